Background: an optimization exercise with open tools, aiming at small area. Do not read the settings as production practice.
Where RTL was checked, it was by simulation tests only, not by an equivalence proof against the original.
Runs are listed by start time; runs that overlapped did not see each other's results, and the first one shown may already differ from the original design.
The series may have gaps, and a smaller design here may also do less where the tests do not look.
No functional check of the RTL was part of run 2.

File: design/flow/run.sh
#!/bin/bash
# synth_recipe.tcl (not shown) runs the flow's synth.tcl, then flattens the netlist and writes it again
# the make line also repeats each setting of config.mk as NAME=value (left out here)
make -C /OpenROAD-flow-scripts/flow DESIGN_CONFIG=/design/flow/config.mk WORK_HOME=/design/flow/orfs CLKGATE_MAP_FILE= SYNTH_SCRIPT=/design/flow/synth_recipe.tcl finish
File: design/flow/config.mk
export PLATFORM = sky130hd
export DESIGN_NAME = lldp_rx
export DESIGN_NICKNAME = lldp_rx
export VERILOG_FILES = /design/flow/design.v
export SDC_FILE = /design/flow/constraint.sdc
export NUM_CORES = 4
export LEC_CHECK = 0
export CAP_MARGIN = 20
export CORE_MARGIN = 2
export CORE_UTILIZATION = 40
export SLEW_MARGIN = 20
File: design/flow/constraint.sdc
create_clock -name core_clock -period 8.0 [get_ports {clk}]
set_input_delay 1.6000 -clock core_clock [delete_from_list [all_inputs] [get_ports {clk}]]
set_output_delay 1.6000 -clock core_clock [all_outputs]
set_load 0.01 [all_outputs]
File: design/flow/design.v
module lldp_rx (
    input  wire        clk,
    input  wire        rst,           
    input  wire [47:0] local_mac,     
    input  wire        s_valid,
    input  wire [7:0]  s_data,
    input  wire        s_last,
    output wire        s_ready,
    output reg         r_valid,
    output reg         r_qual,
    output reg         r_ok,
    output reg  [4:0]  r_cause,
    output reg         r_tv,
    output reg  [6:0]  r_type,
    output reg  [10:0] r_off,
    output reg  [1:0]  r_stop,
    output reg         r_complete,
    output reg  [9:0]  r_count,
    output reg  [15:0] r_ttl,
    output reg  [2:0]  r_chassis_sub,
    output reg  [2:0]  r_port_sub
);
    localparam [4:0] E_NONE          = 5'd0;
    localparam [4:0] E_TRUNC_HDR     = 5'd1;
    localparam [4:0] E_TRUNC_PAYLOAD = 5'd2;
    localparam [4:0] E_TRAILING      = 5'd3;
    localparam [4:0] E_LEN_RANGE     = 5'd4;
    localparam [4:0] E_SUBTYPE       = 5'd5;
    localparam [4:0] E_AF            = 5'd6;
    localparam [4:0] E_UTF8          = 5'd7;
    localparam [4:0] E_UNKNOWN_TYPE  = 5'd9;
    localparam [4:0] E_ORD_POSITION  = 5'd11;
    localparam [4:0] E_ORD_TRIPLE    = 5'd12;
    localparam [4:0] E_CAP_SUBSET    = 5'd15;
    localparam [4:0] E_SIZE          = 5'd16;
    localparam [2:0] P_ENV  = 3'd0;   
    localparam [2:0] P_HDR0 = 3'd1;   
    localparam [2:0] P_HDR1 = 3'd2;   
    localparam [2:0] P_PAY  = 3'd3;   
    localparam [2:0] P_SKIP = 3'd4;   
    localparam [1:0] O_NONE  = 2'd0;
    localparam [1:0] O_END   = 2'd1;
    localparam [1:0] O_FAULT = 2'd2;
    localparam [1:0] O_NOQ   = 2'd3;
    localparam [2:0] U_80BF = 3'd0;
    localparam [2:0] U_A0BF = 3'd1;
    localparam [2:0] U_809F = 3'd2;
    localparam [2:0] U_90BF = 3'd3;
    localparam [2:0] U_808F = 3'd4;
    reg        fin;             
    reg [2:0]  phase;
    reg [1:0]  outcome;
    reg [3:0]  env_pos;
    reg        dst_ok;
    reg        src_eq;
    reg        etype_ok;
    reg [10:0] off;             
    reg [9:0]  n;               
    reg [7:0]  hdr0;
    reg [6:0]  t;
    reg [8:0]  len;
    reg [8:0]  pcnt;            
    reg [4:0]  pf;              
    reg        is_text;         
    reg        is_net;          
    reg [1:0]  u_need;
    reg [2:0]  u_rng;
    reg [7:0]  sub;
    reg [15:0] sup;
    reg [7:0]  ma_s;
    reg [7:0]  ma_af;
    reg [7:0]  ma_ifsub;
    reg [15:0] ttl;
    reg [2:0]  ch_sub;
    reg [2:0]  pt_sub;
    reg [4:0]  f_cause;
    reg        f_tv;
    reg [6:0]  f_type;
    assign s_ready = !fin;
    wire take = s_valid && s_ready;
    wire [7:0] d = s_data;
    reg [7:0] mac_byte;
    always @(*) begin
        case (env_pos)
            4'd6:    mac_byte = local_mac[47:40];
            4'd7:    mac_byte = local_mac[39:32];
            4'd8:    mac_byte = local_mac[31:24];
            4'd9:    mac_byte = local_mac[23:16];
            4'd10:   mac_byte = local_mac[15:8];
            default: mac_byte = local_mac[7:0];
        endcase
    end
    reg dst_byte_ok;
    always @(*) begin
        case (env_pos)
            4'd0:    dst_byte_ok = (d == 8'h01);
            4'd1:    dst_byte_ok = (d == 8'h80);
            4'd2:    dst_byte_ok = (d == 8'hC2);
            4'd3:    dst_byte_ok = (d == 8'h00);
            4'd4:    dst_byte_ok = (d == 8'h00);
            default: dst_byte_ok = (d == 8'h00) || (d == 8'h03) || (d == 8'h0E);
        endcase
    end
    wire [6:0] h_t = hdr0[7:1];
    wire [8:0] h_l = {hdr0[0], d};
    wire h_known = (h_t <= 7'd8) || (h_t == 7'd127);
    reg [4:0] h_pf;
    always @(*) begin
        h_pf = E_NONE;
        case (h_t)
            7'd0:   if (h_l != 9'd0)   h_pf = E_LEN_RANGE;
            7'd1,
            7'd2:   if (h_l == 9'd0)   h_pf = E_LEN_RANGE;
            7'd3:   if (h_l != 9'd2)   h_pf = E_LEN_RANGE;
            7'd4,
            7'd5,
            7'd6:   if (h_l > 9'd255)  h_pf = E_LEN_RANGE;
            7'd7:   if (h_l != 9'd4)   h_pf = E_LEN_RANGE;
            7'd8:   if (h_l == 9'd0)   h_pf = E_TRUNC_PAYLOAD;
            7'd127: if (h_l < 9'd4)    h_pf = E_LEN_RANGE;
            default: h_pf = E_NONE;
        endcase
    end
    reg       u_bad;
    reg [1:0] u_need_nx;
    reg [2:0] u_rng_nx;
    always @(*) begin
        u_bad     = 1'b0;
        u_need_nx = u_need;
        u_rng_nx  = U_80BF;
        if (u_need != 2'd0) begin
            case (u_rng)
                U_A0BF:  u_bad = (d < 8'hA0) || (d > 8'hBF);
                U_809F:  u_bad = (d < 8'h80) || (d > 8'h9F);
                U_90BF:  u_bad = (d < 8'h90) || (d > 8'hBF);
                U_808F:  u_bad = (d < 8'h80) || (d > 8'h8F);
                default: u_bad = (d < 8'h80) || (d > 8'hBF);
            endcase
            u_need_nx = u_need - 2'd1;
        end else if (d <= 8'h7F) begin
            u_need_nx = 2'd0;
        end else if (d >= 8'hC2 && d <= 8'hDF) begin
            u_need_nx = 2'd1;
        end else if (d == 8'hE0) begin
            u_need_nx = 2'd2; u_rng_nx = U_A0BF;
        end else if (d == 8'hED) begin
            u_need_nx = 2'd2; u_rng_nx = U_809F;
        end else if (d >= 8'hE1 && d <= 8'hEF) begin
            u_need_nx = 2'd2;
        end else if (d == 8'hF0) begin
            u_need_nx = 2'd3; u_rng_nx = U_90BF;
        end else if (d >= 8'hF1 && d <= 8'hF3) begin
            u_need_nx = 2'd3;
        end else if (d == 8'hF4) begin
            u_need_nx = 2'd3; u_rng_nx = U_808F;
        end else begin
            u_bad = 1'b1;
        end
    end
    wire        pay_last = (pcnt == len - 9'd1);
    wire [9:0]  ma_end   = {2'b00, ma_s} + 10'd7;                  
    wire [10:0] ma_total = {3'b000, ma_s} + 11'd7 + {3'b000, d};   
    wire id_mac = (t == 7'd1 && d == 8'd4) || (t == 7'd2 && d == 8'd3);
    wire id_net = (t == 7'd1 && d == 8'd5) || (t == 7'd2 && d == 8'd4);
    reg [4:0] b_pf;
    reg       b_text;         
    always @(*) begin
        b_pf   = E_NONE;
        b_text = 1'b0;
        if (is_text && u_bad) b_pf = E_UTF8;
        case (t)
            7'd1, 7'd2: begin
                if (pcnt == 9'd0) begin
                    if (d < 8'd1 || d > 8'd7)
                        b_pf = E_SUBTYPE;
                    else if (id_mac) begin
                        if (len != 9'd7) b_pf = E_LEN_RANGE;
                    end else if (id_net) begin
                        if (len < 9'd2) b_pf = E_LEN_RANGE;
                    end else
                        b_text = 1'b1;
                end else if (pcnt == 9'd1 && is_net) begin
                    if (d != 8'd1 && d != 8'd2)
                        b_pf = E_AF;
                    else if (len - 9'd2 != ((d == 8'd1) ? 9'd4 : 9'd16))
                        b_pf = E_LEN_RANGE;
                end
            end
            7'd7: begin
                if (pcnt == 9'd2 && (d & ~sup[15:8]) != 8'd0) b_pf = E_CAP_SUBSET;
                if (pcnt == 9'd3 && (d & ~sup[7:0])  != 8'd0) b_pf = E_CAP_SUBSET;
            end
            7'd8: begin
                if (pcnt == 9'd0) begin
                    if ({1'b0, len} < {2'b00, d} + 10'd7) b_pf = E_TRUNC_PAYLOAD;
                end else if ({1'b0, pcnt} == ma_end - 10'd1) begin
                    if ({2'b00, len} < ma_total)
                        b_pf = E_TRUNC_PAYLOAD;
                    else if ({2'b00, len} > ma_total)
                        b_pf = E_TRAILING;
                    else if (ma_s < 8'd1)
                        b_pf = E_LEN_RANGE;
                    else if (ma_af != 8'd1 && ma_af != 8'd2)
                        b_pf = E_AF;
                    else if (ma_s - 8'd1 != ((ma_af == 8'd1) ? 8'd4 : 8'd16))
                        b_pf = E_LEN_RANGE;
                    else if (d > 8'd128)
                        b_pf = E_LEN_RANGE;
                    else if (ma_ifsub < 8'd1 || ma_ifsub > 8'd3)
                        b_pf = E_SUBTYPE;
                end
            end
            default: ;
        endcase
    end
    wire [4:0] pf_nx = (pf != E_NONE) ? pf : b_pf;
    function [4:0] order_fault(input [6:0] ty, input [9:0] cnt);
        begin
            order_fault = E_NONE;
            case (ty)
                7'd1:    if (cnt != 10'd0) order_fault = E_ORD_POSITION;
                7'd2:    if (cnt != 10'd1) order_fault = E_ORD_POSITION;
                7'd3:    if (cnt != 10'd2) order_fault = E_ORD_POSITION;
                default: if (cnt <  10'd3) order_fault = E_ORD_TRIPLE;
            endcase
        end
    endfunction
    wire [11:0] next_off_h = {1'b0, off} + 12'd2 + {3'b000, h_l};
    wire [11:0] next_off_p = {1'b0, off} + 12'd2 + {3'b000, len};
    wire [4:0] h_done_fault = (h_pf != E_NONE) ? h_pf :
                              (order_fault(h_t, n) != E_NONE) ? order_fault(h_t, n) :
                              (next_off_h > 12'd1500) ? E_SIZE : E_NONE;
    wire text_open = (is_text || b_text) && (u_need_nx != 2'd0);
    wire [4:0] p_done_fault = (pf_nx != E_NONE) ? pf_nx :
                              text_open ? E_UTF8 :
                              (order_fault(t, n) != E_NONE) ? order_fault(t, n) :
                              (next_off_p > 12'd1500) ? E_SIZE : E_NONE;
    always @(posedge clk) begin
        if (rst) begin
            fin      <= 1'b0;
            phase    <= P_ENV;
            outcome  <= O_NONE;
            env_pos  <= 4'd0;
            dst_ok   <= 1'b1;
            src_eq   <= 1'b1;
            etype_ok <= 1'b1;
            off      <= 11'd0;
            n        <= 10'd0;
            r_valid  <= 1'b0;
        end else if (fin) begin
            r_valid <= 1'b1;
            r_ttl         <= 16'd0;
            r_chassis_sub <= 3'd0;
            r_port_sub    <= 3'd0;
            if (phase == P_ENV || outcome == O_NOQ) begin
                r_qual     <= 1'b0;
                r_ok       <= 1'b1;
                r_cause    <= E_NONE;
                r_tv       <= 1'b0;
                r_type     <= 7'd0;
                r_off      <= 11'd0;
                r_stop     <= 2'd0;
                r_complete <= 1'b0;
                r_count    <= 10'd0;
            end else if (outcome == O_FAULT || phase == P_HDR1 || phase == P_PAY) begin
                r_qual     <= 1'b1;
                r_ok       <= 1'b0;
                r_off      <= off;
                r_stop     <= 2'd3;
                r_complete <= 1'b0;
                r_count    <= 10'd0;
                if (outcome == O_FAULT) begin
                    r_cause <= f_cause;
                    r_tv    <= f_tv;
                    r_type  <= f_type;
                end else if (phase == P_HDR1) begin
                    r_cause <= E_TRUNC_HDR;
                    r_tv    <= 1'b0;
                    r_type  <= 7'd0;
                end else begin
                    r_cause <= E_TRUNC_PAYLOAD;
                    r_tv    <= 1'b1;
                    r_type  <= t;
                end
            end else begin
                r_qual     <= 1'b1;
                r_ok       <= 1'b1;
                r_cause    <= E_NONE;
                r_tv       <= 1'b0;
                r_type     <= 7'd0;
                r_off      <= off;
                r_stop     <= (outcome == O_END) ? 2'd1 : 2'd2;
                r_complete <= (outcome == O_END) && (n >= 10'd4);
                r_count    <= n;
                if (n >= 10'd3) begin
                    r_ttl         <= ttl;
                    r_chassis_sub <= ch_sub;
                    r_port_sub    <= pt_sub;
                end
            end
            fin      <= 1'b0;
            phase    <= P_ENV;
            outcome  <= O_NONE;
            env_pos  <= 4'd0;
            dst_ok   <= 1'b1;
            src_eq   <= 1'b1;
            etype_ok <= 1'b1;
            off      <= 11'd0;
            n        <= 10'd0;
        end else begin
            r_valid <= 1'b0;
            if (take) begin
                if (s_last) fin <= 1'b1;
                case (phase)
                    P_ENV: begin
                        if (env_pos <= 4'd5 && !dst_byte_ok) dst_ok <= 1'b0;
                        if (env_pos >= 4'd6 && env_pos <= 4'd11 && d != mac_byte) src_eq <= 1'b0;
                        if (env_pos == 4'd12 && d != 8'h88) etype_ok <= 1'b0;
                        if (env_pos == 4'd13) begin
                            if (dst_ok && !src_eq && etype_ok && d == 8'hCC)
                                phase <= P_HDR0;
                            else begin
                                phase   <= P_SKIP;
                                outcome <= O_NOQ;
                            end
                        end
                        env_pos <= env_pos + 4'd1;
                    end
                    P_HDR0: begin
                        hdr0  <= d;
                        phase <= P_HDR1;
                    end
                    P_HDR1: begin
                        t       <= h_t;
                        len     <= h_l;
                        pcnt    <= 9'd0;
                        pf      <= h_pf;
                        is_text <= (h_t == 7'd4 || h_t == 7'd5 || h_t == 7'd6);
                        u_need  <= 2'd0;
                        u_rng   <= U_80BF;
                        if (!h_known) begin
                            phase   <= P_SKIP;
                            outcome <= O_FAULT;
                            f_cause <= E_UNKNOWN_TYPE;
                            f_tv    <= 1'b1;
                            f_type  <= h_t;
                        end else if (h_l == 9'd0) begin
                            if (h_done_fault != E_NONE) begin
                                phase   <= P_SKIP;
                                outcome <= O_FAULT;
                                f_cause <= h_done_fault;
                                f_tv    <= 1'b1;
                                f_type  <= h_t;
                            end else begin
                                n   <= n + 10'd1;
                                off <= next_off_h[10:0];
                                if (h_t == 7'd0) begin
                                    phase   <= P_SKIP;
                                    outcome <= O_END;
                                end else
                                    phase <= P_HDR0;
                            end
                        end else
                            phase <= P_PAY;
                    end
                    P_PAY: begin
                        pcnt <= pcnt + 9'd1;
                        pf   <= pf_nx;
                        if (b_text) is_text <= 1'b1;
                        if (pcnt == 9'd0) is_net <= id_net;
                        if (is_text) begin
                            u_need <= u_need_nx;
                            u_rng  <= u_rng_nx;
                        end
                        case (t)
                            7'd1: if (pcnt == 9'd0) sub <= d;
                            7'd2: if (pcnt == 9'd0) sub <= d;
                            7'd3: begin
                                if (pcnt == 9'd0) ttl[15:8] <= d;
                                if (pcnt == 9'd1) ttl[7:0]  <= d;
                            end
                            7'd7: begin
                                if (pcnt == 9'd0) sup[15:8] <= d;
                                if (pcnt == 9'd1) sup[7:0]  <= d;
                            end
                            7'd8: begin
                                if (pcnt == 9'd0) ma_s <= d;
                                if (pcnt == 9'd1) ma_af <= d;
                                if ({1'b0, pcnt} == {2'b00, ma_s} + 10'd1 && pcnt != 9'd0) ma_ifsub <= d;
                            end
                            default: ;
                        endcase
                        if (pay_last) begin
                            if (p_done_fault != E_NONE) begin
                                phase   <= P_SKIP;
                                outcome <= O_FAULT;
                                f_cause <= p_done_fault;
                                f_tv    <= 1'b1;
                                f_type  <= t;
                            end else begin
                                n   <= n + 10'd1;
                                off <= next_off_p[10:0];
                                if (t == 7'd1) ch_sub <= (pcnt == 9'd0) ? d[2:0] : sub[2:0];
                                if (t == 7'd2) pt_sub <= (pcnt == 9'd0) ? d[2:0] : sub[2:0];
                                phase <= P_HDR0;
                            end
                        end
                    end
                    default: ;   
                endcase
            end
        end
    end
endmodule
==> results of run 1 <==
logic make-up after synthesis:
| group | after synthesis | synth area share (%) |
|---|---|---|
| AO/OA/AOI/OAI | 329 | 16.1 |
| XOR/XNOR | 78 | 5.04 |
| adder cells (fa/ha/maj) | 83 | 7.82 |
| buffers and inverters | 131 | 3.76 |
| flip-flops | 218 | 45.7 |
| multiplexers | 8 | 0.609 |
| AND/OR/NAND/NOR | 532 | 21.0 |
flip-flops by register name, indices dropped and copies added (netlist names), 4 cells and up:
| name | count |
|---|---|
| env_pos | 4 |
| f_cause | 5 |
| f_type | 7 |
| hdr0 | 8 |
| len | 9 |
| ma_af | 8 |
| ma_ifsub | 8 |
| ma_s | 8 |
| n | 10 |
| off | 11 |
| pcnt | 9 |
| pf | 5 |
| r_cause | 5 |
| r_count | 10 |
| r_off | 11 |
| r_ttl | 16 |
| r_type | 7 |
| sup | 16 |
| t | 7 |
| ttl | 16 |
per-stage QoR:
step	utilization (%)	hold slack (ns)	setup WS, ns
global placement	45.7	0.433	1.10
CTS	48.0	0.452	1.50
floorplan	-	0.415	0.963
global route	48.0	0.465	1.16
detailed placement	45.7	0.443	0.984
finish	48.0	0.448	1.43
worst max-delay path by stage:
stage	start	end	slack (ns)	cells past startpoint
final	s_data[2]	ch_sub[2]	1.43	23
after global routing	s_data[2]	ch_sub[2]	1.16	23
after CTS	s_data[2]	ch_sub[2]	1.50	23
after detailed placement	s_data[2]	ch_sub[1]	0.98	23
after global placement	s_data[2]	ch_sub[2]	1.10	23
after floorplan	s_data[2]	f_cause[0]	0.96	21
critical path: cells and delay by family:
family,cells,cell delay (ns)
xor+xnor,1,0.09
fa+ha+maj,3,0.86
simple gates,7,1.96
compound gates,8,1.41
buf+inv,4,0.79
per-layer routing:
metal | vias to the layer above | part of all wire, % | track usage (%)
met3 | 55 | 7.2 | 2.64
met4 | 0 | 1.9 | 5.36
met1 | 5417 | 45 | 30.5
met2 | 394 | 45 | 35.1
li1 | 5418 | - | -
met5 | - | 0 | 0
cell type report:
type	instances	area, um^2
sequential	218	6200
clock buffer	27	611
inverter	64	240
multi-input combinational	1030	6880
tap	448	561
fill	3079	17400
timing repair buffer	146	1400
clock inverter	14	160
placed cells by master, fill, tap and decap left out, types with 10 or more instances in the layout:
cell type / netlist / routed
edfxtp_1: 183 / 183
clkdlybuf4s50_1: 0 / 122
nand2_1: 104 / 104
nor2_1: 89 / 87
ha_1: 80 / 80
a21oi_1: 77 / 77
o21ai_0: 70 / 69
nand3_1: 63 / 63
inv_1: 62 / 62
xnor2_1: 54 / 54
nor3_1: 39 / 38
and2_1: 36 / 36
dfxtp_1: 35 / 35
nand4_1: 33 / 33
and3_1: 28 / 28
nor4_1: 28 / 27
xor2_1: 24 / 24
buf_4: 0 / 24
or3_1: 23 / 23
clkbuf_16: 0 / 23
a211oi_1: 19 / 19
o21a_1: 18 / 18
nand2b_1: 16 / 16
o22ai_1: 16 / 16
or4_1: 14 / 14
nor2b_1: 12 / 12
a21o_1: 11 / 11
o211ai_1: 10 / 10
a22o_1: 10 / 10
a22oi_1: 10 / 10
==> flow_metrics.tcl, run 1 <==
set metrics [dict create \
    timing.rr.start "ma_s[2]" \
    reg2regPathDepth 21 \
    cts_tree "built" \
    crit_type "in -> reg" \
    start_util_pct 40.5 \
    grt_antenna_before_repair 0 \
    cts-root-buf "clkbuf_16" \
    dp_hpwl_um 28600 \
    yosys_warnings 1 \
    finalCritPeriodShare_pct 82.2 \
    worstMarginPinSlew_ns 1.06 \
    slowest_delay_ns 0.49 \
    netlist_area_um2 13600 \
    path_cells "clkdlybuf4s50_1 -> clkinv_1 -> buf_4 -> ha_1 -> inv_1 -> ha_1 -> a21o_1 -> a21oi_1 -> o21bai_1 -> a21oi_1 -> o21bai_1 -> a21oi_1 -> xor2_1 -> ha_1 -> and3_1 -> and4_1 -> and3_1 -> o2111ai_1 -> o2111ai_1 -> nand4_2 -> nor2_1 -> nand3_1 -> nor4_1" \
    cts.reportedPaths.clkPinSlew_ns 0.07 \
    end_kind "flip-flop" \
    grt_usage_pct 21.5 \
    cts_setup_buffers 0 \
    holdPathStages 2 \
    rows 67 \
    wire_per_inst_um 19.9 \
    rsz0062_at_grt "false" \
    design_area_um2 16100 \
    hold_end "src_eq" \
    drt_first_pass_iters 7 \
    syn_to_final_growth_pct 18.4 \
    worst_ep_arrival_time_ns 6.74 \
    viasPerCell 5.80 \
    slowest_stage "clkdlybuf4s50_1" \
    hold_viol 0 \
    synth_area_leader_cell "edfxtp_1" \
    final_max_slew_viol_count 0 \
    hold_path.class "reg -> reg" \
    yosysMostFrequentCell "edfxtp_1" \
    hold_start "src_eq" \
    htree_levels 1 \
    cts_hold_buffers 0 \
    drv_cap 0 \
    drc 0 \
    syn_inst 1379 \
    synthTopCellsByArea "edfxtp_1 (41%), ha_1 (7.4%), dfxtp_1 (5.2%), xnor2_1 (3.5%), nand2_1 (2.9%)" \
    die_h_um 188 \
    wl_um 38700 \
    numCtsBuffers 23 \
    first_iter_violations 1045 \
    synth_nets 1522 \
    routed-via-count 11300 \
    dpl_cell_area_um2 15300 \
    port-buffer-count 122 \
    nets 1626 \
    seq_area_frac_synth_pct 45.7 \
    dieArea_um2 35400 \
    slew_headroom_pct 28.2 \
    period_needed_ns 6.57 \
    ys_top_cells_by_count "edfxtp_1 (183), nand2_1 (104), nor2_1 (89), ha_1 (80), a21oi_1 (77)" \
    ys_ff_latch 218 \
    synth_ff_type "edfxtp_1" \
    cp.required_ns 8.16 \
    stdcell_count 1947 \
    gr-total-overflow 0 \
    timing.rr.end "ch_sub[2]" \
    reg2reg_setup_slack_ns 2.32 \
    synth_top_area_share_pct 40.5 \
    routabilityCongestion 0.918 \
    cts_resized 0 \
    avgSynthCellArea_um2 9.83 \
    final_layout_size_suffix_gt1_share_pct 6.00 \
    n_antenna_cell 0 \
    crit_fanout 7 \
    grt_pass1_vias 10800 \
    clock_latency_ns 0.52 \
    synth_edf_count 183 \
    tns_ns 0 \
    cts_sinks 218 \
    fin_worst_skew_ns 0.0170 \
    dp.cells 1906 \
    io_pins 123 \
    grt_max_degree 62 \
    async_flop_share_pct 0 \
    synth_cell_types 80 \
    cts.path.max_buffers 3 \
    status "complete, no violations" \
    grt_pass1_wl_um 60700 \
    setup_violations 0 \
    core_um2 33400 \
    die_w_um 188 \
    ant_nets 0 \
    fmax_mhz 152 \
    cp-start-kind "input port" \
]
Power of run 1 is not shown: the default activity estimate is doubtful for this run.
==> inputs of run 2 (changes only) <==
==> design/flow/design.v (replaced) <==
module lldp_rx (
    input  wire        clk,
    input  wire        rst,           
    input  wire [47:0] local_mac,     
    input  wire        s_valid,
    input  wire [7:0]  s_data,
    input  wire        s_last,
    output wire        s_ready,
    output reg         r_valid,
    output reg         r_qual,
    output reg         r_ok,
    output reg  [4:0]  r_cause,
    output reg         r_tv,
    output reg  [6:0]  r_type,
    output reg  [10:0] r_off,
    output reg  [1:0]  r_stop,
    output reg         r_complete,
    output reg  [9:0]  r_count,
    output reg  [15:0] r_ttl,
    output reg  [2:0]  r_chassis_sub,
    output reg  [2:0]  r_port_sub
);
    localparam [4:0] E_NONE          = 5'd0;
    localparam [4:0] E_TRUNC_HDR     = 5'd1;
    localparam [4:0] E_TRUNC_PAYLOAD = 5'd2;
    localparam [4:0] E_TRAILING      = 5'd3;
    localparam [4:0] E_LEN_RANGE     = 5'd4;
    localparam [4:0] E_SUBTYPE       = 5'd5;
    localparam [4:0] E_AF            = 5'd6;
    localparam [4:0] E_UTF8          = 5'd7;
    localparam [4:0] E_UNKNOWN_TYPE  = 5'd9;
    localparam [4:0] E_ORD_POSITION  = 5'd11;
    localparam [4:0] E_ORD_TRIPLE    = 5'd12;
    localparam [4:0] E_CAP_SUBSET    = 5'd15;
    localparam [4:0] E_SIZE          = 5'd16;
    localparam [3:0] S_ENV = 4'b0000;   
    localparam [3:0] S_NOQ = 4'b0001;   
    localparam [3:0] S_H0  = 4'b0010;   
    localparam [3:0] S_END = 4'b0011;   
    localparam [3:0] S_H1  = 4'b1000;   
    localparam [3:0] S_FLT = 4'b1001;   
    localparam [3:0] S_P0  = 4'b1100;   
    localparam [3:0] S_P1  = 4'b1101;   
    localparam [3:0] S_PN  = 4'b1110;   
    localparam [3:0] S_PT  = 4'b1111;   
    localparam [2:0] U_0   = 3'd0;      
    localparam [2:0] U_A1  = 3'd1;      
    localparam [2:0] U_B80 = 3'd2;      
    localparam [2:0] U_C80 = 3'd3;      
    localparam [2:0] U_BA0 = 3'd4;      
    localparam [2:0] U_B9F = 3'd5;      
    localparam [2:0] U_C90 = 3'd6;      
    localparam [2:0] U_C8F = 3'd7;      
    reg        fin;             
    reg [3:0]  st;
    reg [6:0]  t;               
    reg [8:0]  len;             
    reg [8:0]  rem;             
    reg [10:0] off;             
    reg [9:0]  n;               
    reg [4:0]  pf;              
    reg [2:0]  u;               
    reg [15:0] sc;              
    reg [15:0] ttl;
    reg [2:0]  ch_sub;
    reg [2:0]  pt_sub;
    assign s_ready = !fin;
    wire take = s_valid && !fin;
    wire [7:0] d = s_data;
    wire got3 = (st == S_END) || (st == S_H0 && n >= 10'd3);
    always @(*) begin
        r_valid       = fin;
        r_qual        = st[3] | st[1];
        r_ok          = !st[3];
        r_cause       = (st == S_H1) ? E_TRUNC_HDR :
                        (st == S_FLT) ? pf :
                        (st[3] & st[2]) ? E_TRUNC_PAYLOAD : E_NONE;
        r_tv          = st[3] & (st[2] | st[0]);
        r_type        = r_tv ? t : 7'd0;
        r_off         = off;
        r_stop        = {st[3] | (st[1] & ~st[0]), st[3] | (st[1] & st[0])};
        r_complete    = (st == S_END);
        r_count       = st[3] ? 10'd0 : n;
        r_ttl         = got3 ? ttl : 16'd0;
        r_chassis_sub = got3 ? ch_sub : 3'd0;
        r_port_sub    = got3 ? pt_sub : 3'd0;
    end
    reg [7:0] mac_byte;
    always @(*) begin
        case (rem[2:0])
            3'd7:    mac_byte = local_mac[47:40];
            3'd6:    mac_byte = local_mac[39:32];
            3'd5:    mac_byte = local_mac[31:24];
            3'd4:    mac_byte = local_mac[23:16];
            3'd3:    mac_byte = local_mac[15:8];
            default: mac_byte = local_mac[7:0];
        endcase
    end
    wire mac_ne = (d != mac_byte);
    reg env_bad;
    always @(*) begin
        case (rem[3:0])
            4'd13:   env_bad = (d != 8'h01);
            4'd12:   env_bad = (d != 8'h80);
            4'd11:   env_bad = (d != 8'hC2);
            4'd10:   env_bad = (d != 8'h00);
            4'd9:    env_bad = (d != 8'h00);
            4'd8:    env_bad = (d != 8'h00) && (d != 8'h03) && (d != 8'h0E);
            4'd1:    env_bad = (d != 8'h88);
            4'd0:    env_bad = (d != 8'hCC) || !pf[0];
            default: env_bad = 1'b0;
        endcase
    end
    wire [8:0] hl     = {len[8], d};
    wire h_known      = (t <= 7'd8) || (t == 7'd127);
    wire h_zero       = (hl == 9'd0);
    wire t_text       = (t == 7'd4) || (t == 7'd5) || (t == 7'd6);
    reg [4:0] h_pf;
    always @(*) begin
        case (t)
            7'd0:    h_pf = E_LEN_RANGE;
            7'd3:    h_pf = (hl != 9'd2) ? E_LEN_RANGE : E_NONE;
            7'd4,
            7'd5,
            7'd6:    h_pf = hl[8] ? E_LEN_RANGE : E_NONE;
            7'd7:    h_pf = (hl != 9'd4) ? E_LEN_RANGE : E_NONE;
            7'd127:  h_pf = (hl < 9'd4) ? E_LEN_RANGE : E_NONE;
            default: h_pf = E_NONE;
        endcase
    end
    reg [4:0] z_pf;
    always @(*) begin
        case (t)
            7'd1, 7'd2, 7'd3, 7'd7, 7'd127: z_pf = E_LEN_RANGE;
            7'd8:    z_pf = E_TRUNC_PAYLOAD;
            default: z_pf = E_NONE;
        endcase
    end
    reg [4:0] ord;
    always @(*) begin
        case (t)
            7'd1:    ord = (n != 10'd0) ? E_ORD_POSITION : E_NONE;
            7'd2:    ord = (n != 10'd1) ? E_ORD_POSITION : E_NONE;
            7'd3:    ord = (n != 10'd2) ? E_ORD_POSITION : E_NONE;
            default: ord = (n <  10'd3) ? E_ORD_TRIPLE : E_NONE;
        endcase
    end
    wire [8:0]  tl      = (st == S_H1) ? 9'd0 : len;
    wire [11:0] next_off = {1'b0, off} + 12'd2 + {3'b000, tl};
    wire size_bad = (next_off > 12'd1500);
    reg       u_bad;
    reg [2:0] u_nx;
    always @(*) begin
        u_bad = 1'b0;
        u_nx  = U_0;
        case (u)
            U_0: begin
                if (d <= 8'h7F)                    u_nx = U_0;
                else if (d >= 8'hC2 && d <= 8'hDF) u_nx = U_A1;
                else if (d == 8'hE0)               u_nx = U_BA0;
                else if (d == 8'hED)               u_nx = U_B9F;
                else if (d >= 8'hE1 && d <= 8'hEF) u_nx = U_B80;
                else if (d == 8'hF0)               u_nx = U_C90;
                else if (d >= 8'hF1 && d <= 8'hF3) u_nx = U_C80;
                else if (d == 8'hF4)               u_nx = U_C8F;
                else                               u_bad = 1'b1;
            end
            U_A1:  begin u_bad = (d[7:6] != 2'b10);                u_nx = U_0;   end
            U_B80: begin u_bad = (d[7:6] != 2'b10);                u_nx = U_A1;  end
            U_BA0: begin u_bad = (d[7:6] != 2'b10) || !d[5];       u_nx = U_A1;  end
            U_B9F: begin u_bad = (d[7:6] != 2'b10) || d[5];        u_nx = U_A1;  end
            U_C80: begin u_bad = (d[7:6] != 2'b10);                u_nx = U_B80; end
            U_C90: begin u_bad = (d[7:6] != 2'b10) || !(d[5] | d[4]); u_nx = U_B80; end
            default: begin u_bad = (d[7:6] != 2'b10) || d[5] || d[4]; u_nx = U_B80; end
        endcase
    end
    wire [8:0] rem_m1 = rem - 9'd1;
    wire       last   = (rem == 9'd1);
    wire       t12    = (t == 7'd1) || (t == 7'd2);
    wire       id_mac = (t == 7'd1 && d == 8'd4) || (t == 7'd2 && d == 8'd3);
    wire       id_net = (t == 7'd1 && d == 8'd5) || (t == 7'd2 && d == 8'd4);
    wire [7:0] k   = sc[7:0];
    wire [1:0] m   = sc[9:8];
    wire       kz  = (k == 8'd0);
    wire       at_ifsub = (t == 7'd8) && (m == 2'd0) && kz;
    wire       at_oid   = (t == 7'd8) && (m == 2'd1) && kz;
    reg [4:0] b_pf;           
    reg [3:0] p_st;           
    always @(*) begin
        b_pf = E_NONE;
        p_st = S_PN;
        case (st)
            S_P0: begin
                if (t12) begin
                    if (d < 8'd1 || d > 8'd7)
                        b_pf = E_SUBTYPE;
                    else if (id_mac) begin
                        if (rem != 9'd7) b_pf = E_LEN_RANGE;
                    end else if (id_net) begin
                        if (rem < 9'd2) b_pf = E_LEN_RANGE;
                        p_st = S_P1;
                    end else
                        p_st = S_PT;
                end else
                    p_st = S_P1;
            end
            S_P1: begin
                if (t12) begin
                    if (d != 8'd1 && d != 8'd2)
                        b_pf = E_AF;
                    else if (rem != ((d == 8'd1) ? 9'd5 : 9'd17))
                        b_pf = E_LEN_RANGE;
                end else begin
                    if (kz)
                        b_pf = E_LEN_RANGE;
                    else if (d != 8'd1 && d != 8'd2)
                        b_pf = E_AF;
                    else if (k != ((d == 8'd1) ? 8'd5 : 8'd17))
                        b_pf = E_LEN_RANGE;
                end
            end
            S_PT: begin
                if (u_bad) b_pf = E_UTF8;
                p_st = S_PT;
            end
            default: begin   
                if (t == 7'd7 && (rem == 9'd2 || rem == 9'd1) &&
                    (d & ~sc[15:8]) != 8'd0)
                    b_pf = E_CAP_SUBSET;
                if (at_ifsub && (d < 8'd1 || d > 8'd3))
                    b_pf = E_SUBTYPE;
            end
        endcase
    end
    reg [4:0] pf_nx;
    always @(*) begin
        pf_nx = (pf != E_NONE) ? pf : b_pf;
        if (st == S_PN && at_oid) begin
            if (rem_m1 < {1'b0, d})
                pf_nx = E_TRUNC_PAYLOAD;
            else if (rem_m1 > {1'b0, d})
                pf_nx = E_TRAILING;
            else if (pf == E_LEN_RANGE || pf == E_AF)
                pf_nx = pf;
            else if (d > 8'd128)
                pf_nx = E_LEN_RANGE;
        end
    end
    wire oid_seen = (m == 2'd2) || (st == S_PN && at_oid);
    wire [4:0] p_done = (t == 7'd8 && !oid_seen) ? E_TRUNC_PAYLOAD :
                        (pf_nx != E_NONE) ? pf_nx :
                        (st == S_PT && u_nx != U_0) ? E_UTF8 :
                        (ord != E_NONE) ? ord :
                        size_bad ? E_SIZE : E_NONE;
    wire [4:0] z_done = (z_pf != E_NONE) ? z_pf :
                        (ord != E_NONE) ? ord :
                        size_bad ? E_SIZE : E_NONE;
    always @(posedge clk) begin
        if (rst || fin) begin
            fin <= 1'b0;
            st  <= S_ENV;
            rem <= 9'd13;
            off <= 11'd0;
            n   <= 10'd0;
        end else if (take) begin
            fin <= s_last;
            case (st)
                S_ENV: begin
                    rem <= rem_m1;
                    if (rem[3:0] == 4'd7)
                        pf[0] <= mac_ne;
                    else if (rem[3:0] <= 4'd6 && rem[3:0] >= 4'd2)
                        pf[0] <= pf[0] | mac_ne;
                    if (env_bad)
                        st <= S_NOQ;
                    else if (rem[3:0] == 4'd0)
                        st <= S_H0;
                end
                S_H0: begin
                    t      <= d[7:1];
                    len[8] <= d[0];
                    st     <= S_H1;
                end
                S_H1: begin
                    len[7:0] <= d;
                    rem      <= hl;
                    u        <= U_0;
                    if (!h_known) begin
                        st <= S_FLT;
                        pf <= E_UNKNOWN_TYPE;
                    end else if (h_zero) begin
                        if (z_done != E_NONE) begin
                            st <= S_FLT;
                            pf <= z_done;
                        end else begin
                            n   <= n + 10'd1;
                            off <= next_off[10:0];
                            st  <= (t == 7'd0) ? S_END : S_H0;
                        end
                    end else begin
                        pf <= h_pf;
                        st <= (t12 || t == 7'd8) ? S_P0 : t_text ? S_PT : S_PN;
                    end
                end
                S_P0, S_P1, S_PN, S_PT: begin
                    rem <= rem_m1;
                    pf  <= pf_nx;
                    st  <= p_st;
                    if (st == S_PT) u <= u_nx;
                    if (st == S_P0 && t == 7'd1) ch_sub <= d[2:0];
                    if (st == S_P0 && t == 7'd2) pt_sub <= d[2:0];
                    if (t == 7'd3 && rem == 9'd2) ttl[15:8] <= d;
                    if (t == 7'd3 && rem == 9'd1) ttl[7:0]  <= d;
                    if (t == 7'd7) sc <= {sc[7:0], d};
                    if (t == 7'd8) begin
                        if (st == S_P0)
                            sc[9:0] <= {2'd0, d};
                        else if (m != 2'd2) begin
                            if (kz) sc[9:0] <= {m + 2'd1, 8'd4};
                            else    sc[7:0] <= k - 8'd1;
                        end
                    end
                    if (last) begin
                        if (p_done != E_NONE) begin
                            st <= S_FLT;
                            pf <= p_done;
                        end else begin
                            n   <= n + 10'd1;
                            off <= next_off[10:0];
                            st  <= S_H0;
                        end
                    end
                end
                default: ;   
            endcase
        end
    end
endmodule
==> flow_metrics.tcl, run 2 <==
set metrics [dict create \
    final_common_cell "clkdlybuf4s50_1" \
    path_cells "nor2b_1 -> nand2_1 -> and2_1 -> ha_1 -> ha_1 -> a21oi_1 -> a21boi_0 -> or4b_1 -> a2111oi_0 -> a211o_1 -> nand3b_1 -> a41oi_4 -> nor2_1 -> o21ai_0" \
    numCtsBuffers 9 \
    period_needed_ns 5.95 \
    die_w_um 144 \
    ys_ff_latch 97 \
    slowest_stage "dfxtp_1" \
    syn_inst 939 \
    synth_cell_types 83 \
    gr-total-overflow 0 \
    ant_nets 0 \
    die_h_um 144 \
    cts_tree "built" \
    place_ws_ns 1.73 \
    nets 1127 \
    fin_worst_skew_ns 0.0131 \
    hold_path.class "reg -> reg" \
    tns_ns 0 \
    syn_to_final_growth_pct 21.7 \
    grt_antenna_before_repair 0 \
    setup_violations 0 \
    final_layout_size_suffix_gt1_share_pct 6.21 \
    crit_type "reg -> reg" \
    core_um2 19300 \
    seq_area_frac_synth_pct 32.8 \
    synth_nets 1040 \
    largestRegisters "sc x16, ttl x16, off x11" \
    first_iter_violations 795 \
    fillCellCount 1865 \
    wire_per_inst_um 20.3 \
    grt_pass1_vias 6992 \
    synthTopCellsByArea "edfxtp_1 (24%), dfxtp_1 (9.0%), ha_1 (6.4%), and2_1 (4.2%), nor2_1 (3.9%)" \
    htree_levels 3 \
    drv_cap 0 \
    dp_hpwl_um 19400 \
    wl_um 26300 \
    cts-root-buf "clkbuf_16" \
    whs_ns 0.502 \
    rows 51 \
    use_met2_pct 38.3 \
    synth_comb_area_leader "simple AND/OR/NAND/NOR gates" \
    busiest_layer "met2" \
    slew_headroom_pct 23.1 \
    fmax_mhz 168 \
    avgSynthCellArea_um2 8.33 \
    yosysMostFrequentCell "nor2_1" \
    port-buffer-count 122 \
    layout_common_cells "clkdlybuf4s50_1 (122), nor2_1 (81), nand2_1 (71), edfxtp_1 (62), a21oi_1 (60)" \
    synth_edf_count 62 \
    muxShareOfSynthArea_pct 1.15 \
    cts.path.max_buffers 2 \
    synth_ff_type "edfxtp_1" \
    synth_area_leader_cell "edfxtp_1" \
    ys_top_cells_by_count "nor2_1 (81), nand2_1 (71), edfxtp_1 (62), a21oi_1 (60), o21ai_0 (53)" \
    final_max_slew_viol_count 0 \
    hold_viol 0 \
    routed-via-count 7853 \
    async_flop_share_pct 0 \
    yosys.area_share.simple_pct 30.0 \
    start_util_pct 40.5 \
    setup_ws_ns 2.05 \
    cts_setup_buffers 0 \
    grt_max_degree 41 \
    cp-start-kind "flip-flop" \
    end_kind "flip-flop" \
    cts.reportedPaths.clkPinSlew_ns 0.08 \
    status "complete, no violations" \
    grt_usage_pct 25.0 \
    crit_fanout 31 \
    synthXorXnorAreaFrac_pct 2.35 \
    worstMarginPinSlew_ns 1.15 \
    cts_resized 0 \
    synth_compound_area_share_pct 22.3 \
    drc 0 \
    path_delay_family "compound AO/OA/AOI/OAI gates" \
    dieArea_um2 20700 \
    drt_first_pass_iters 6 \
    use_met1_pct 36.4 \
    viasPerCell 6.06 \
    routabilityCongestion 0.983 \
    crit_buf_inv 0 \
    synth_top_area_share_pct 23.8 \
    crit_top_cell "ha_1" \
    cp.required_ns 8.29 \
    slowest_delay_ns 0.82 \
    finalCritPeriodShare_pct 74.4 \
    n_antenna_cell 0 \
    cts_hold_buffers 0 \
    netlist_area_um2 7820 \
    rsz0062_at_grt "false" \
    grt_pass1_wl_um 40000 \
    yosys_warnings 1 \
    clock_latency_ns 0.36 \
    yosys.area_share.adder_pct 6.65 \
    cts_sinks 97 \
    grtUsageMet3_pct 3.93 \
    io_pins 123 \
    worst_ep_arrival_time_ns 6.25 \
]
-- run 2: cell count changes after synthesis, sizes merged, moves of 17 or more --
cell and delta:
inv -36, and3 -18, clkbuf -22, xnor2 -43, a21oi -17, edfxtp -121
and2 +17, nand2 -33, nor4 -21, ha -40
-- run 2: stage by stage --
step / instance area (um^2) / util (%) / cells
floorplan: 7820 / - / 939
global placement: 9200 / 47.6 / 1280
detailed placement: 9200 / 47.6 / 1280
CTS: 9500 / 49.1 / 1296
global route: 9520 / 49.2 / 1296
finish: 9520 / 49.2 / 1296
-- run 2: per-layer routing --
layer  share of wire, %  vias to the layer above
met5                  0                        -
met4                2.0                        0
met3                7.2                       43
met2                 44                      313
met1                 46                     3778
li1                   -                     3719
-- run 2: worst paths after layout --
path / from / endpoint / slack, ns / cells after the start
setup / recovery: st[3] / off[6] / 2.05 / 14
hold / removal: n[9] / n[9] / 0.50 / 2
setup reg to reg: st[3] / off[6] / 2.05 / 14
hold reg to reg: n[9] / n[9] / 0.50 / 2
-- run 2: worst min-delay path, stage by stage, from the launching register on --
cell     delay, ns
dfxtp_1       0.34
o31ai_1       0.07
a21oi_1       0.06
-- run 2: area by class of cell --
type | instances | area (um^2) | area share, %
clock inverter | 7 | 72.6 | 0.762
timing repair buffer | 135 | 1320 | 13.9
inverter | 28 | 105 | 1.10
clock buffer | 9 | 225 | 2.37
tap | 265 | 332 | 3.48
sequential | 97 | 2560 | 26.9
multi-input combinational | 755 | 4900 | 51.5
-- run 2: cells by family after synthesis --
group | after synthesis
DFF | 97
muxes | 9
buffers and inverters | 87
xor gates and xnor gates | 21
adders and majority gates | 41
and+or+nand+nor | 430
AOI/OAI and AO/OA | 254
Power of run 2 is not shown: the default activity estimate is doubtful for this run.
==> inputs of run 3 (changes only) <==
--- a/design/flow/design.v
+++ b/design/flow/design.v
@@ -54,8 +54,9 @@
     reg        fin;             
     reg [3:0]  st;
     reg [6:0]  t;               
-    reg [8:0]  len;             
+    reg        lh;              
     reg [8:0]  rem;             
+    reg [10:0] pos;             
     reg [10:0] off;             
     reg [9:0]  n;               
     reg [4:0]  pf;              
@@ -87,31 +88,31 @@
     end
     reg [7:0] mac_byte;
     always @(*) begin
-        case (rem[2:0])
-            3'd7:    mac_byte = local_mac[47:40];
-            3'd6:    mac_byte = local_mac[39:32];
-            3'd5:    mac_byte = local_mac[31:24];
-            3'd4:    mac_byte = local_mac[23:16];
-            3'd3:    mac_byte = local_mac[15:8];
+        case (pos[3:0])
+            4'd8:    mac_byte = local_mac[47:40];
+            4'd9:    mac_byte = local_mac[39:32];
+            4'd10:   mac_byte = local_mac[31:24];
+            4'd11:   mac_byte = local_mac[23:16];
+            4'd12:   mac_byte = local_mac[15:8];
             default: mac_byte = local_mac[7:0];
         endcase
     end
     wire mac_ne = (d != mac_byte);
     reg env_bad;
     always @(*) begin
-        case (rem[3:0])
-            4'd13:   env_bad = (d != 8'h01);
-            4'd12:   env_bad = (d != 8'h80);
-            4'd11:   env_bad = (d != 8'hC2);
-            4'd10:   env_bad = (d != 8'h00);
-            4'd9:    env_bad = (d != 8'h00);
-            4'd8:    env_bad = (d != 8'h00) && (d != 8'h03) && (d != 8'h0E);
-            4'd1:    env_bad = (d != 8'h88);
-            4'd0:    env_bad = (d != 8'hCC) || !pf[0];
+        case (pos[3:0])
+            4'd2:    env_bad = (d != 8'h01);
+            4'd3:    env_bad = (d != 8'h80);
+            4'd4:    env_bad = (d != 8'hC2);
+            4'd5:    env_bad = (d != 8'h00);
+            4'd6:    env_bad = (d != 8'h00);
+            4'd7:    env_bad = (d != 8'h00) && (d != 8'h03) && (d != 8'h0E);
+            4'd14:   env_bad = (d != 8'h88);
+            4'd15:   env_bad = (d != 8'hCC) || !pf[0];
             default: env_bad = 1'b0;
         endcase
     end
-    wire [8:0] hl     = {len[8], d};
+    wire [8:0] hl     = {lh, d};
     wire h_known      = (t <= 7'd8) || (t == 7'd127);
     wire h_zero       = (hl == 9'd0);
     wire t_text       = (t == 7'd4) || (t == 7'd5) || (t == 7'd6);
@@ -145,9 +146,8 @@
             default: ord = (n <  10'd3) ? E_ORD_TRIPLE : E_NONE;
         endcase
     end
-    wire [8:0]  tl      = (st == S_H1) ? 9'd0 : len;
-    wire [11:0] next_off = {1'b0, off} + 12'd2 + {3'b000, tl};
-    wire size_bad = (next_off > 12'd1500);
+    wire [10:0] next_off = pos + 11'd1;
+    wire size_bad = (next_off > 11'd1500);
     reg       u_bad;
     reg [2:0] u_nx;
     always @(*) begin
@@ -259,30 +259,29 @@
         if (rst || fin) begin
             fin <= 1'b0;
             st  <= S_ENV;
-            rem <= 9'd13;
+            pos <= 11'd2034;
             off <= 11'd0;
             n   <= 10'd0;
         end else if (take) begin
             fin <= s_last;
+            pos <= next_off;
             case (st)
                 S_ENV: begin
-                    rem <= rem_m1;
-                    if (rem[3:0] == 4'd7)
+                    if (pos[3:0] == 4'd8)
                         pf[0] <= mac_ne;
-                    else if (rem[3:0] <= 4'd6 && rem[3:0] >= 4'd2)
+                    else if (pos[3:0] >= 4'd9 && pos[3:0] <= 4'd13)
                         pf[0] <= pf[0] | mac_ne;
                     if (env_bad)
                         st <= S_NOQ;
-                    else if (rem[3:0] == 4'd0)
+                    else if (pos[3:0] == 4'd15)
                         st <= S_H0;
                 end
                 S_H0: begin
                     t      <= d[7:1];
-                    len[8] <= d[0];
+                    lh     <= d[0];
                     st     <= S_H1;
                 end
                 S_H1: begin
-                    len[7:0] <= d;
                     rem      <= hl;
                     u        <= U_0;
                     if (!h_known) begin
--- a/design/flow/config.mk
+++ b/design/flow/config.mk
@@ -5,6 +5,7 @@
 export SDC_FILE = /design/flow/constraint.sdc
 export NUM_CORES = 4
 export LEC_CHECK = 0
+export ABC_AREA = 1
 export CAP_MARGIN = 20
 export CORE_MARGIN = 2
 export CORE_UTILIZATION = 40
==> flow_metrics.tcl, run 3 <==
set metrics [dict create \
    status "complete, no violations" \
    cts_tree "built" \
    nets 1269 \
    final_common_cell "nand2_1" \
    final-seq-area_um2 2630 \
    crit_top_cell "nand2_1" \
    synth_edf_count 63 \
    synth_top_area_share_pct 25.3 \
    wire_per_inst_um 16.6 \
    rsz0062_at_grt "false" \
    synth_area_leader_cell "edfxtp_1" \
    synth_ff_type "edfxtp_1" \
    ys_top_cells_by_count "nand2_1 (202), nor2_1 (171), inv_1 (144), o21ai_0 (73), nand3_1 (64)" \
    htree_levels 3 \
    slowest_delay_ns 0.88 \
    grt_antenna_before_repair 0 \
    synth_cell_types 53 \
    cts_hold_buffers 0 \
    grt_pass1_vias 7170 \
    holdPathStages 0 \
    io_pins 123 \
    cts-root-buf "clkbuf_16" \
    cts_sinks 100 \
    crit_fanout 18 \
    port-buffer-count 122 \
    grt_max_degree 27 \
    routed-via-count 7597 \
    syn_to_final_growth_pct 23.3 \
    drt_first_pass_iters 6 \
    cts.path.max_buffers 2 \
    start_util_pct 40.4 \
    cts.reportedPaths.clkPinSlew_ns 0.08 \
    crit_type "in -> reg" \
    stdcell_count 1422 \
    reg2regPathDepth 23 \
    timing.rr.start "rem[0]" \
    path_delay_family "simple AND/OR/NAND/NOR gates" \
    grt_usage_pct 23.9 \
    worstMarginPinSlew_ns 1.01 \
    crit_buf_inv 3 \
    end_kind "flip-flop" \
    gr-total-overflow 0 \
    ant_nets 0 \
    viasPerCell 5.34 \
    hold_end "sc[15]" \
    dp.cells 1406 \
    hold_start "sc[7]" \
    period_needed_ns 5.03 \
    final_max_slew_viol_count 0 \
    final_layout_size_suffix_gt1_share_pct 7.83 \
    largestRegisters "sc x16, ttl x16" \
    cts_setup_buffers 0 \
    reg2reg_setup_slack_ns 3.96 \
    numCtsBuffers 9 \
    routabilityCongestion 0.953 \
    hold_viol 0 \
    fillCellCount 1887 \
    core_um2 18500 \
    finalCritPeriodShare_pct 62.8 \
    yosys_warnings 1 \
    tns_ns 0 \
    first_iter_violations 606 \
    slew_headroom_pct 32.2 \
    drc 0 \
    async_flop_share_pct 0 \
    ys_ff_latch 100 \
    cts_resized 0 \
    n_antenna_cell 0 \
    layout_common_cells "nand2_1 (202), nor2_1 (170), inv_1 (144), clkdlybuf4s50_1 (122), o21ai_0 (73)" \
    cp.required_ns 8.27 \
    slowest_stage "clkdlybuf4s50_1" \
    dp_hpwl_um 18400 \
    multi_input_area_um2 4110 \
    cp-start-kind "input port" \
    avgSynthCellArea_um2 7.00 \
    fmax_mhz 199 \
    synth_nets 1155 \
    worst_ep_arrival_time_ns 5.29 \
    dieArea_um2 19800 \
    setup_violations 0 \
    seq_area_frac_synth_pct 35.2 \
    drv_cap 0 \
    die_h_um 141 \
    grt_pass1_wl_um 37700 \
    syn_inst 1069 \
    hold_path.class "reg -> reg" \
    synthTopCellsByArea "edfxtp_1 (25%), nand2_1 (10%), dfxtp_1 (9.9%), nor2_1 (8.6%), inv_1 (7.2%)" \
    clock_latency_ns 0.37 \
    yosysMostFrequentCell "nand2_1" \
    netlist_area_um2 7480 \
    rows 50 \
    fin_worst_skew_ns 0.0141 \
    wl_um 23600 \
    timing.rr.end "n[7]" \
    die_w_um 141 \
]
## run 3: kinds of logic after synthesis
logic type | Yosys count | share of synthesized area, %
AO/OA/AOI/OAI | 180 | 14.3
XOR/XNOR | 30 | 3.51
AND/OR/NAND/NOR | 544 | 32.6
buffers and inverters | 189 | 10.0
flip-flops | 100 | 35.2
adder cells (fa/ha/maj) | 26 | 4.35
## run 3: cell type report
cell class                      count  share of cell area [%]
Multi-Input combinational cell    780                    44.5
Timing Repair Buffer              128                    13.7
Inverter                          164                    6.78
Clock inverter                      6                   0.543
Clock buffer                       10                    2.71
Tap cell                          234                    3.17
Sequential cell                   100                    28.5
## run 3: per-stage QoR
| step | utilization [%] | hold slack (ns) | worst slack [ns] | instance area, um^2 |
|---|---|---|---|---|
| final | 49.8 | 0.485 | 2.97 | 9230 |
| after CTS | 49.8 | 0.484 | 2.99 | 9220 |
| after detailed placement | 48.2 | 0.466 | 2.62 | 8920 |
| after floorplan | - | 0.451 | 3.99 | 7480 |
| after global routing | 49.8 | 0.502 | 2.64 | 9230 |
| after global placement | 48.2 | 0.470 | 2.66 | 8920 |
## run 3: per-layer routing
layer	up-vias	part of all wire, %	global-route usage (%)	wire length [um]
met5	-	0	0	0
met4	0	1.7	6.79	403
met3	24	7.7	4.96	1830
met2	297	45	38.1	10700
met1	3496	45	33.0	10700
li1	3780	-	-	-
## run 3: how the worst max path moves through the flow
stage	startpoint	endpoint	slack, ns	depth (start not counted)
detailed placement	s_data[2]	off[9]	2.62	27
CTS	s_data[2]	off[9]	2.99	27
global route	s_data[2]	n[4]	2.64	24
global placement	s_data[2]	off[9]	2.66	27
finish	s_data[2]	off[9]	2.97	27
floorplan	s_data[7]	n[1]	3.99	23
Power of run 3 is not shown: the default activity estimate is doubtful for this run.
==> inputs of run 4 (changes only) <==
==> design/flow/flow/run.sh (new file) <==
#!/bin/bash
# Standard layout, with the smallest buffer on the ports instead of the default pick.
set -euo pipefail
export BUFFER_PORTS_ARGS="-buffer_cell sky130_fd_sc_hd__buf_1"
bash standard.sh > flow_make.log 2>&1
==> design/flow/standard.sh (new file) <==
#!/bin/bash
# synth_recipe.tcl (not shown) runs the flow's synth.tcl, then flattens the netlist and writes it again
# the make line also repeats each setting of config.mk as NAME=value (left out here)
make -C /OpenROAD-flow-scripts/flow DESIGN_CONFIG=/design/flow/config.mk WORK_HOME=/design/flow/orfs CLKGATE_MAP_FILE= SYNTH_SCRIPT=/design/flow/synth_recipe.tcl "${@:-finish}"
removed: design/flow/run.sh
==> flow_metrics.tcl, run 4 <==
set metrics [dict create \
    die_w_um 141 \
    core_um2 18500 \
    synth_comb_area_leader "simple AND/OR/NAND/NOR gates" \
    slowest_stage "buf_1" \
    cts_tree "built" \
    synth_nets 1155 \
    layout_common_cells "nand2_1 (202), nor2_1 (170), inv_1 (144), buf_1 (122), o21ai_0 (73)" \
    async_flop_share_pct 0 \
    worst_ep_arrival_time_ns 5.05 \
    crit_type "in -> reg" \
    die_h_um 141 \
    drt_first_pass_iters 7 \
    slew_headroom_pct 34.2 \
    ant_nets 0 \
    final_common_cell "nand2_1" \
    synth_compound_area_share_pct 14.3 \
    ys_ff_latch 100 \
    io_pins 123 \
    synth_top_area_share_pct 25.3 \
    whs_ns 0.488 \
    cts_resized 0 \
    met2_length_um 9910 \
    period_needed_ns 4.79 \
    synth_edf_count 63 \
    cts.path.max_buffers 2 \
    gr-total-overflow 0 \
    yosysMostFrequentCell "nand2_1" \
    grt_antenna_before_repair 0 \
    crit_buf_inv 3 \
    fmax_mhz 209 \
    hold_viol 0 \
    topRoutingLayerUsed "met4" \
    dieArea_um2 19800 \
    end_kind "flip-flop" \
    slowest_delay_ns 0.60 \
    drv_cap 0 \
    synth_area_leader_cell "edfxtp_1" \
    cts.reportedPaths.clkPinSlew_ns 0.08 \
    reg2reg_setup_slack_ns 3.97 \
    yosys_warnings 1 \
    first_iter_violations 611 \
    crit_fanout 18 \
    cp.required_ns 8.26 \
    synthXorXnorAreaFrac_pct 3.51 \
    drc 0 \
    htree_levels 3 \
    hold_path.class "reg -> reg" \
    path_delay_family "simple AND/OR/NAND/NOR gates" \
    yosys.area_share.simple_pct 32.6 \
    fillCellCount 1945 \
    crit_top_cell "nand2_1" \
    final_layout_size_suffix_gt1_share_pct 8.06 \
    rows 50 \
    clock_latency_ns 0.36 \
    numCtsBuffers 9 \
    synth_cell_types 53 \
    synth_ff_type "edfxtp_1" \
    wire_per_inst_um 16.0 \
    cts-root-buf "clkbuf_16" \
    grt_pass1_wl_um 36400 \
    ys_top_cells_by_count "nand2_1 (202), nor2_1 (171), inv_1 (144), o21ai_0 (73), nand3_1 (64)" \
    viasPerCell 5.34 \
    routabilityCongestion 0.957 \
    worstMarginPinSlew_ns 0.979 \
    tns_ns 0 \
    largestRegisters "sc x16, ttl x16" \
    status "complete, no violations" \
    cts_hold_buffers 0 \
    nets 1272 \
    dp_hpwl_um 17800 \
    grt_pass1_vias 6872 \
    cts_setup_buffers 0 \
    start_util_pct 40.4 \
    grt_usage_pct 23.1 \
    wl_met1_um 10800 \
    n_antenna_cell 0 \
    dr_wl_met3_um 1590 \
    finalCritPeriodShare_pct 59.8 \
    cp-start-kind "input port" \
    syn_inst 1069 \
    cts_sinks 100 \
    rsz0062_at_grt "false" \
    wl_um 22800 \
    fin_worst_skew_ns 0.0138 \
    grt_max_degree 27 \
    routed-via-count 7605 \
    avgSynthCellArea_um2 7.00 \
    final_max_slew_viol_count 0 \
    synthTopCellsByArea "edfxtp_1 (25%), nand2_1 (10%), dfxtp_1 (9.9%), nor2_1 (8.6%), inv_1 (7.2%)" \
    seq_area_frac_synth_pct 35.2 \
    setup_violations 0 \
    muxShareOfSynthArea_pct 0 \
    yosys.area_share.adder_pct 4.35 \
    final_util_pct 45.7 \
    port-buffer-count 122 \
    netlist_area_um2 7480 \
    syn_to_final_growth_pct 13.1 \
]
==> run 4: cell counts after synthesis <==
Identical to the previous run, type by type.
==> run 4: worst reg2reg max path, stage by stage, from the launching register on <==
cell     delay, ns
dfxtp_1       0.65
nand2_1       0.66
inv_4         0.50
nand3_1       0.17
nor3_2        0.32
nand2_1       0.18
nand2_1       0.09
nor2_1        0.05
nand2_1       0.10
a21oi_2       0.09
nand3_1       0.09
nand2_1       0.05
nand2_1       0.09
nand2_2       0.09
o21ai_0       0.27
nand4_1       0.28
nand2_1       0.14
a21oi_1       0.07
==> run 4: per-layer routing <==
layer / track usage (%) / vias up
met5: 0 / -
met4: 8.05 / 0
met3: 3.02 / 35
met2: 35.6 / 331
met1: 33.3 / 3450
li1: - / 3789
==> run 4: area by class of cell <==
cell class | count | area, um^2 | share of cell area, %
clock buffers | 10 | 239 | 2.82
clock inverters | 6 | 43.8 | 0.517
inverters | 164 | 626 | 7.39
repair buffers | 131 | 526 | 6.21
multi-input cells | 780 | 4110 | 48.5
flip-flops and latches | 100 | 2630 | 31.1
well taps | 234 | 293 | 3.46
==> run 4: cell families (layout without fill, tap and decap cells) <==
logic type	after synthesis	count (layout)
xor+xnor	30	30
compound gates	180	180
buf+inv	189	311
fa+ha+maj	26	26
simple gates	544	544
flops	100	100
==> run 4: worst paths after layout <==
kind                            startpoint     end  cells after the start
worst min register to register        n[8]    n[8]                      2
worst min-delay path                  n[8]    n[8]                      2
worst max register to register       st[3]    n[9]                     17
worst max-delay path             s_data[2]  off[9]                     27
==> run 4: per-stage QoR <==
step	instance area [um^2]	cells	setup WS [ns]
global placement	8180	1409	2.96
floorplan	7480	1069	3.99
finish	8470	1425	3.21
global route	8470	1425	2.85
detailed placement	8180	1409	2.90
CTS	8460	1425	3.27
Power of run 4 is not shown: the default activity estimate is doubtful for this run.
==> inputs of run 5 (changes only) <==
==> design/flow/flow/run.sh (replaced) <==
#!/bin/bash
# The standard layout with two changes:
#  - synthesis maps the logic with an area-oriented ABC script (flow/abc_area.script)
#    in place of ORFS's; everything else in synthesis is ORFS's own script, unchanged;
#  - the port buffers are the smallest buffer cell, buf_1.
# Each tool's full output is in orfs/logs/ (ORFS's own per-step logs) and make's in flow_make.log.
set -euo pipefail
rm -rf scripts_mod
cp -r "$FLOW_HOME/scripts" scripts_mod
cp flow/abc_area.script scripts_mod/abc_area.script
export SCRIPTS_DIR="$PWD/scripts_mod"
export BUFFER_PORTS_ARGS="-buffer_cell sky130_fd_sc_hd__buf_1"
bash standard.sh > flow_make.log 2>&1
==> design/flow/flow/abc_area.script (new file) <==
strash
balance -l
resub -K 6 -l
rewrite -l
resub -K 6 -N 2 -l
refactor -l
resub -K 8 -l
balance -l
resub -K 8 -N 2 -l
rewrite -l
resub -K 10 -l
rewrite -z -l
resub -K 10 -N 2 -l
balance -l
resub -K 12 -l
refactor -z -l
resub -K 12 -N 2 -l
rewrite -z -l
balance -l
dch -f
amap
strash
balance -l
resub -K 6 -l
rewrite -l
resub -K 6 -N 2 -l
refactor -l
resub -K 8 -l
balance -l
resub -K 8 -N 2 -l
rewrite -l
resub -K 10 -l
rewrite -z -l
resub -K 10 -N 2 -l
balance -l
resub -K 12 -l
refactor -z -l
resub -K 12 -N 2 -l
rewrite -z -l
balance -l
dch -f
amap
topo
==> flow_metrics.tcl, run 5 <==
set metrics [dict create \
    status "complete, no violations" \
    seq_area_frac_synth_pct 40.6 \
    viasPerCell 5.59 \
    worst_ep_arrival_time_ns 7.47 \
    cts_hold_buffers 0 \
    htree_levels 3 \
    slowest_stage "buf_1" \
    reg2reg_setup_slack_ns 1.72 \
    final_layout_size_suffix_gt1_share_pct 3.77 \
    n_antenna_cell 0 \
    cp-start-kind "input port" \
    numCtsBuffers 9 \
    cts-root-buf "clkbuf_16" \
    rows 46 \
    drc 0 \
    core_um2 15900 \
    layout_common_cells "nor2_1 (159), clkinv_1 (125), buf_1 (122), edfxtp_1 (63), nand2_1 (62)" \
    final_common_cell "nor2_1" \
    synth_edf_count 63 \
    synth_cell_types 44 \
    avgSynthCellArea_um2 7.87 \
    hold_path.class "reg -> reg" \
    ys_ff_latch 100 \
    rsz0062_at_grt "false" \
    io_pins 123 \
    fin_worst_skew_ns 0.00744 \
    synth_area_leader_cell "edfxtp_1" \
    setup_violations 0 \
    clock_latency_ns 0.35 \
    drt_first_pass_iters 6 \
    grt_antenna_before_repair 0 \
    period_needed_ns 7.22 \
    first_iter_violations 668 \
    grt_pass1_vias 6313 \
    wl_um 20500 \
    netlist_area_um2 6490 \
    yosys_warnings 1 \
    tns_ns 0 \
    hold_start "n[7]" \
    met2_length_um 9380 \
    worstMarginPinSlew_ns 1.06 \
    cts_resized 0 \
    topRoutingLayerUsed "met4" \
    async_flop_share_pct 0 \
    wire_per_inst_um 17.1 \
    grt_max_degree 29 \
    dr_wl_met3_um 1520 \
    end_kind "flip-flop" \
    final_max_slew_viol_count 0 \
    cts_setup_buffers 0 \
    timing.rr.end "n[9]" \
    fmax_mhz 139 \
    synthTopCellsByArea "edfxtp_1 (29%), dfxtp_1 (11%), nor2_1 (9.2%), clkinv_1 (7.3%), ha_1 (5.0%)" \
    synth_nets 910 \
    finalCritPeriodShare_pct 90.2 \
    grt_usage_pct 23.7 \
    slowest_delay_ns 0.46 \
    routabilityCongestion 1.01 \
    nets 1062 \
    dieArea_um2 17300 \
    syn_to_final_growth_pct 18.1 \
    cts.reportedPaths.clkPinSlew_ns 0.07 \
    holdPathStages 1 \
    timing.rr.start "sc[0]" \
    routed-via-count 6696 \
    die_w_um 131 \
    gr-total-overflow 0 \
    hold_end "n[8]" \
    start_util_pct 40.8 \
    synth_top_area_share_pct 29.2 \
    port-buffer-count 122 \
    yosysMostFrequentCell "nor2_1" \
    crit_type "in -> reg" \
    die_h_um 131 \
    ys_top_cells_by_count "nor2_1 (159), clkinv_1 (126), edfxtp_1 (63), nand2_1 (62), a21oi_1 (45)" \
    wl_met1_um 9010 \
    crit_fanout 11 \
    drv_cap 0 \
    cts_tree "built" \
    dp_hpwl_um 16000 \
    hold_viol 0 \
    slew_headroom_pct 28.9 \
    cp.required_ns 8.25 \
    ant_nets 0 \
    crit_top_cell "nor2_1" \
    grt_pass1_wl_um 32600 \
    largestRegisters "sc x16, ttl x16" \
    synth_ff_type "edfxtp_1" \
    reg2regPathDepth 39 \
    cts_sinks 100 \
    syn_inst 824 \
    cts.path.max_buffers 2 \
]
==> run 5: how the worst max path moves through the flow <==
stage                         start   end
after floorplan               st[3]  n[9]
after global placement    s_data[7]  n[9]
after detailed placement  s_data[7]  n[9]
after CTS                 s_data[7]  n[9]
after global routing      s_data[7]  n[9]
final                     s_data[7]  n[9]
==> run 5: per-stage QoR <==
step	std cells	utilization, %	setup WS, ns	area (um^2)	hold slack, ns
after CTS	1197	48.2	0.923	7660	0.491
final	1197	48.2	0.782	7660	0.488
after detailed placement	1181	46.4	0.582	7370	0.482
after floorplan	824	-	0.524	6490	0.456
after global routing	1197	48.2	0.0287	7660	0.514
after global placement	1181	46.4	0.786	7370	0.478
==> run 5: final cells by class <==
cell class | instances | area, um^2
clock inverter | 4 | 32.5
sequential | 100 | 2630
multi-input combinational | 598 | 3390
clock buffer | 12 | 256
inverter | 126 | 477
tap | 216 | 270
timing repair buffer | 141 | 601
fill | 1628 | 8220
==> run 5: logic make-up (layout without fill, tap and decap cells) <==
logic type                 Yosys count  after routing  share of synthesized area [%]
DFF                                100            100                           40.6
buffers and inverters              126            283                           7.29
AOI/OAI and AO/OA                  226            226                           23.2
adders and majority gates           26             26                           5.01
and+or+nand+nor                    346            346                           23.9
==> run 5: metal layers <==
metal  up-vias  GRT usage (%)
met4         0           8.45
met1      3033           31.7
met5         -              0
met3        38           3.63
li1       3321              -
met2       304           39.0
==> run 5: worst max-delay path, delay by kind of cell <==
| family | cells | cell delay, ns |
|---|---|---|
| compound gates | 7 | 1.35 |
| simple gates | 21 | 3.15 |
| buf+inv | 6 | 1.35 |
Power of run 5 is not shown: the default activity estimate is doubtful for this run.
==> inputs of run 6 (changes only) <==
--- a/design/flow/config.mk
+++ b/design/flow/config.mk
@@ -9,4 +9,6 @@
 export CAP_MARGIN = 20
 export CORE_MARGIN = 2
 export CORE_UTILIZATION = 40
+export CTS_BUF_LIST = sky130_fd_sc_hd__clkbuf_4 sky130_fd_sc_hd__clkbuf_8
+export CTS_CLUSTER_SIZE = 40
 export SLEW_MARGIN = 20
==> flow_metrics.tcl, run 6 <==
set metrics [dict create \
    io_pins 123 \
    synth_cell_types 44 \
    hold_end "n[8]" \
    ant_nets 0 \
    grt_pass1_wl_um 32600 \
    die_w_um 131 \
    reg2reg_setup_slack_ns 1.71 \
    ys_top_cells_by_count "nor2_1 (159), clkinv_1 (126), edfxtp_1 (63), nand2_1 (62), a21oi_1 (45)" \
    viasPerCell 5.63 \
    tns_ns 0 \
    cts_sinks 100 \
    cp.required_ns 8.28 \
    finalCritPeriodShare_pct 90.0 \
    cts_hold_buffers 0 \
    final_layout_size_suffix_gt1_share_pct 3.77 \
    syn_inst 824 \
    dp_hpwl_um 16000 \
    cts.reportedPaths.clkPinSlew_ns 0.10 \
    timing.rr.end "n[9]" \
    yosys_warnings 1 \
    synth_comb_area_leader "simple AND/OR/NAND/NOR gates" \
    cts.path.max_buffers 2 \
    yosysMostFrequentCell "nor2_1" \
    holdPathStages 1 \
    largestRegisters "sc x16, ttl x16" \
    grt_antenna_before_repair 0 \
    async_flop_share_pct 0 \
    cts_tree "built" \
    cts_resized 0 \
    core_um2 15900 \
    timing.rr.start "sc[0]" \
    clock_latency_ns 0.38 \
    setup_violations 0 \
    hold_viol 0 \
    routabilityCongestion 1.01 \
    dieArea_um2 17300 \
    ys_ff_latch 100 \
    syn_to_final_growth_pct 16.5 \
    synth_ff_type "edfxtp_1" \
    synthXorXnorAreaFrac_pct 0 \
    numCtsBuffers 9 \
    wl_um 20500 \
    start_util_pct 40.8 \
    rsz0062_at_grt "false" \
    fin_worst_skew_ns 0.0122 \
    hold_start "n[7]" \
    n_antenna_cell 0 \
    muxShareOfSynthArea_pct 0 \
    synth_compound_area_share_pct 23.2 \
    grt_pass1_vias 6320 \
    period_needed_ns 7.20 \
    rows 46 \
    wire_per_inst_um 17.1 \
    worst_ep_arrival_time_ns 7.48 \
    grt_usage_pct 23.7 \
    cts_setup_buffers 0 \
    drv_cap 0 \
    seq_area_frac_synth_pct 40.6 \
    end_kind "flip-flop" \
    synth_nets 910 \
    port-buffer-count 122 \
    crit_top_cell "nor2_1" \
    gr-total-overflow 0 \
    yosys.area_share.adder_pct 5.01 \
    layout_common_cells "nor2_1 (159), clkinv_1 (126), buf_1 (122), edfxtp_1 (63), nand2_1 (62)" \
    crit_type "in -> reg" \
    slowest_delay_ns 0.45 \
    drc 0 \
    final_common_cell "nor2_1" \
    cp-start-kind "input port" \
    reg2regPathDepth 39 \
    drt_first_pass_iters 5 \
    nets 1062 \
    synth_edf_count 63 \
    first_iter_violations 788 \
    crit_fanout 11 \
    slew_headroom_pct 29.8 \
    yosys.area_share.simple_pct 23.9 \
    status "complete, no violations" \
    grt_max_degree 29 \
    slowest_stage "clkinv_1" \
    fmax_mhz 139 \
    hold_path.class "reg -> reg" \
    avgSynthCellArea_um2 7.87 \
    die_h_um 131 \
    final_max_slew_viol_count 0 \
    netlist_area_um2 6490 \
    synth_area_leader_cell "edfxtp_1" \
    synth_top_area_share_pct 29.2 \
    worstMarginPinSlew_ns 1.05 \
    synthTopCellsByArea "edfxtp_1 (29%), dfxtp_1 (11%), nor2_1 (9.2%), clkinv_1 (7.3%), ha_1 (5.0%)" \
    cts-root-buf "clkbuf_8" \
    htree_levels 3 \
    routed-via-count 6743 \
]
run 6: layer usage:
layer / vias to the layer above / wire length, um / GRT usage, %
li1: 3323 / - / -
met1: 3083 / 9130 / 31.6
met2: 301 / 9440 / 39.1
met3: 36 / 1400 / 3.40
met4: 0 / 535 / 8.82
met5: - / 0 / 0
run 6: per-stage QoR:
stage | hold WS [ns] | cells | cell area [um^2] | util (%) | worst slack (ns)
final | 0.492 | 1197 | 7560 | 47.6 | 0.801
after global routing | 0.522 | 1197 | 7560 | 47.6 | 0.0242
after CTS | 0.496 | 1197 | 7560 | 47.6 | 0.962
after detailed placement | 0.482 | 1181 | 7370 | 46.4 | 0.582
after global placement | 0.478 | 1181 | 7370 | 46.4 | 0.786
after floorplan | 0.456 | 824 | 6490 | - | 0.524
run 6: cell type report:
cell class                      count  area (um^2)
Clock inverter                      4         32.5
Clock buffer                       12          159
Fill cell                        1648         8320
Sequential cell                   100         2630
Tap cell                          216          270
Multi-Input combinational cell    598         3390
Timing Repair Buffer              141          601
Inverter                          126          473
run 6: how the worst max path moves through the flow:
| stage | cells past startpoint | endpoint | slack, ns | startpoint |
|---|---|---|---|---|
| after CTS | 34 | n[9] | 0.96 | s_data[7] |
| after global routing | 34 | n[9] | 0.02 | s_data[7] |
| after floorplan | 31 | n[9] | 0.52 | st[3] |
| final | 34 | n[9] | 0.80 | s_data[7] |
| after global placement | 34 | n[9] | 0.79 | s_data[7] |
| after detailed placement | 34 | n[9] | 0.58 | s_data[7] |
run 6: cell families after synthesis:
kind of cell               Yosys count
adders and majority gates           26
AOI/OAI and AO/OA                  226
buffers and inverters              126
and+or+nand+nor                    346
DFF                                100
run 6: critical path: cells and delay by family:
kind            cells  cell delay (ns)
compound gates      7             1.36
simple gates       21             3.20
buf+inv             6             1.32
Power of run 6 is not shown: the default activity estimate is doubtful for this run.
==> inputs of run 7 (changes only) <==
--- a/design/flow/design.v
+++ b/design/flow/design.v
@@ -54,7 +54,6 @@
     reg        fin;             
     reg [3:0]  st;
     reg [6:0]  t;               
-    reg        lh;              
     reg [8:0]  rem;             
     reg [10:0] pos;             
     reg [10:0] off;             
@@ -112,7 +111,7 @@
             default: env_bad = 1'b0;
         endcase
     end
-    wire [8:0] hl     = {lh, d};
+    wire [8:0] hl     = {rem[8], d};
     wire h_known      = (t <= 7'd8) || (t == 7'd127);
     wire h_zero       = (hl == 9'd0);
     wire t_text       = (t == 7'd4) || (t == 7'd5) || (t == 7'd6);
@@ -235,19 +234,13 @@
     reg [4:0] pf_nx;
     always @(*) begin
         pf_nx = (pf != E_NONE) ? pf : b_pf;
-        if (st == S_PN && at_oid) begin
-            if (rem_m1 < {1'b0, d})
-                pf_nx = E_TRUNC_PAYLOAD;
-            else if (rem_m1 > {1'b0, d})
-                pf_nx = E_TRAILING;
-            else if (pf == E_LEN_RANGE || pf == E_AF)
-                pf_nx = pf;
-            else if (d > 8'd128)
-                pf_nx = E_LEN_RANGE;
-        end
+        if (st == S_PN && at_oid && (pf == E_NONE || pf == E_SUBTYPE) && d > 8'd128)
+            pf_nx = E_LEN_RANGE;
     end
-    wire oid_seen = (m == 2'd2) || (st == S_PN && at_oid);
-    wire [4:0] p_done = (t == 7'd8 && !oid_seen) ? E_TRUNC_PAYLOAD :
+    wire ma_trunc = (m == 2'd0) || (m == 2'd1 && !(kz && d == 8'd0)) || (m == 2'd2 && k > 8'd1);
+    wire ma_trail = (m == 2'd3) || (m == 2'd2 && kz);
+    wire [4:0] p_done = (t == 7'd8 && ma_trunc) ? E_TRUNC_PAYLOAD :
+                        (t == 7'd8 && ma_trail) ? E_TRAILING :
                         (pf_nx != E_NONE) ? pf_nx :
                         (st == S_PT && u_nx != U_0) ? E_UTF8 :
                         (ord != E_NONE) ? ord :
@@ -278,7 +271,7 @@
                 end
                 S_H0: begin
                     t      <= d[7:1];
-                    lh     <= d[0];
+                    rem[8] <= d[0];
                     st     <= S_H1;
                 end
                 S_H1: begin
@@ -314,10 +307,11 @@
                     if (t == 7'd8) begin
                         if (st == S_P0)
                             sc[9:0] <= {2'd0, d};
-                        else if (m != 2'd2) begin
-                            if (kz) sc[9:0] <= {m + 2'd1, 8'd4};
-                            else    sc[7:0] <= k - 8'd1;
-                        end
+                        else if (kz)
+                            sc[9:0] <= {m[1] | m[0], m[1] | !m[0],
+                                        (m == 2'd0) ? 8'd4 : (m == 2'd1) ? d : 8'd0};
+                        else
+                            sc[7:0] <= k - 8'd1;
                     end
                     if (last) begin
                         if (p_done != E_NONE) begin
==> design/flow/flow/run.sh (replaced) <==
#!/bin/bash
# The standard layout (standard.sh) with three changes:
#  - synthesis maps the logic with an area-oriented ABC script (flow/abc_area.script)
#    in place of ORFS's; the rest of synthesis is ORFS's own script, unchanged;
#  - the port buffers are the smallest buffer cell, buf_1;
#  - clock tree synthesis uses a clkbuf_16 root, clkbuf_8 buffers and no dummy loads.
# Each tool's full output is in orfs/logs/ (ORFS's per-step logs); make's own output is in flow_make.log.
set -euo pipefail
rm -rf scripts_mod
cp -r "$FLOW_HOME/scripts" scripts_mod
cp flow/abc_area.script scripts_mod/abc_area.script
export SCRIPTS_DIR="$PWD/scripts_mod"
export BUFFER_PORTS_ARGS="-buffer_cell sky130_fd_sc_hd__buf_1"
export CTS_ARGS="-sink_clustering_enable -repair_clock_nets -root_buf sky130_fd_sc_hd__clkbuf_16 -buf_list sky130_fd_sc_hd__clkbuf_8 -dont_use_dummy_load"
bash standard.sh > flow_make.log 2>&1
==> design/flow/flow/abc_area.script (replaced) <==
strash
&get -n
&deepsyn -T 60
&put
balance -l
resub -K 6 -l
rewrite -l
resub -K 6 -N 2 -l
refactor -l
resub -K 8 -l
balance -l
resub -K 8 -N 2 -l
rewrite -l
resub -K 10 -l
rewrite -z -l
resub -K 10 -N 2 -l
balance -l
resub -K 12 -l
refactor -z -l
resub -K 12 -N 2 -l
rewrite -z -l
balance -l
dch -f
amap
strash
&get -n
&deepsyn -T 60
&put
dch -f
amap
topo

--- a/design/flow/config.mk
+++ b/design/flow/config.mk
@@ -9,6 +9,5 @@
 export CAP_MARGIN = 20
 export CORE_MARGIN = 2
 export CORE_UTILIZATION = 40
-export CTS_BUF_LIST = sky130_fd_sc_hd__clkbuf_4 sky130_fd_sc_hd__clkbuf_8
-export CTS_CLUSTER_SIZE = 40
+export GPL_TIMING_DRIVEN = 0
 export SLEW_MARGIN = 20
==> flow_metrics.tcl, run 7 <==
set metrics [dict create \
    rows 44 \
    routabilityCongestion 0.980 \
    rsz0062_at_grt "false" \
    netlist_area_um2 5810 \
    synth_cell_types 42 \
    wire_per_inst_um 18.5 \
    synthTopCellsByArea "edfxtp_1 (32%), dfxtp_1 (13%), nor2_1 (8.5%), clkinv_1 (6.3%), nand2_1 (4.1%)" \
    cts_sinks 99 \
    numCtsBuffers 9 \
    hold_start "off[4]" \
    hold_end "off[4]" \
    cts.path.max_buffers 2 \
    tns_ns 0 \
    grt_usage_pct 24.5 \
    ys_top_cells_by_count "nor2_1 (131), clkinv_1 (98), nand2_1 (63), edfxtp_1 (62), o21ai_0 (39)" \
    die_h_um 125 \
    crit_type "in -> reg" \
    grt_antenna_before_repair 0 \
    die_w_um 125 \
    gr-total-overflow 0 \
    period_needed_ns 6.93 \
    worst_ep_arrival_time_ns 7.18 \
    timing.rr.end "n[9]" \
    cts_resized 0 \
    synth_ff_type "edfxtp_1" \
    synth_area_leader_cell "edfxtp_1" \
    synth_edf_count 62 \
    yosys_warnings 1 \
    slew_headroom_pct 38.2 \
    io_pins 123 \
    grt_pass1_wl_um 30600 \
    wl_um 18900 \
    dieArea_um2 15500 \
    drc 0 \
    wl_met1_um 8260 \
    crit_fanout 8 \
    largestRegisters "sc x16, ttl x16" \
    crit_top_cell "nor2_1" \
    nets 916 \
    cp-start-kind "input port" \
    viasPerCell 5.83 \
    cts_tree "built" \
    reg2reg_setup_slack_ns 2.52 \
    grt_max_degree 23 \
    status "complete, no violations" \
    end_kind "flip-flop" \
    setup_violations 0 \
    dr_wl_met3_um 1120 \
    start_util_pct 40.5 \
    ant_nets 0 \
    hold_viol 0 \
    htree_levels 3 \
    async_flop_share_pct 0 \
    ys_ff_latch 99 \
    routed-via-count 5961 \
    holdPathStages 2 \
    cts_setup_buffers 0 \
    syn_inst 707 \
    clock_latency_ns 0.36 \
    core_um2 14400 \
    final_layout_size_suffix_gt1_share_pct 1.67 \
    dp_hpwl_um 14500 \
    hold_path.class "reg -> reg" \
    final_max_slew_viol_count 0 \
    fillCellCount 1474 \
    cts_hold_buffers 0 \
    finalCritPeriodShare_pct 86.6 \
    seq_area_frac_synth_pct 44.8 \
    first_iter_violations 506 \
    synth_top_area_share_pct 32.0 \
    syn_to_final_growth_pct 16.3 \
    synth_nets 782 \
    port-buffer-count 122 \
    cp.required_ns 8.25 \
    final_common_cell "nor2_1" \
    layout_common_cells "nor2_1 (131), buf_1 (122), clkinv_1 (98), nand2_1 (63), edfxtp_1 (62)" \
    topRoutingLayerUsed "met4" \
    grt_pass1_vias 5883 \
    n_antenna_cell 0 \
    cts-root-buf "clkbuf_16" \
    timing.rr.start "t[6]" \
    drt_first_pass_iters 6 \
    fmax_mhz 144 \
    met2_length_um 8850 \
    drv_cap 0 \
    fin_worst_skew_ns 0.0205 \
    yosysMostFrequentCell "nor2_1" \
    avgSynthCellArea_um2 8.22 \
    cts.reportedPaths.clkPinSlew_ns 0.06 \
    slowest_delay_ns 0.67 \
    reg2regPathDepth 23 \
    worstMarginPinSlew_ns 0.920 \
    slowest_stage "nor3_1" \
]
==> run 7: cell count changes after synthesis, sizes merged, moves of 12 or more <==
| cell | delta |
|---|---|
| nor2 | -28 |
| a21oi | -12 |
| o22ai | -23 |
| clkinv | -28 |
| a31oi | +14 |
| nor3 | -12 |
==> run 7: worst max-delay path by stage <==
stage              start  cells after the start  slack, ns    to
2_1_floorplan  s_data[4]                     24       2.72  n[9]
3_5_place_dp   s_data[4]                     22       0.97  n[9]
4_1_cts        s_data[4]                     22       1.30  n[9]
5_1_grt        s_data[4]                     25       0.59  n[9]
3_3_place_gp   s_data[4]                     22       1.05  n[9]
6_report       s_data[4]                     25       1.07  n[9]
==> run 7: stage by stage <==
step | hold WS (ns) | util [%] | std cells | instance area (um^2) | setup slack [ns]
floorplan | 0.447 | - | 707 | 5810 | 2.72
global placement | 0.437 | 45.2 | 1013 | 6500 | 1.05
detailed placement | 0.447 | 45.5 | 1014 | 6540 | 0.972
CTS | 0.464 | 47.0 | 1023 | 6760 | 1.30
global route | 0.500 | 47.0 | 1023 | 6760 | 0.593
finish | 0.463 | 47.0 | 1023 | 6760 | 1.07
==> run 7: cell families after synthesis <==
kind of cell,synth area share (%)
DFF,44.8
buffers and inverters,6.33
adders and majority gates,3.23
AOI/OAI and AO/OA,22.4
and+or+nand+nor,23.2
==> run 7: area by class of cell <==
cell class | instances | area, um^2 | area share [%]
tap | 184 | 230 | 3.41
inverter | 98 | 368 | 5.44
multi-input combinational | 510 | 2860 | 42.3
clock buffer | 9 | 225 | 3.33
timing repair buffer | 123 | 473 | 7.00
sequential | 99 | 2600 | 38.5
==> run 7: critical path: cells and delay by family <==
family	cells	cell delay (ns)
AND/OR/NAND/NOR	14	3.50
buffers and inverters	3	0.69
AO/OA/AOI/OAI	8	1.38
==> run 7: layer usage <==
| metal | track usage, % | vias up |
|---|---|---|
| met4 | 11.3 | 0 |
| met1 | 31.8 | 2780 |
| met5 | 0 | - |
| met3 | 4.85 | 56 |
| li1 | - | 2862 |
| met2 | 39.6 | 263 |
Power of run 7 is not shown: the default activity estimate is doubtful for this run.
==> inputs of run 8 (changes only) <==
==> design/flow/flow/run.sh (replaced) <==
#!/bin/bash
# The standard layout (standard.sh) with three changes:
#  - synthesis maps the logic with an area-oriented ABC script (flow/abc_area.script)
#    in place of ORFS's; the rest of synthesis is ORFS's own script, unchanged;
#  - the port buffers are the smallest buffer cell, buf_1;
#  - clock tree synthesis uses a clkbuf_8 root, clkbuf_4 buffers, sink clusters of 12 and no dummy loads.
# Each tool's full output is in orfs/logs/ (ORFS's per-step logs); make's own output is in flow_make.log.
set -euo pipefail
rm -rf scripts_mod
cp -r "$FLOW_HOME/scripts" scripts_mod
cp flow/abc_area.script scripts_mod/abc_area.script
export SCRIPTS_DIR="$PWD/scripts_mod"
export BUFFER_PORTS_ARGS="-buffer_cell sky130_fd_sc_hd__buf_1"
export CTS_ARGS="-sink_clustering_enable -repair_clock_nets -root_buf sky130_fd_sc_hd__clkbuf_8 -buf_list sky130_fd_sc_hd__clkbuf_4 -sink_clustering_size 12 -dont_use_dummy_load"
bash standard.sh > flow_make.log 2>&1
==> flow_metrics.tcl, run 8 <==
set metrics [dict create \
    numCtsBuffers 9 \
    final_layout_size_suffix_gt1_share_pct 1.67 \
    synth_nets 782 \
    cts.reportedPaths.clkPinSlew_ns 0.08 \
    routed-via-count 5939 \
    drc 0 \
    synth_area_leader_cell "edfxtp_1" \
    final_common_cell "nor2_1" \
    crit_type "in -> reg" \
    start_util_pct 40.5 \
    ys_ff_latch 99 \
    port-buffer-count 122 \
    dp.cells 1014 \
    slew_headroom_pct 38.5 \
    final_util_pct 46.3 \
    worst_ep_arrival_time_ns 7.26 \
    seq_area_frac_synth_pct 44.8 \
    routabilityCongestion 0.980 \
    period_needed_ns 6.97 \
    grtUsageMet3_pct 4.77 \
    use_met1_pct 31.7 \
    cts.path.max_buffers 2 \
    wire_per_inst_um 18.6 \
    synth_cell_types 42 \
    ys_top_cells_by_count "nor2_1 (131), clkinv_1 (98), nand2_1 (63), edfxtp_1 (62), o21ai_0 (39)" \
    synth_ff_type "edfxtp_1" \
    end_kind "flip-flop" \
    cts-root-buf "clkbuf_8" \
    setup_ws_ns 1.03 \
    yosys_warnings 1 \
    grt_pass1_vias 5881 \
    finalCritPeriodShare_pct 87.2 \
    grt_usage_pct 24.5 \
    async_flop_share_pct 0 \
    htree_levels 3 \
    viasPerCell 5.81 \
    grt_pass1_wl_um 30400 \
    ant_nets 0 \
    crit_buf_inv 3 \
    syn_to_final_growth_pct 14.6 \
    crit_cells 22 \
    yosysMostFrequentCell "nor2_1" \
    synth_top_area_share_pct 32.0 \
    synthTopCellsByArea "edfxtp_1 (32%), dfxtp_1 (13%), nor2_1 (8.5%), clkinv_1 (6.3%), nand2_1 (4.1%)" \
    netlist_area_um2 5810 \
    syn_inst 707 \
    place_ws_ns 0.972 \
    dieArea_um2 15500 \
    grt_max_degree 23 \
    core_um2 14400 \
    grt_antenna_before_repair 0 \
    drt_first_pass_iters 6 \
    largestRegisters "sc x16, ttl x16" \
    status "complete, no violations" \
    busiest_layer "met2" \
    rows 44 \
    synth_edf_count 62 \
    drv_cap 0 \
    reg2regPathDepth 23 \
    crit_fanout 8 \
    cts_setup_buffers 0 \
    hold_path.class "reg -> reg" \
    die_h_um 125 \
    wl_um 19000 \
    tns_ns 0 \
    worstMarginPinSlew_ns 0.915 \
    path_delay_family "simple AND/OR/NAND/NOR gates" \
    crit_top_cell "nor2_1" \
    nets 916 \
    cts_sinks 99 \
    dp_hpwl_um 14500 \
    path_cells "buf_1 -> clkinv_1 -> nand2_1 -> nor3_1 -> nand2_1 -> nor2_1 -> a31oi_1 -> o41ai_1 -> a31oi_1 -> or3_1 -> nor2_1 -> nand4_1 -> nand2_1 -> o211ai_1 -> nor2_1 -> clkinv_1 -> nor4_1 -> and3_1 -> nand3_1 -> nor2_1 -> a21oi_1 -> a311oi_1" \
    cp-start-kind "input port" \
    die_w_um 125 \
    cts_hold_buffers 0 \
    layout_common_cells "nor2_1 (131), buf_1 (122), clkinv_1 (98), nand2_1 (63), edfxtp_1 (62)" \
    slowest_stage "nor3_1" \
    clock_latency_ns 0.39 \
    cts_tree "built" \
    avgSynthCellArea_um2 8.22 \
    stdcell_count 1023 \
    final_max_slew_viol_count 0 \
    rsz0062_at_grt "false" \
    slowest_delay_ns 0.72 \
    hold_viol 0 \
    fin_worst_skew_ns 0.0345 \
    use_met2_pct 39.5 \
    gr-total-overflow 0 \
    setup_violations 0 \
    cts_resized 0 \
    n_antenna_cell 0 \
    cp.required_ns 8.28 \
    first_iter_violations 527 \
    holdPathStages 2 \
    fmax_mhz 143 \
    io_pins 123 \
]
[run 8: cell count changes in the layout (fill, tap and decap cells not counted)]
cell	before	now
clkbuf_8	0	9
clkbuf_16	9	0
[run 8: cell families after synthesis]
group / share of synthesized area [%]
compound gates: 22.4
simple gates: 23.2
flops: 44.8
buf+inv: 6.33
fa+ha+maj: 3.23
[run 8: path summary, 6_finish.rpt]
path	from	end	slack (ns)
worst max-delay path	s_data[4]	n[9]	1.03
worst min-delay path	off[4]	off[4]	0.47
worst max register to register	t[6]	n[9]	2.54
worst min register to register	off[4]	off[4]	0.47
[run 8: stage by stage]
step	instance area (um^2)	hold slack, ns
final	6660	0.468
after global routing	6660	0.506
after CTS	6660	0.470
after detailed placement	6540	0.447
after global placement	6500	0.437
after floorplan	5810	0.447
[run 8: worst register-to-register path, cell delays in order, from the launching register on]
cell and delay [ns]:
edfxtp_1 0.42, clkinv_1 0.08, nand3_1 0.11, nor2_1 0.27, clkinv_1 0.23, nor3_1 0.35, clkinv_1 0.14, nor2_1 0.56
a31oi_1 0.21, o41ai_1 0.16, a31oi_1 0.16, or3_1 0.37, nor2_1 0.15, nand4_1 0.11, nand2_1 0.11, o211ai_1 0.18
nor2_1 0.35, clkinv_1 0.15, nor4_1 0.34, and3_1 0.27, nand3_1 0.11, nor2_1 0.19, a21oi_1 0.10, a311oi_1 0.24
[run 8: area by class of cell]
cell class                 count  area, um^2
clock buffer                   9         124
fill                        1486        7710
inverter                      98         368
multi-input combinational    510        2860
sequential                    99        2600
tap                          184         230
timing repair buffer         123         473
[run 8: per-layer routing]
layer	share of wire, %	vias to the layer above
li1	-	2856
met1	43	2793
met2	47	238
met3	6.2	52
met4	3.8	0
met5	0	-
Power of run 8 is not shown: the default activity estimate is doubtful for this run.
==> inputs of run 9 (changes only) <==
--- a/design/flow/design.v
+++ b/design/flow/design.v
@@ -53,14 +53,14 @@
     localparam [2:0] U_C8F = 3'd7;      
     reg        fin;             
     reg [3:0]  st;
-    reg [6:0]  t;               
+    reg [3:0]  tl;              
     reg [8:0]  rem;             
     reg [10:0] pos;             
     reg [10:0] off;             
     reg [9:0]  n;               
-    reg [4:0]  pf;              
-    reg [2:0]  u;               
-    reg [15:0] sc;              
+    reg [3:0]  pf;              
+    reg [9:0]  sc;              
+    wire [6:0] t = {{3{&tl}}, tl};
     reg [15:0] ttl;
     reg [2:0]  ch_sub;
     reg [2:0]  pt_sub;
@@ -73,10 +73,10 @@
         r_qual        = st[3] | st[1];
         r_ok          = !st[3];
         r_cause       = (st == S_H1) ? E_TRUNC_HDR :
-                        (st == S_FLT) ? pf :
+                        (st == S_FLT) ? {pf == 4'd0, pf} :
                         (st[3] & st[2]) ? E_TRUNC_PAYLOAD : E_NONE;
         r_tv          = st[3] & (st[2] | st[0]);
-        r_type        = r_tv ? t : 7'd0;
+        r_type        = r_tv ? {(st == S_FLT && pf == E_UNKNOWN_TYPE) ? sc[9:7] : t[6:4], tl} : 7'd0;
         r_off         = off;
         r_stop        = {st[3] | (st[1] & ~st[0]), st[3] | (st[1] & st[0])};
         r_complete    = (st == S_END);
@@ -112,7 +112,7 @@
         endcase
     end
     wire [8:0] hl     = {rem[8], d};
-    wire h_known      = (t <= 7'd8) || (t == 7'd127);
+    wire h_known      = (sc[9:7] == 3'd0 && tl <= 4'd8) || (sc[9:7] == 3'd7 && tl == 4'd15);
     wire h_zero       = (hl == 9'd0);
     wire t_text       = (t == 7'd4) || (t == 7'd5) || (t == 7'd6);
     reg [4:0] h_pf;
@@ -147,6 +147,7 @@
     end
     wire [10:0] next_off = pos + 11'd1;
     wire size_bad = (next_off > 11'd1500);
+    wire [2:0] u = sc[2:0];
     reg       u_bad;
     reg [2:0] u_nx;
     always @(*) begin
@@ -174,7 +175,8 @@
         endcase
     end
     wire [8:0] rem_m1 = rem - 9'd1;
-    wire       last   = (rem == 9'd1);
+    wire       t7w    = (t == 7'd7) && (pf != 4'd4);    
+    wire       last   = t7w ? (rem[2:0] == 3'd1) : (rem == 9'd1);
     wire       t12    = (t == 7'd1) || (t == 7'd2);
     wire       id_mac = (t == 7'd1 && d == 8'd4) || (t == 7'd2 && d == 8'd3);
     wire       id_net = (t == 7'd1 && d == 8'd5) || (t == 7'd2 && d == 8'd4);
@@ -223,8 +225,8 @@
                 p_st = S_PT;
             end
             default: begin   
-                if (t == 7'd7 && (rem == 9'd2 || rem == 9'd1) &&
-                    (d & ~sc[15:8]) != 8'd0)
+                if (t == 7'd7 && (rem[2:0] == 3'd2 || rem[2:0] == 3'd1) &&
+                    (d & ~{rem[8:3], sc[9:8]}) != 8'd0)
                     b_pf = E_CAP_SUBSET;
                 if (at_ifsub && (d < 8'd1 || d > 8'd3))
                     b_pf = E_SUBTYPE;
@@ -233,7 +235,7 @@
     end
     reg [4:0] pf_nx;
     always @(*) begin
-        pf_nx = (pf != E_NONE) ? pf : b_pf;
+        pf_nx = (pf != 4'd0) ? {1'b0, pf} : b_pf;
         if (st == S_PN && at_oid && (pf == E_NONE || pf == E_SUBTYPE) && d > 8'd128)
             pf_nx = E_LEN_RANGE;
     end
@@ -270,40 +272,42 @@
                         st <= S_H0;
                 end
                 S_H0: begin
-                    t      <= d[7:1];
+                    tl     <= d[4:1];
+                    sc[9:7] <= d[7:5];
                     rem[8] <= d[0];
                     st     <= S_H1;
                 end
                 S_H1: begin
                     rem      <= hl;
-                    u        <= U_0;
+                    sc[2:0]  <= U_0;
                     if (!h_known) begin
                         st <= S_FLT;
-                        pf <= E_UNKNOWN_TYPE;
+                        pf <= E_UNKNOWN_TYPE[3:0];
                     end else if (h_zero) begin
                         if (z_done != E_NONE) begin
                             st <= S_FLT;
-                            pf <= z_done;
+                            pf <= z_done[3:0];
                         end else begin
                             n   <= n + 10'd1;
                             off <= next_off[10:0];
                             st  <= (t == 7'd0) ? S_END : S_H0;
                         end
                     end else begin
-                        pf <= h_pf;
+                        pf <= h_pf[3:0];
                         st <= (t12 || t == 7'd8) ? S_P0 : t_text ? S_PT : S_PN;
                     end
                 end
                 S_P0, S_P1, S_PN, S_PT: begin
                     rem <= rem_m1;
-                    pf  <= pf_nx;
+                    pf  <= pf_nx[3:0];
                     st  <= p_st;
-                    if (st == S_PT) u <= u_nx;
+                    if (st == S_PT) sc[2:0] <= u_nx;
                     if (st == S_P0 && t == 7'd1) ch_sub <= d[2:0];
                     if (st == S_P0 && t == 7'd2) pt_sub <= d[2:0];
                     if (t == 7'd3 && rem == 9'd2) ttl[15:8] <= d;
                     if (t == 7'd3 && rem == 9'd1) ttl[7:0]  <= d;
-                    if (t == 7'd7) sc <= {sc[7:0], d};
+                    if (t == 7'd7) sc <= {sc[1:0], d};
+                    if (t7w) rem[8:3] <= sc[7:2];
                     if (t == 7'd8) begin
                         if (st == S_P0)
                             sc[9:0] <= {2'd0, d};
@@ -316,7 +320,7 @@
                     if (last) begin
                         if (p_done != E_NONE) begin
                             st <= S_FLT;
-                            pf <= p_done;
+                            pf <= p_done[3:0];
                         end else begin
                             n   <= n + 10'd1;
                             off <= next_off[10:0];
--- a/design/flow/flow/abc_area.script
+++ b/design/flow/flow/abc_area.script
@@ -28,5 +28,10 @@
 &put
 dch -f
 amap
+strash
+&get -n
+&deepsyn -T 60
+&put
+dch -f
+amap
 topo
-
==> flow_metrics.tcl, run 9 <==
set metrics [dict create \
    ys_top_cells_by_count "nor2_1 (132), clkinv_1 (99), nand2_1 (72), o21ai_0 (56), edfxtp_1 (49)" \
    worst_ep_arrival_time_ns 6.69 \
    final_common_cell "nor2_1" \
    end_kind "flip-flop" \
    seq_area_frac_synth_pct 39.8 \
    die_h_um 122 \
    cts_tree "built" \
    hold_viol 0 \
    grt_max_degree 23 \
    core_um2 13700 \
    place_ws_ns 1.31 \
    async_flop_share_pct 0 \
    hold_path.class "reg -> reg" \
    finalCritPeriodShare_pct 80.0 \
    n_antenna_cell 0 \
    final_max_slew_viol_count 0 \
    netlist_area_um2 5560 \
    synthTopCellsByArea "edfxtp_1 (26%), dfxtp_1 (13%), nor2_1 (8.9%), clkinv_1 (6.7%), o21ai_0 (5.0%)" \
    ant_nets 0 \
    synth_area_leader_cell "edfxtp_1" \
    worstMarginPinSlew_ns 1.13 \
    cts_hold_buffers 0 \
    htree_levels 3 \
    setup_violations 0 \
    drc 0 \
    tns_ns 0 \
    cts_resized 0 \
    crit_buf_inv 2 \
    rsz0062_at_grt "false" \
    rows 43 \
    first_iter_violations 579 \
    yosysMostFrequentCell "nor2_1" \
    io_pins 123 \
    dp_hpwl_um 15200 \
    status "complete, no violations" \
    cts.reportedPaths.clkPinSlew_ns 0.07 \
    cts_setup_buffers 0 \
    crit_fanout 13 \
    nets 935 \
    cts.path.max_buffers 2 \
    wl_um 19600 \
    wire_per_inst_um 18.9 \
    synth_nets 801 \
    layout_common_cells "nor2_1 (130), buf_1 (122), clkinv_1 (99), nand2_1 (72), o21ai_0 (56)" \
    largestRegisters "ttl x16, off x11, pos x11" \
    numCtsBuffers 9 \
    synth_cell_types 42 \
    drt_first_pass_iters 6 \
    grt_antenna_before_repair 0 \
    setup_ws_ns 1.60 \
    syn_inst 722 \
    die_w_um 122 \
    path_cells "buf_1 -> nor4_1 -> nand2_1 -> a21oi_1 -> nor2_1 -> nor3_1 -> a21oi_1 -> or3_1 -> or3_1 -> o41ai_1 -> nand2_1 -> nor2_1 -> clkinv_1 -> nor4_1 -> and3_1 -> nand3_1 -> nor3_1 -> o21ai_0 -> a21oi_1" \
    gr-total-overflow 0 \
    avgSynthCellArea_um2 7.70 \
    routabilityCongestion 0.959 \
    top_register "ttl" \
    crit_top_cell "a21oi_1" \
    reg2reg_setup_slack_ns 2.25 \
    grt_usage_pct 26.9 \
    grt_pass1_vias 5818 \
    synth_ff_type "edfxtp_1" \
    syn_to_final_growth_pct 15.1 \
    cp.required_ns 8.29 \
    final_util_pct 46.6 \
    slew_headroom_pct 24.2 \
    fmax_mhz 156 \
    path_delay_family "simple AND/OR/NAND/NOR gates" \
    ys_ff_latch 86 \
    cp-start-kind "input port" \
    period_needed_ns 6.40 \
    cts_sinks 86 \
    fin_worst_skew_ns 0.0237 \
    synth_edf_count 49 \
    clock_latency_ns 0.38 \
    slowest_delay_ns 0.96 \
    final_layout_size_suffix_gt1_share_pct 1.64 \
    start_util_pct 40.5 \
    cts-root-buf "clkbuf_8" \
    crit_type "in -> reg" \
    viasPerCell 5.88 \
    routed-via-count 6078 \
    synth_top_area_share_pct 26.5 \
    dieArea_um2 14900 \
    port-buffer-count 122 \
    yosys_warnings 1 \
    drv_cap 0 \
    slowest_stage "nor4_1" \
    largest_reg_flops 16 \
    grt_pass1_wl_um 30900 \
]
==> run 9: cell count changes after synthesis, moves of 4 or more <==
cell / previous run / this run
edfxtp_1: 62 / 49
nand2_1: 63 / 72
or2_0: 8 / 4
a31oi_1: 23 / 14
o21ai_0: 39 / 56
nor4_1: 7 / 13
a21oi_1: 33 / 38
a2111oi_0: 0 / 5
a211oi_1: 13 / 8
ha_1: 15 / 19
==> run 9: worst paths after layout <==
kind	start	cells past startpoint	endpoint
setup / recovery	s_data[4]	19	n[9]
hold / removal	n[9]	1	n[9]
setup reg to reg	tl[1]	22	n[9]
hold reg to reg	n[9]	1	n[9]
==> run 9: worst reg2reg max path: stages (launching register included) <==
cell and delay (ns):
edfxtp_1 0.50, clkinv_1 0.33, nor2_1 0.47, nand2_1 0.13, nor2_1 0.24, clkinv_1 0.25, nor4_1 0.72, clkinv_1 0.15
o31ai_1 0.15, a21oi_1 0.13, a21oi_1 0.14, or3_1 0.16, o21ai_0 0.14, o41ai_1 0.47, nand2_1 0.16, nor2_1 0.16
clkinv_1 0.19, nor4_1 0.36, and3_1 0.28, nand3_1 0.12, nor3_1 0.19, o21ai_0 0.10, a21oi_1 0.15
==> run 9: cell families (layout without fill, tap and decap cells) <==
| logic type | count (synthesis) | after routing | share of synthesized area (%) |
|---|---|---|---|
| AO/OA/AOI/OAI | 204 | 204 | 23.9 |
| flip-flops | 86 | 86 | 39.8 |
| buffers and inverters | 99 | 231 | 6.68 |
| AND/OR/NAND/NOR | 314 | 314 | 25.3 |
| adder cells (fa/ha/maj) | 19 | 19 | 4.27 |
==> run 9: layout make-up <==
| cell class | count | area (um^2) |
|---|---|---|
| inverter | 99 | 372 |
| timing repair buffer | 123 | 473 |
| tap | 180 | 225 |
| fill | 1462 | 7320 |
| clock buffer | 9 | 124 |
| sequential | 86 | 2210 |
| multi-input combinational | 537 | 2990 |
==> run 9: per-stage QoR <==
step	std cells	hold WS [ns]	instance area [um^2]
global placement	1024	0.439	6240
global route	1034	0.503	6400
finish	1034	0.470	6400
CTS	1034	0.475	6400
detailed placement	1025	0.456	6280
floorplan	722	0.431	5560
==> run 9: metal layers <==
layer  track usage, %  vias up  part of all wire (%)
met5                0        -                     0
met4             11.7        0                   2.7
met3             3.93       50                   6.3
met2             44.5      279                    47
met1             35.1     2854                    44
li1                 -     2895                     -
Power of run 9 is not shown: the default activity estimate is doubtful for this run.
==> inputs of run 10 (changes only) <==
--- a/design/flow/design.v
+++ b/design/flow/design.v
@@ -57,13 +57,14 @@
     reg [8:0]  rem;             
     reg [10:0] pos;             
     reg [10:0] off;             
-    reg [9:0]  n;               
+    reg [9:0]  nn;              
+    wire [9:0] n = ~nn;
     reg [3:0]  pf;              
     reg [9:0]  sc;              
     wire [6:0] t = {{3{&tl}}, tl};
-    reg [15:0] ttl;
-    reg [2:0]  ch_sub;
-    reg [2:0]  pt_sub;
+    reg [15:0] ttl_n;
+    reg [2:0]  ch_sub_n;
+    reg [2:0]  pt_sub_n;
     assign s_ready = !fin;
     wire take = s_valid && !fin;
     wire [7:0] d = s_data;
@@ -81,9 +82,9 @@
         r_stop        = {st[3] | (st[1] & ~st[0]), st[3] | (st[1] & st[0])};
         r_complete    = (st == S_END);
         r_count       = st[3] ? 10'd0 : n;
-        r_ttl         = got3 ? ttl : 16'd0;
-        r_chassis_sub = got3 ? ch_sub : 3'd0;
-        r_port_sub    = got3 ? pt_sub : 3'd0;
+        r_ttl         = ~(ttl_n | {16{!got3}});
+        r_chassis_sub = ~(ch_sub_n | {3{!got3}});
+        r_port_sub    = ~(pt_sub_n | {3{!got3}});
     end
     reg [7:0] mac_byte;
     always @(*) begin
@@ -256,7 +257,7 @@
             st  <= S_ENV;
             pos <= 11'd2034;
             off <= 11'd0;
-            n   <= 10'd0;
+            nn  <= 10'h3FF;
         end else if (take) begin
             fin <= s_last;
             pos <= next_off;
@@ -288,7 +289,7 @@
                             st <= S_FLT;
                             pf <= z_done[3:0];
                         end else begin
-                            n   <= n + 10'd1;
+                            nn  <= nn - 10'd1;
                             off <= next_off[10:0];
                             st  <= (t == 7'd0) ? S_END : S_H0;
                         end
@@ -302,10 +303,10 @@
                     pf  <= pf_nx[3:0];
                     st  <= p_st;
                     if (st == S_PT) sc[2:0] <= u_nx;
-                    if (st == S_P0 && t == 7'd1) ch_sub <= d[2:0];
-                    if (st == S_P0 && t == 7'd2) pt_sub <= d[2:0];
-                    if (t == 7'd3 && rem == 9'd2) ttl[15:8] <= d;
-                    if (t == 7'd3 && rem == 9'd1) ttl[7:0]  <= d;
+                    if (st == S_P0 && t == 7'd1) ch_sub_n <= ~d[2:0];
+                    if (st == S_P0 && t == 7'd2) pt_sub_n <= ~d[2:0];
+                    if (t == 7'd3 && rem == 9'd2) ttl_n[15:8] <= ~d;
+                    if (t == 7'd3 && rem == 9'd1) ttl_n[7:0]  <= ~d;
                     if (t == 7'd7) sc <= {sc[1:0], d};
                     if (t7w) rem[8:3] <= sc[7:2];
                     if (t == 7'd8) begin
@@ -322,7 +323,7 @@
                             st <= S_FLT;
                             pf <= p_done[3:0];
                         end else begin
-                            n   <= n + 10'd1;
+                            nn  <= nn - 10'd1;
                             off <= next_off[10:0];
                             st  <= S_H0;
                         end
==> flow_metrics.tcl, run 10 <==
set metrics [dict create \
    status "complete, no violations" \
    viasPerCell 5.91 \
    ys_ff_latch 86 \
    hold_end "off[5]" \
    core_um2 13400 \
    async_flop_share_pct 0 \
    yosysMostFrequentCell "nor2_1" \
    die_h_um 122 \
    final-seq-area_um2 2210 \
    avgSynthCellArea_um2 7.76 \
    largestRegisters "ttl_n x16, off x11, pos x11" \
    hold_start "off[5]" \
    multi_input_area_um2 2970 \
    cts_hold_buffers 0 \
    numCtsBuffers 9 \
    slowest_stage "clkinv_1" \
    tns_ns 0 \
    nets 928 \
    worst_ep_arrival_time_ns 7.28 \
    dp_hpwl_um 15100 \
    routabilityCongestion 0.984 \
    cp-start-kind "input port" \
    end_kind "flip-flop" \
    die_w_um 122 \
    layout_common_cells "nor2_1 (143), buf_1 (122), clkinv_1 (97), nand2_1 (70), edfxtp_1 (49)" \
    gr-total-overflow 0 \
    ys_top_cells_by_count "nor2_1 (144), clkinv_1 (97), nand2_1 (70), edfxtp_1 (49), o21ai_0 (48)" \
    grt_usage_pct 26.8 \
    wl_um 19500 \
    setup_violations 0 \
    grt_pass1_wl_um 30600 \
    dp.cells 1013 \
    cts_resized 0 \
    crit_fanout 11 \
    crit_top_cell "nor2_1" \
    synth_nets 793 \
    top_register "ttl_n" \
    largest_reg_flops 16 \
    syn_inst 713 \
    rsz0062_at_grt "false" \
    port-buffer-count 122 \
    syn_to_final_growth_pct 15.2 \
    cts.reportedPaths.clkPinSlew_ns 0.08 \
    whs_ns 0.459 \
    n_antenna_cell 0 \
    slew_headroom_pct 37.9 \
    first_iter_violations 724 \
    timing.rr.start "sc[0]" \
    path_delay_family "compound AO/OA/AOI/OAI gates" \
    cts_tree "built" \
    slowest_delay_ns 0.55 \
    crit_type "in -> reg" \
    cp.required_ns 8.25 \
    fin_worst_skew_ns 0.0216 \
    path_cells "buf_1 -> clkinv_1 -> nor2_1 -> clkinv_1 -> nor4_1 -> nor2_1 -> a221o_1 -> a31oi_1 -> o21ai_0 -> a31oi_1 -> a21oi_1 -> nor3_1 -> nand3_1 -> o41ai_1 -> o211ai_1 -> clkinv_1 -> nand2_1 -> nor2_1 -> nand2_1 -> nor2_1 -> nand2_1 -> nor2_1 -> a21oi_1 -> a311o_1" \
    grt_pass1_vias 5812 \
    drv_cap 0 \
    synthTopCellsByArea "edfxtp_1 (27%), dfxtp_1 (13%), nor2_1 (9.8%), clkinv_1 (6.6%), nand2_1 (4.7%)" \
    timing.rr.end "nn[8]" \
    grt_max_degree 21 \
    final_max_slew_viol_count 0 \
    wire_per_inst_um 19.0 \
    cts_sinks 86 \
    routed-via-count 6043 \
    htree_levels 3 \
    crit_buf_inv 4 \
    cts_setup_buffers 0 \
    io_pins 123 \
    holdPathStages 2 \
    ant_nets 0 \
    fillCellCount 1393 \
    seq_area_frac_synth_pct 40.0 \
    clock_latency_ns 0.37 \
    stdcell_count 1022 \
    dieArea_um2 14800 \
    synth_cell_types 50 \
    finalCritPeriodShare_pct 87.9 \
    crit_cells 24 \
    final_layout_size_suffix_gt1_share_pct 1.65 \
    drt_first_pass_iters 6 \
    hold_path.class "reg -> reg" \
    hold_viol 0 \
    period_needed_ns 7.04 \
    synth_edf_count 49 \
    grt_antenna_before_repair 0 \
    reg2regPathDepth 23 \
    worstMarginPinSlew_ns 0.928 \
    reg2reg_setup_slack_ns 2.70 \
    yosys_warnings 1 \
    rows 42 \
    synth_area_leader_cell "edfxtp_1" \
    start_util_pct 41.3 \
    synth_ff_type "edfxtp_1" \
    cts-root-buf "clkbuf_8" \
    synth_top_area_share_pct 26.6 \
    final_common_cell "nor2_1" \
    netlist_area_um2 5540 \
    drc 0 \
    cts.path.max_buffers 2 \
    fmax_mhz 142 \
]
-- run 10: metrics by stage --
stage          util [%]  setup slack, ns  cell area (um^2)
2_1_floorplan         -             2.62              5540
6_report           47.6            0.965              6370
5_1_grt            47.6            0.568              6370
3_5_place_dp       46.6            0.832              6250
3_3_place_gp       46.4            0.982              6210
4_1_cts            47.6             1.17              6370
-- run 10: worst max path at each step --
stage | from | endpoint
4_1_cts | s_data[2] | nn[8]
3_3_place_gp | s_data[0] | nn[8]
6_report | s_data[2] | nn[8]
2_1_floorplan | s_data[1] | nn[8]
3_5_place_dp | s_data[2] | nn[8]
5_1_grt | s_data[2] | nn[8]
-- run 10: logic make-up after synthesis --
family	share of synthesized area, %
compound gates	24.8
xor+xnor	0.158
simple gates	24.0
fa+ha+maj	4.52
buf+inv	6.58
flops	40.0
-- run 10: tightest hold or removal path: cells and delay by family, from the launching register on --
| family | cells | cell delay [ns] |
|---|---|---|
| flip-flops | 1 | 0.33 |
| AO/OA/AOI/OAI | 1 | 0.06 |
| AND/OR/NAND/NOR | 1 | 0.04 |
-- run 10: layout make-up --
class,count,area share [%]
inverters,97,5.71
multi-input cells,530,46.6
flip-flops and latches,86,34.7
clock buffers,9,1.94
well taps,176,3.45
repair buffers,124,7.60
-- run 10: layer usage --
metal  vias up  share of wire [%]  global-route usage (%)
met5         -                  0                       0
met4         0                1.7                    8.55
met3        29                6.2                    3.46
met2       259                 48                    45.9
met1      2861                 44                    35.3
li1       2894                  -                       -
Power of run 10 is not shown: the default activity estimate is doubtful for this run.
==> inputs of run 11 (changes only) <==
--- a/design/flow/config.mk
+++ b/design/flow/config.mk
@@ -8,6 +8,6 @@
 export ABC_AREA = 1
 export CAP_MARGIN = 20
 export CORE_MARGIN = 2
-export CORE_UTILIZATION = 40
+export CORE_UTILIZATION = 60
 export GPL_TIMING_DRIVEN = 0
 export SLEW_MARGIN = 20
==> flow_metrics.tcl, run 11 <==
set metrics [dict create \
    end_kind "flip-flop" \
    port-buffer-count 122 \
    path_cells "buf_1 -> clkinv_1 -> nor4_1 -> nor2_1 -> a221o_1 -> a31oi_1 -> o21ai_0 -> a31oi_1 -> a21oi_1 -> nor3_1 -> nand2_1 -> o21ai_0 -> o41ai_1 -> o211ai_1 -> clkinv_1 -> nor2_1 -> clkinv_1 -> o22a_1" \
    crit_fanout 15 \
    status "complete, no violations" \
    largest_reg_flops 16 \
    drc 0 \
    nets 928 \
    viasPerCell 6.47 \
    final_max_slew_viol_count 0 \
    worstMarginPinSlew_ns 0.917 \
    cp.required_ns 8.24 \
    dp_hpwl_um 14100 \
    wl_um 18500 \
    top_register "ttl_n" \
    first_iter_violations 687 \
    slowest_stage "nor2_1" \
    seq_area_frac_synth_pct 40.0 \
    numCtsBuffers 9 \
    netlist_area_um2 5540 \
    cts_sinks 86 \
    synth_ff_type "edfxtp_1" \
    routabilityCongestion 0.987 \
    layout_common_cells "nor2_1 (143), buf_1 (122), clkinv_1 (97), nand2_1 (70), edfxtp_1 (49)" \
    reg2regPathDepth 19 \
    synth_cell_types 50 \
    slowest_delay_ns 0.77 \
    synthTopCellsByArea "edfxtp_1 (27%), dfxtp_1 (13%), nor2_1 (9.8%), clkinv_1 (6.6%), nand2_1 (4.7%)" \
    worst_ep_arrival_time_ns 7.01 \
    synth_edf_count 49 \
    synth_top_area_share_pct 26.6 \
    syn_inst 713 \
    grt_pass1_wl_um 29000 \
    crit_top_cell "clkinv_1" \
    cts_setup_buffers 0 \
    grt_pass1_vias 5791 \
    wire_per_inst_um 19.3 \
    crit_buf_inv 4 \
    die_h_um 100 \
    cts_tree "built" \
    ys_ff_latch 86 \
    rsz0062_at_grt "false" \
    dieArea_um2 10000 \
    crit_type "in -> reg" \
    final_common_cell "nor2_1" \
    yosysMostFrequentCell "nor2_1" \
    async_flop_share_pct 0 \
    synth_area_leader_cell "edfxtp_1" \
    period_needed_ns 6.77 \
    cts-root-buf "clkbuf_8" \
    cts_hold_buffers 0 \
    grt_max_degree 21 \
    hold_viol 0 \
    start_util_pct 60.8 \
    setup_violations 0 \
    htree_levels 3 \
    syn_to_final_growth_pct 13.7 \
    finalCritPeriodShare_pct 84.7 \
    path_delay_family "compound AO/OA/AOI/OAI gates" \
    cp-start-kind "input port" \
    drv_cap 0 \
    hold_path.class "reg -> reg" \
    gr-total-overflow 0 \
    avgSynthCellArea_um2 7.76 \
    fin_worst_skew_ns 0.0185 \
    grt_antenna_before_repair 0 \
    cts_resized 0 \
    slew_headroom_pct 38.6 \
    fmax_mhz 148 \
    routed-via-count 6195 \
    clock_latency_ns 0.36 \
    cts.path.max_buffers 2 \
    crit_cells 18 \
    fillCellCount 778 \
    largestRegisters "ttl_n x16, off x11, pos x11" \
    ys_top_cells_by_count "nor2_1 (144), clkinv_1 (97), nand2_1 (70), edfxtp_1 (49), o21ai_0 (48)" \
    drt_first_pass_iters 6 \
    rows 35 \
    tns_ns 0 \
    cts.reportedPaths.clkPinSlew_ns 0.08 \
    n_antenna_cell 0 \
    grt_usage_pct 37.0 \
    yosys_warnings 1 \
    synth_nets 793 \
    die_w_um 100 \
    holdPathStages 2 \
    io_pins 123 \
    final_layout_size_suffix_gt1_share_pct 1.65 \
    core_um2 9110 \
    ant_nets 0 \
]
run 11: cell counts after synthesis:
No cell type changed its count.
run 11: per-layer routing:
metal / global-route usage [%] / part of all wire (%) / up-vias / wire length [um]
met5: 0 / 0 / - / 0
met4: 15.8 / 3.6 / 0 / 671
met3: 7.10 / 9.2 / 59 / 1700
met2: 61.7 / 48 / 400 / 8820
met1: 47.2 / 39 / 2853 / 7260
li1: - / - / 2883 / -
run 11: cells by family after synthesis:
group	Yosys count	synth area share [%]
simple gates	306	24.0
compound gates	203	24.8
buf+inv	97	6.58
flops	86	40.0
fa+ha+maj	20	4.52
xor+xnor	1	0.158
run 11: worst register-to-register path: cells and delay by family (launching register included):
kind                       cells  cell delay (ns)
and+or+nand+nor                7             1.97
AOI/OAI and AO/OA              8             1.63
buffers and inverters          3             0.74
DFF                            1             0.45
adders and majority gates      1             0.27
run 11: area by class of cell:
| cell class | instances | area [um^2] | share of cell area, % |
|---|---|---|---|
| repair buffers | 124 | 484 | 7.69 |
| flip-flops and latches | 86 | 2210 | 35.1 |
| inverters | 97 | 364 | 5.79 |
| well taps | 111 | 139 | 2.21 |
| clock buffers | 9 | 124 | 1.97 |
| multi-input cells | 530 | 2970 | 47.2 |
run 11: path summary, 6_finish.rpt:
kind                            endpoint  slack (ns)       from
worst max-delay path              off[0]        1.23  s_data[0]
worst min-delay path              off[8]        0.47     off[8]
worst max register to register    off[0]        2.86      sc[0]
worst min register to register    off[8]        0.47     off[8]
run 11: metrics by stage:
step / setup slack [ns] / hold slack, ns / cells / instance area, um^2 / utilization (%)
final: 1.23 / 0.466 / 957 / 6290 / 69.1
after floorplan: 2.62 / 0.466 / 713 / 5540 / -
after global routing: 0.741 / 0.501 / 957 / 6290 / 69.1
after CTS: 1.45 / 0.472 / 957 / 6290 / 69.1
after global placement: 1.20 / 0.436 / 946 / 6130 / 67.3
after detailed placement: 1.10 / 0.453 / 948 / 6170 / 67.7
Power of run 11 is not shown: the default activity estimate is doubtful for this run.
==> inputs of run 12 (changes only) <==
--- a/design/flow/config.mk
+++ b/design/flow/config.mk
@@ -6,8 +6,8 @@
 export NUM_CORES = 4
 export LEC_CHECK = 0
 export ABC_AREA = 1
-export CAP_MARGIN = 20
+export CAP_MARGIN = 0
 export CORE_MARGIN = 2
-export CORE_UTILIZATION = 60
+export CORE_UTILIZATION = 40
 export GPL_TIMING_DRIVEN = 0
-export SLEW_MARGIN = 20
+export SLEW_MARGIN = 0
==> flow_metrics.tcl, run 12 <==
set metrics [dict create \
    synth_area_leader_cell "edfxtp_1" \
    cts.reportedPaths.clkPinSlew_ns 0.10 \
    start_util_pct 41.3 \
    worst_ep_arrival_time_ns 7.19 \
    nets 928 \
    final_max_slew_viol_count 0 \
    tns_ns 0 \
    end_kind "flip-flop" \
    rows 42 \
    drc 0 \
    numCtsBuffers 9 \
    hold_path.class "reg -> reg" \
    synth_cell_types 50 \
    status "complete, no violations" \
    hold_viol 0 \
    dpl_cell_area_um2 6230 \
    crit_type "in -> reg" \
    largest_reg_flops 16 \
    cts_setup_buffers 0 \
    synth_ff_type "edfxtp_1" \
    io_pins 123 \
    grt_max_degree 23 \
    drt_first_pass_iters 9 \
    crit_fanout 11 \
    cts-root-buf "clkbuf_8" \
    finalCritPeriodShare_pct 86.6 \
    layout_common_cells "nor2_1 (143), buf_1 (122), clkinv_1 (97), nand2_1 (70), edfxtp_1 (49)" \
    first_iter_violations 591 \
    ant_nets 0 \
    final_common_cell "nor2_1" \
    ys_ff_latch 86 \
    slowest_stage "clkinv_1" \
    grt_pass1_vias 5771 \
    gr-total-overflow 0 \
    drv_cap 0 \
    dieArea_um2 14800 \
    cp.required_ns 8.26 \
    crit_top_cell "nor2_1" \
    design_area_um2 6370 \
    die_h_um 122 \
    cts.path.max_buffers 2 \
    grt_usage_pct 26.9 \
    synth_nets 793 \
    yosysMostFrequentCell "nor2_1" \
    port-buffer-count 122 \
    setup_violations 0 \
    viasPerCell 5.93 \
    grt_pass1_wl_um 30300 \
    routed-via-count 6064 \
    slew_headroom_pct 35.9 \
    path_cells "buf_1 -> clkinv_1 -> nor2_1 -> clkinv_1 -> nor4_1 -> nor2_1 -> a221o_1 -> a31oi_1 -> o21ai_0 -> a31oi_1 -> a21oi_1 -> nor3_1 -> nand3_1 -> o41ai_1 -> o211ai_1 -> clkinv_1 -> nand2_1 -> nor2_1 -> nand2_1 -> nor2_1 -> nand2_1 -> nor2_1 -> a21oi_1 -> a311o_1" \
    crit_buf_inv 4 \
    cts_hold_buffers 0 \
    netlist_area_um2 5540 \
    largestRegisters "ttl_n x16, off x11, pos x11" \
    top_register "ttl_n" \
    htree_levels 3 \
    grt_antenna_before_repair 0 \
    syn_inst 713 \
    avgSynthCellArea_um2 7.76 \
    period_needed_ns 6.93 \
    cts_sinks 86 \
    fin_worst_skew_ns 0.0309 \
    die_w_um 122 \
    dp_hpwl_um 15000 \
    slowest_delay_ns 0.56 \
    ys_top_cells_by_count "nor2_1 (144), clkinv_1 (97), nand2_1 (70), edfxtp_1 (49), o21ai_0 (48)" \
    wire_per_inst_um 19.1 \
    cts_tree "built" \
    synthTopCellsByArea "edfxtp_1 (27%), dfxtp_1 (13%), nor2_1 (9.8%), clkinv_1 (6.6%), nand2_1 (4.7%)" \
    seq_area_frac_synth_pct 40.0 \
    wl_um 19500 \
    yosys_warnings 1 \
    clock_latency_ns 0.39 \
    routabilityCongestion 0.984 \
    cts_resized 0 \
    worstMarginPinSlew_ns 0.961 \
    synth_edf_count 49 \
    n_antenna_cell 0 \
    syn_to_final_growth_pct 15.0 \
    rsz0062_at_grt "false" \
    final_layout_size_suffix_gt1_share_pct 1.54 \
    fmax_mhz 144 \
    async_flop_share_pct 0 \
    cp-start-kind "input port" \
    core_um2 13400 \
    path_delay_family "compound AO/OA/AOI/OAI gates" \
    synth_top_area_share_pct 26.6 \
]
run 12: cell counts after synthesis:
Identical to the previous run, type by type.
run 12: worst reg2reg max path: stages (launching register included):
cell	delay [ns]
edfxtp_1	0.43
clkinv_1	0.20
ha_1	0.28
nor4_1	0.42
nor3_1	0.09
nor2_1	0.11
nand2_1	0.07
a31oi_1	0.17
o21ai_0	0.21
a31oi_1	0.31
a21oi_1	0.11
nor3_1	0.37
nand3_1	0.18
o41ai_1	0.53
o211ai_1	0.31
clkinv_1	0.23
nand2_1	0.10
nor2_1	0.16
nand2_1	0.10
nor2_1	0.13
nand2_1	0.10
nor2_1	0.17
a21oi_1	0.10
a311o_1	0.26
run 12: worst paths after layout:
kind,from,to,slack [ns],cells after the start
max,s_data[2],nn[8],1.07,24
min,off[5],off[5],0.46,2
max reg2reg,sc[0],nn[8],2.77,23
min reg2reg,off[5],off[5],0.46,2
run 12: layout make-up:
type	instances	area, um^2
inverter	97	364
timing repair buffer	124	480
fill	1398	7030
clock buffer	9	124
multi-input combinational	530	2970
sequential	86	2210
tap	176	220
run 12: layer usage:
metal / up-vias / GRT usage [%] / routed length (um)
li1: 2893 / - / -
met1: 2896 / 34.4 / 8470
met2: 234 / 45.8 / 9430
met3: 41 / 4.31 / 1110
met4: 0 / 9.99 / 478
met5: - / 0 / 0
run 12: kinds of logic after synthesis:
family	synth area share, %
compound gates	24.8
buf+inv	6.58
flops	40.0
xor+xnor	0.158
simple gates	24.0
fa+ha+maj	4.52
run 12: stage by stage:
step	worst slack, ns	hold WS, ns	cells	util (%)
after floorplan	2.62	0.466	713	-
after global placement	0.982	0.439	1011	46.4
after detailed placement	0.845	0.441	1012	46.5
after CTS	1.20	0.466	1021	47.5
after global routing	0.610	0.513	1022	47.5
final	1.07	0.463	1022	47.5
Power of run 12 is not shown: the default activity estimate is doubtful for this run.

-- re-timing with driven ports --
How much do the figures lean on ideal ports? The routed layouts below were timed once more, with nothing changed but the port constraints.
Step 1, drivers: a clkbuf_16 drives clk and a buf_2 each remaining input, both assumed.
Step 2 times the ports against the registers' clock, not the clock port: input delays grow and output delays shrink by t, the midpoint of the rising clock arrivals with the driver on.
Three values: no drivers, after step 1, after step 2; two values: the first two.
run | shift t [ns] | setup slack, ns | hold WS [ns]
run 1 | 0.563 | 1.426 / 1.452 / 0.889 | 0.448 / 0.448 / 0.448
run 2 | 0.405 | 2.047 / 2.047 / 1.782 | 0.502 / 0.502 / 0.502
run 3 | 0.408 | 2.973 / 2.982 / 2.574 | 0.485 / 0.485 / 0.485
run 4 | 0.399 | 3.214 / 3.231 / 2.832 | 0.488 / 0.488 / 0.488
run 5 | 0.393 | 0.782 / 0.802 / 0.410 | 0.488 / 0.488 / 0.488
run 6 | 0.418 | 0.801 / 0.818 / 0.400 | 0.492 / 0.492 / 0.492
run 7 | 0.389 | 1.073 / 1.097 / 0.708 | 0.463 / 0.463 / 0.463
run 8 | 0.413 | 1.026 / 1.042 / 0.629 | 0.468 / 0.468 / 0.468
run 9 | 0.399 | 1.600 / 1.616 / 1.217 | 0.470 / 0.470 / 0.470
run 10 | 0.398 | 0.965 / 0.974 / 0.575 | 0.459 / 0.459 / 0.459
run 11 | 0.387 | 1.227 / 1.234 / 0.847 | 0.466 / 0.466 / 0.466
run 12 | 0.413 | 1.069 / 1.070 / 0.657 | 0.463 / 0.463 / 0.463
After both steps every run listed still meets setup and hold. For run 1, which loses most, drivers alone change the setup slack by +0.026 ns; drivers and shift together by -0.537 ns.
